Context: an optimization exercise on an open-source flow, tuned for a short achievable clock period and few clock cycles. The choices shown serve that exercise and are no tape-out recipe.
Function was checked by simulation only, so behaviour that the tests miss may differ from the original.
Runs are listed by start time; runs that overlapped did not see each other's results, and the first one shown may already differ from the original design.
Some runs may be left out. An edit can pass the tests and still lose a function that they never use.
Power is estimated from default activity; no workload was simulated.

<file path="flow/design.v">
module rgbvm_core (
    input  wire        clk,
    input  wire        rst,
    input  wire        start,
    input  wire [31:0] entry_ip,
    input  wire [16:0] entry_sp,
    input  wire [16:0] stack_top,
    input  wire [16:0] stack_low,
    input  wire        budget_en,
    input  wire [31:0] budget,
    output reg         busy,
    output reg         done,
    output reg  [2:0]  status,
    output wire [31:0] res_ip,
    output wire [16:0] res_sp,
    output wire [31:0] res_count,
    output reg         mem_en,
    output reg         mem_we,
    output reg  [15:0] mem_addr,
    output reg  [7:0]  mem_wdata,
    input  wire [7:0]  mem_rdata,
    output wire        call_req,
    output wire [7:0]  call_id,
    output wire [16:0] call_sp,
    input  wire        call_ack,
    input  wire        call_ok,
    output wire        out_req,
    output wire [7:0]  out_data,
    input  wire        out_ack,
    input  wire        out_ok
);
    localparam integer QN = 16;
    localparam [2:0] ST_HALTED    = 3'd0;
    localparam [2:0] ST_INVALIDOP = 3'd1;
    localparam [2:0] ST_OVERFLOW  = 3'd2;
    localparam [2:0] ST_UNDERFLOW = 3'd3;
    localparam [2:0] ST_DIVZERO   = 3'd4;
    localparam [2:0] ST_INVCALL   = 3'd5;
    localparam [2:0] ST_OOB       = 3'd6;
    localparam [2:0] ST_YIELDED   = 3'd7;
    localparam [7:0] OP_NOOP  = 8'h00, OP_PUSH  = 8'h01, OP_POP   = 8'h02,
                     OP_PC8   = 8'h03, OP_PC16  = 8'h04, OP_PC32  = 8'h05,
                     OP_DUP   = 8'h06, OP_SWAP  = 8'h07, OP_POP8  = 8'h08,
                     OP_PUSH8 = 8'h09, OP_CONS  = 8'h0A, OP_OUT   = 8'h0E,
                     OP_HALT  = 8'h0F, OP_ADD   = 8'h10, OP_SUB   = 8'h11,
                     OP_MUL   = 8'h12, OP_DIV   = 8'h13, OP_MOD   = 8'h14,
                     OP_INV   = 8'h15, OP_ABS   = 8'h16, OP_ADD8  = 8'h17,
                     OP_JRNZ  = 8'h20, OP_JRZ   = 8'h21, OP_JR    = 8'h22,
                     OP_CALL  = 8'h23, OP_EQ    = 8'h30, OP_NEQ   = 8'h31,
                     OP_LT    = 8'h32, OP_BT    = 8'h33, OP_LTE   = 8'h34,
                     OP_BTE   = 8'h35, OP_SIN   = 8'h40, OP_COS   = 8'h41;
    localparam [3:0] E_IDLE = 4'd0,
                     E_RUN  = 4'd1,    
                     E_MEM  = 4'd2,    
                     E_WB   = 4'd3,    
                     E_HOST = 4'd4,    
                     E_MUL1 = 4'd5,
                     E_MUL2 = 4'd6,
                     E_DIVA = 4'd7,
                     E_DIVB = 4'd8,
                     E_DIVI = 4'd9,
                     E_DIVF = 4'd10;
    localparam [2:0] K_PUSH = 3'd0, K_PUSH8 = 3'd1, K_FILL = 3'd2,
                     K_POP  = 3'd3, K_SPILL = 3'd4;
    reg [3:0]  est;
    reg [31:0] ip;
    reg [31:0] ip_cur;      
    reg [16:0] sp, spp4, spm4;
    reg [14:0] dep;         
    reg [31:0] cnt;
    reg        bud_ok;      
    reg [16:0] top_r;
    reg [17:0] lowp4_r;
    reg        ben_r;
    reg [31:0] bud_r;
    reg [16:0] minsp;
    reg [31:0] cv [0:7];
    reg [16:0] ca [0:7];
    reg [7:0]  cvl, cdt;
    reg [7:0]  q [0:QN-1];
    reg [4:0]  qn;
    reg [16:0] fa;          
    reg        acc_f;       
    reg        arr_f;       
    reg        acc_r;       
    reg        arr_r;       
    reg [2:0]  mo_kind;
    reg        mo_we;
    reg [15:0] mo_addr;
    reg [16:0] mo_a0;
    reg [2:0]  mo_n;        
    reg [1:0]  mo_ri;       
    reg [1:0]  mo_last;
    reg [23:0] mo_wd;
    reg [23:0] mo_rb;
    reg [2:0]  mo_e;
    reg        pop_qf, pop_inv;
    reg [2:0]  wb_e;
    reg [1:0]  wb_i;
    reg [15:0] wb_addr;
    reg [31:0] wb_data;
    reg        hk_call;
    reg [7:0]  call_id_r;
    reg [7:0]  out_data_r;
    reg [31:0] ma, mb;
    reg [31:0] mp0;
    reg [15:0] mp1;
    reg        dv_mod, dv_qneg, dv_rneg;
    reg [31:0] dq, drem, ddvs;
    reg [4:0]  dcnt;
    assign res_ip    = ip;
    assign res_sp    = sp;
    assign res_count = cnt;
    assign call_req = (est == E_HOST) && hk_call;
    assign out_req  = (est == E_HOST) && !hk_call;
    assign call_id  = call_id_r;
    assign call_sp  = sp;
    assign out_data = out_data_r;
    wire [7:0] op = q[0];
    wire [7:0] b1 = q[1];
    wire [7:0] b2 = q[2];
    wire [7:0] b3 = q[3];
    wire [7:0] b4 = q[4];
    reg        d_valid;
    reg [2:0]  d_len;
    reg [1:0]  d_need;
    reg        d_push;
    always @(*) begin
        d_valid = 1'b1;
        d_len   = 3'd1;
        d_need  = 2'd0;
        d_push  = 1'b0;
        case (op)
            OP_NOOP, OP_HALT: ;
            OP_PUSH, OP_PUSH8: begin d_len = 3'd3; d_push = 1'b1; end
            OP_PC8:  begin d_len = 3'd2; d_push = 1'b1; end
            OP_PC16: begin d_len = 3'd3; d_push = 1'b1; end
            OP_PC32: begin d_len = 3'd5; d_push = 1'b1; end
            OP_DUP:  begin d_need = 2'd1; d_push = 1'b1; end
            OP_POP, OP_POP8: begin d_len = 3'd3; d_need = 2'd1; end
            OP_CONS, OP_OUT, OP_INV, OP_ABS, OP_SIN, OP_COS: d_need = 2'd1;
            OP_ADD8, OP_JRNZ, OP_JRZ: begin d_len = 3'd2; d_need = 2'd1; end
            OP_JR, OP_CALL: d_len = 3'd2;
            OP_SWAP, OP_ADD, OP_SUB, OP_MUL, OP_DIV, OP_MOD,
            OP_EQ, OP_NEQ, OP_LT, OP_BT, OP_LTE, OP_BTE: d_need = 2'd2;
            default: d_valid = 1'b0;
        endcase
    end
    wire c_pushm = (op == OP_PUSH);
    wire c_push8 = (op == OP_PUSH8);
    wire c_popm  = (op == OP_POP);
    wire c_pop8  = (op == OP_POP8);
    wire c_pc    = (op == OP_PC8) || (op == OP_PC16) || (op == OP_PC32);
    wire c_dup   = (op == OP_DUP);
    wire c_swap  = (op == OP_SWAP);
    wire c_cons  = (op == OP_CONS);
    wire c_out   = (op == OP_OUT);
    wire c_halt  = (op == OP_HALT);
    wire c_call  = (op == OP_CALL);
    wire c_mul   = (op == OP_MUL);
    wire c_div   = (op == OP_DIV) || (op == OP_MOD);
    wire c_jcc   = (op == OP_JRNZ) || (op == OP_JRZ);
    wire c_jr    = (op == OP_JR);
    wire c_bin   = (op == OP_ADD) || (op == OP_SUB) || (op == OP_EQ) || (op == OP_NEQ) ||
                   (op == OP_LT) || (op == OP_BT) || (op == OP_LTE) || (op == OP_BTE);
    wire c_un    = (op == OP_INV) || (op == OP_ABS) || (op == OP_ADD8) ||
                   (op == OP_SIN) || (op == OP_COS);
    wire [2:0]  e0 = dep[2:0];             
    wire [2:0]  e1 = dep[2:0] - 3'd1;      
    wire [2:0]  ep = dep[2:0] + 3'd1;      
    wire [31:0] tos = cv[e0];
    wire [31:0] nos = cv[e1];
    wire        tos_hit = cvl[e0] && (ca[e0] == sp);
    wire        nos_hit = cvl[e1] && (ca[e1] == spp4);
    wire        ps_ok   = !(cvl[ep] && cdt[ep] && (ca[ep] != spm4));
    wire        any_dirty = |cdt;
    reg [2:0] dprio;       
    always @(*) begin
        casez (cdt)
            8'b???????1: dprio = 3'd0;
            8'b??????10: dprio = 3'd1;
            8'b?????100: dprio = 3'd2;
            8'b????1000: dprio = 3'd3;
            8'b???10000: dprio = 3'd4;
            8'b??100000: dprio = 3'd5;
            8'b?1000000: dprio = 3'd6;
            default:     dprio = 3'd7;
        endcase
    end
    wire        ip_bad   = |ip[31:16];
    wire [16:0] last_b   = {1'b0, ip[15:0]} + {14'd0, d_len} - 17'd1;
    wire        opnd_oob = last_b[16];
    wire        ovf      = (d_need != 2'd0) && (dep < {13'd0, d_need});
    wire        unf      = d_push && ({1'b0, sp} < lowp4_r);
    wire [15:0] ea       = {b2, b1};
    wire        ea_oob   = (ea > 16'hFFFC);
    wire [17:0] ea_end   = {2'b00, ea} + ((c_pushm || c_popm) ? 18'd4 : 18'd1);
    wire        ea_ovl   = (ea_end > {1'b0, minsp}) && ({2'b00, ea} < {1'b0, top_r});
    wire        ea_qovl  = ({2'b00, ea} <= {1'b0, fa}) && (ea_end > {2'b00, ip[15:0]});
    wire        r2_near  = ({1'b0, sp} <= {1'b0, fa} + 18'd4) &&
                           ({1'b0, sp} + 18'd8 > {2'b00, ip[15:0]});
    wire        zblk_fa  = any_dirty && (fa >= minsp) && (fa < top_r);
    wire [7:0]  sin_idx = (op == OP_COS) ? (tos[7:0] + 8'd64) : tos[7:0];
    wire [7:0]  sin_val;
    rgbvm_sin_rom u_sin (
        .idx(sin_idx),
        .val(sin_val)
    );
    wire [31:0] sx8 = {{24{b1[7]}}, b1};
    wire        eqv = (nos == tos);
    wire        ltv = ($signed(nos) < $signed(tos));
    reg [31:0] alu;
    always @(*) begin
        case (op)
            OP_ADD:  alu = nos + tos;
            OP_SUB:  alu = nos - tos;
            OP_EQ:   alu = {31'd0, eqv};
            OP_NEQ:  alu = {31'd0, !eqv};
            OP_LT:   alu = {31'd0, ltv};
            OP_BT:   alu = {31'd0, !ltv && !eqv};
            OP_LTE:  alu = {31'd0, ltv || eqv};
            OP_BTE:  alu = {31'd0, !ltv};
            OP_INV:  alu = 32'd0 - tos;
            OP_ABS:  alu = tos[31] ? (32'd0 - tos) : tos;
            OP_ADD8: alu = tos + sx8;
            OP_SIN, OP_COS: alu = {24'd0, sin_val};
            default: alu = 32'd0;
        endcase
    end
    reg [31:0] pval;       
    always @(*) begin
        case (op)
            OP_PC8:  pval = sx8;
            OP_PC16: pval = {{16{b2[7]}}, b2, b1};
            OP_PC32: pval = {b4, b3, b2, b1};
            default: pval = tos;
        endcase
    end
    wire [31:0] ip_nx  = ip + {29'd0, d_len};
    wire [31:0] ip_tgt = ip_nx + sx8;
    wire        tos_z  = (tos == 32'd0);
    wire        jtake  = c_jr || (op == OP_JRNZ && !tos_z) || (op == OP_JRZ && tos_z);
    reg [4:0] dclz;
    integer   k;
    always @(*) begin
        dclz = 5'd0;
        for (k = 0; k < 32; k = k + 1)
            if (dq[k]) dclz = 5'd31 - k[4:0];
    end
    wire        dq_zero = (dq == 32'd0);
    wire [4:0]  dsh     = {dclz[4:1], 1'b0};
    wire [32:0] dt1 = {drem, dq[31]} - {1'b0, ddvs};
    wire [31:0] dr1 = dt1[32] ? {drem[30:0], dq[31]} : dt1[31:0];
    wire [32:0] dt2 = {dr1, dq[30]} - {1'b0, ddvs};
    wire [31:0] dr2 = dt2[32] ? {dr1[30:0], dq[30]} : dt2[31:0];
    reg        t_eacc, t_ewe;         
    reg [15:0] t_eaddr;
    reg [7:0]  t_ewd;
    reg        t_hold;                
    reg [2:0]  t_cons;                
    reg        t_qfl;                 
    reg [16:0] t_qfa;                 
    reg        t_fin;
    reg [2:0]  t_fst;
    reg        t_wa;                  
    reg [2:0]  t_wae;
    reg [16:0] t_waa;
    reg [31:0] t_wav;
    reg        t_wad;
    reg        t_wb2;                 
    reg        t_cd;                  
    reg [2:0]  t_cde;
    reg        t_inv;                 
    reg [1:0]  t_spop;                
    reg        t_wbst;                
    reg        t_fault;
    reg [2:0]  t_fcode;
    reg [16:0] t_fa;
    reg        t_fgo;
    reg        t_room;
    reg [4:0]  t_base;
    reg [31:0] t_rv;
    reg [7:0]  t_rem;
    integer i;
    always @(posedge clk) begin
        t_eacc = 1'b0; t_ewe = 1'b0; t_eaddr = 16'd0; t_ewd = 8'd0;
        t_hold = 1'b0; t_cons = 3'd0; t_qfl = 1'b0; t_qfa = 17'd0;
        t_fin = 1'b0; t_fst = 3'd0;
        t_wa = 1'b0; t_wae = 3'd0; t_waa = 17'd0; t_wav = 32'd0; t_wad = 1'b0;
        t_wb2 = 1'b0; t_cd = 1'b0; t_cde = 3'd0; t_inv = 1'b0; t_spop = 2'd0;
        t_wbst = 1'b0; t_fault = 1'b0; t_fcode = 3'd0;
        t_rv = {mem_rdata, mo_rb};
        t_rem = 8'd0;
        if (rst) begin
            est    <= E_IDLE;
            busy   <= 1'b0;
            done   <= 1'b0;
            mem_en <= 1'b0;
            mem_we <= 1'b0;
            acc_f  <= 1'b0;
            arr_f  <= 1'b0;
            acc_r  <= 1'b0;
            arr_r  <= 1'b0;
            qn     <= 5'd0;
            cvl    <= 8'd0;
            cdt    <= 8'd0;
        end else begin
            done <= 1'b0;
            case (est)
                E_IDLE: begin
                    t_hold = 1'b1;
                    if (start) begin
                        ip      <= entry_ip;
                        sp      <= entry_sp;
                        spp4    <= entry_sp + 17'd4;
                        spm4    <= entry_sp - 17'd4;
                        dep     <= stack_top[16:2] - entry_sp[16:2];
                        cnt     <= 32'd0;
                        bud_ok  <= !(budget_en && budget == 32'd0);
                        top_r   <= stack_top;
                        lowp4_r <= {1'b0, stack_low} + 18'd4;
                        ben_r   <= budget_en;
                        bud_r   <= budget;
                        minsp   <= entry_sp;
                        t_inv   = 1'b1;
                        busy    <= 1'b1;
                        est     <= E_RUN;
                        t_hold  = 1'b0;
                        t_qfl   = 1'b1;
                        t_qfa   = (entry_ip[31:16] != 16'd0) ? 17'h10000 : {1'b0, entry_ip[15:0]};
                    end
                end
                E_RUN: begin
                    if (!bud_ok) begin
                        t_fault = 1'b1; t_fcode = ST_YIELDED;
                    end else if (ip_bad) begin
                        t_fault = 1'b1; t_fcode = ST_OOB;
                    end else if (qn == 5'd0) begin
                        if (zblk_fa) t_wbst = 1'b1;
                    end else if (!d_valid) begin
                        t_fault = 1'b1; t_fcode = ST_INVALIDOP;
                    end else if (opnd_oob) begin
                        t_fault = 1'b1; t_fcode = ST_OOB;
                    end else if (qn < {2'b00, d_len}) begin
                        if (zblk_fa) t_wbst = 1'b1;
                    end else if (ovf) begin
                        t_fault = 1'b1; t_fcode = ST_OVERFLOW;
                    end else if (unf) begin
                        t_fault = 1'b1; t_fcode = ST_UNDERFLOW;
                    end else if (d_need != 2'd0 && !tos_hit) begin
                        t_eacc = 1'b1;
                        mo_e   <= e0;
                        mo_ri  <= 2'd0;
                        mo_last <= 2'd3;
                        est    <= E_MEM;
                        if (cdt[e0]) begin
                            t_ewe   = 1'b1;
                            t_eaddr = ca[e0][15:0];
                            t_ewd   = cv[e0][7:0];
                            mo_kind <= K_SPILL;
                            mo_we   <= 1'b1;
                            mo_addr <= ca[e0][15:0] + 16'd1;
                            mo_wd   <= cv[e0][31:8];
                            mo_n    <= 3'd3;
                        end else begin
                            t_eaddr = sp[15:0];
                            mo_kind <= K_FILL;
                            mo_we   <= 1'b0;
                            mo_a0   <= sp;
                            mo_addr <= sp[15:0] + 16'd1;
                            mo_n    <= 3'd3;
                        end
                    end else if (d_need == 2'd2 && !nos_hit) begin
                        t_eacc = 1'b1;
                        mo_e   <= e1;
                        mo_ri  <= 2'd0;
                        mo_last <= 2'd3;
                        est    <= E_MEM;
                        if (cdt[e1]) begin
                            t_ewe   = 1'b1;
                            t_eaddr = ca[e1][15:0];
                            t_ewd   = cv[e1][7:0];
                            mo_kind <= K_SPILL;
                            mo_we   <= 1'b1;
                            mo_addr <= ca[e1][15:0] + 16'd1;
                            mo_wd   <= cv[e1][31:8];
                            mo_n    <= 3'd3;
                        end else begin
                            t_eaddr = spp4[15:0];
                            mo_kind <= K_FILL;
                            mo_we   <= 1'b0;
                            mo_a0   <= spp4;
                            mo_addr <= spp4[15:0] + 16'd1;
                            mo_n    <= 3'd3;
                        end
                    end else if (c_div && tos_z) begin
                        t_fault = 1'b1; t_fcode = ST_DIVZERO;
                    end else if ((c_pushm || c_popm) && ea_oob) begin
                        t_fault = 1'b1; t_fcode = ST_OOB;
                    end else if (d_push && !ps_ok) begin
                        t_eacc  = 1'b1;
                        t_ewe   = 1'b1;
                        t_eaddr = ca[ep][15:0];
                        t_ewd   = cv[ep][7:0];
                        mo_e    <= ep;
                        mo_kind <= K_SPILL;
                        mo_we   <= 1'b1;
                        mo_addr <= ca[ep][15:0] + 16'd1;
                        mo_wd   <= cv[ep][31:8];
                        mo_n    <= 3'd3;
                        est     <= E_MEM;
                    end else if (any_dirty && (c_out || c_call || c_halt ||
                                 ((c_pushm || c_push8 || c_popm || c_pop8) && ea_ovl))) begin
                        t_wbst = 1'b1;
                    end else begin
                        t_cons = d_len;
                        ip_cur <= ip;
                        ip     <= ip_nx;
                        cnt    <= cnt + 32'd1;
                        bud_ok <= !(ben_r && ((cnt + 32'd1) >= bud_r));
                        if (c_pc || c_dup) begin
                            t_wa = 1'b1; t_wae = ep; t_waa = spm4; t_wav = pval; t_wad = 1'b1;
                            t_spop = 2'd2;
                        end
                        if (c_swap) begin
                            t_wa = 1'b1; t_wae = e0; t_waa = sp; t_wav = nos; t_wad = 1'b1;
                            t_wb2 = 1'b1;
                        end
                        if (c_cons) t_spop = 2'd1;
                        if (c_bin) begin
                            t_wa = 1'b1; t_wae = e1; t_waa = spp4; t_wav = alu; t_wad = 1'b1;
                            t_spop = 2'd1;
                        end
                        if (c_un) begin
                            t_wa = 1'b1; t_wae = e0; t_waa = sp; t_wav = alu; t_wad = 1'b1;
                        end
                        if (c_jcc) t_spop = 2'd1;
                        if (jtake) begin
                            ip    <= ip_tgt;
                            t_qfl = 1'b1;
                            t_qfa = (ip_tgt[31:16] != 16'd0) ? 17'h10000 : {1'b0, ip_tgt[15:0]};
                        end
                        if ((c_pc || c_dup || c_swap || c_bin || c_un) && r2_near) begin
                            t_qfl  = 1'b1;
                            t_qfa  = {1'b0, ip_nx[15:0]};
                            t_hold = 1'b1;
                        end
                        if (c_halt) begin
                            t_fin = 1'b1; t_fst = ST_HALTED;
                        end
                        if (c_call || c_out) begin
                            hk_call    <= c_call;
                            call_id_r  <= b1;
                            out_data_r <= tos[7:0];
                            t_hold     = 1'b1;
                            est        <= E_HOST;
                        end
                        if (c_mul) begin
                            ma  <= nos;
                            mb  <= tos;
                            est <= E_MUL1;
                        end
                        if (c_div) begin
                            ma     <= nos;
                            mb     <= tos;
                            dv_mod <= (op == OP_MOD);
                            est    <= E_DIVA;
                        end
                        if (c_pushm || c_push8) begin
                            t_eacc  = 1'b1;
                            t_eaddr = ea;
                            mo_kind <= c_pushm ? K_PUSH : K_PUSH8;
                            mo_we   <= 1'b0;
                            mo_addr <= ea + 16'd1;
                            mo_n    <= c_pushm ? 3'd3 : 3'd0;
                            mo_ri   <= 2'd0;
                            mo_last <= c_pushm ? 2'd3 : 2'd0;
                            est     <= E_MEM;
                        end
                        if (c_popm || c_pop8) begin
                            t_eacc  = 1'b1;
                            t_ewe   = 1'b1;
                            t_eaddr = ea;
                            t_ewd   = tos[7:0];
                            mo_kind <= K_POP;
                            mo_we   <= 1'b1;
                            mo_addr <= ea + 16'd1;
                            mo_wd   <= tos[31:8];
                            mo_n    <= c_popm ? 3'd3 : 3'd0;
                            pop_qf  <= ea_qovl;
                            pop_inv <= ea_ovl;
                            t_spop  = 2'd1;
                            est     <= E_MEM;
                        end
                    end
                    if (t_fault) begin
                        if (any_dirty) t_wbst = 1'b1;
                        else begin t_fin = 1'b1; t_fst = t_fcode; end
                    end
                    if (t_wbst) begin
                        t_eacc  = 1'b1;
                        t_ewe   = 1'b1;
                        t_eaddr = ca[dprio][15:0];
                        t_ewd   = cv[dprio][7:0];
                        wb_e    <= dprio;
                        wb_i    <= 2'd1;
                        wb_addr <= ca[dprio][15:0];
                        wb_data <= cv[dprio];
                        est     <= E_WB;
                    end
                end
                E_MEM: begin
                    if (mo_n != 3'd0) begin
                        t_eacc  = 1'b1;
                        t_ewe   = mo_we;
                        t_eaddr = mo_addr;
                        t_ewd   = mo_wd[7:0];
                        mo_addr <= mo_addr + 16'd1;
                        mo_n    <= mo_n - 3'd1;
                        mo_wd   <= {8'd0, mo_wd[23:8]};
                    end
                    if (arr_r) begin
                        mo_ri <= mo_ri + 2'd1;
                        case (mo_ri)
                            2'd0: mo_rb[7:0]   <= mem_rdata;
                            2'd1: mo_rb[15:8]  <= mem_rdata;
                            default: mo_rb[23:16] <= mem_rdata;
                        endcase
                    end
                    if (mo_we) begin
                        if (mo_n <= 3'd1) begin
                            est <= E_RUN;
                            if (mo_kind == K_SPILL) begin
                                t_cd = 1'b1; t_cde = mo_e;
                            end else begin
                                if (pop_inv) begin
                                    t_inv = 1'b1;
                                    minsp <= sp;
                                end
                                if (pop_qf) begin
                                    t_qfl = 1'b1;
                                    t_qfa = ip[31:16] != 16'd0 ? 17'h10000 : {1'b0, ip[15:0]};
                                end
                            end
                        end
                    end else if (arr_r && mo_ri == mo_last) begin
                        est <= E_RUN;
                        if (mo_kind == K_FILL) begin
                            t_wa = 1'b1; t_wae = mo_e; t_waa = mo_a0; t_wav = t_rv; t_wad = 1'b0;
                        end else begin
                            t_wa  = 1'b1; t_wae = ep; t_waa = spm4; t_wad = 1'b1;
                            t_wav = (mo_kind == K_PUSH) ? t_rv : {24'd0, mem_rdata};
                            t_spop = 2'd2;
                            if (r2_near) begin
                                t_qfl  = 1'b1;
                                t_qfa  = {1'b0, ip[15:0]};
                                t_hold = 1'b1;
                            end
                        end
                    end
                end
                E_WB: begin
                    t_eacc  = 1'b1;
                    t_ewe   = 1'b1;
                    t_eaddr = wb_addr + {14'd0, wb_i};
                    case (wb_i)
                        2'd0: t_ewd = wb_data[7:0];
                        2'd1: t_ewd = wb_data[15:8];
                        2'd2: t_ewd = wb_data[23:16];
                        default: t_ewd = wb_data[31:24];
                    endcase
                    wb_i <= wb_i + 2'd1;
                    if (wb_i == 2'd3) begin
                        t_cd = 1'b1; t_cde = wb_e;
                        t_rem = cdt & ~(8'd1 << wb_e);
                        if (t_rem == 8'd0) begin
                            est <= E_RUN;
                        end else begin
                            for (i = 7; i >= 0; i = i - 1)
                                if (t_rem[i]) begin
                                    wb_e    <= i[2:0];
                                    wb_addr <= ca[i][15:0];
                                    wb_data <= cv[i];
                                end
                        end
                    end
                end
                E_HOST: begin
                    t_hold = 1'b1;
                    if (hk_call && call_ack) begin
                        if (call_ok) begin
                            t_inv  = 1'b1;
                            minsp  <= sp;
                            t_qfl  = 1'b1;
                            t_qfa  = ip[31:16] != 16'd0 ? 17'h10000 : {1'b0, ip[15:0]};
                            t_hold = 1'b0;
                            est    <= E_RUN;
                        end else begin
                            ip  <= ip_cur;
                            cnt <= cnt - 32'd1;
                            t_fin = 1'b1; t_fst = ST_INVCALL;
                        end
                    end else if (!hk_call && out_ack) begin
                        if (out_ok) begin
                            t_spop = 2'd1;
                            t_hold = 1'b0;
                            est    <= E_RUN;
                        end else begin
                            ip  <= ip_cur;
                            cnt <= cnt - 32'd1;
                            t_fin = 1'b1; t_fst = ST_INVCALL;
                        end
                    end
                end
                E_MUL1: begin
                    mp0 <= ma * mb[15:0];
                    mp1 <= ma[15:0] * mb[31:16];
                    est <= E_MUL2;
                end
                E_MUL2: begin
                    t_wa = 1'b1; t_wae = e1; t_waa = spp4; t_wad = 1'b1;
                    t_wav = mp0 + {mp1, 16'd0};
                    t_spop = 2'd1;
                    est <= E_RUN;
                    if (r2_near) begin
                        t_qfl  = 1'b1;
                        t_qfa  = {1'b0, ip[15:0]};
                        t_hold = 1'b1;
                    end
                end
                E_DIVA: begin
                    dq      <= ma[31] ? (32'd0 - ma) : ma;
                    ddvs    <= mb[31] ? (32'd0 - mb) : mb;
                    dv_qneg <= ma[31] ^ mb[31];
                    dv_rneg <= ma[31];
                    est     <= E_DIVB;
                end
                E_DIVB: begin
                    drem <= 32'd0;
                    if (dq_zero) begin
                        est <= E_DIVF;
                    end else begin
                        dq   <= dq << dsh;
                        dcnt <= 5'd15 - {1'b0, dsh[4:1]};
                        est  <= E_DIVI;
                    end
                end
                E_DIVI: begin
                    drem <= dr2;
                    dq   <= {dq[29:0], !dt1[32], !dt2[32]};
                    dcnt <= dcnt - 5'd1;
                    if (dcnt == 5'd0) est <= E_DIVF;
                end
                E_DIVF: begin
                    t_wa = 1'b1; t_wae = e1; t_waa = spp4; t_wad = 1'b1;
                    if (dv_mod) t_wav = dv_rneg ? (32'd0 - drem) : drem;
                    else        t_wav = dv_qneg ? (32'd0 - dq) : dq;
                    t_spop = 2'd1;
                    est <= E_RUN;
                    if (r2_near) begin
                        t_qfl  = 1'b1;
                        t_qfa  = {1'b0, ip[15:0]};
                        t_hold = 1'b1;
                    end
                end
                default: begin
                    est <= E_IDLE;
                    t_hold = 1'b1;
                end
            endcase
            if (t_fin) begin
                status <= t_fst;
                busy   <= 1'b0;
                done   <= 1'b1;
                est    <= E_IDLE;
                t_hold = 1'b1;
            end
            if (t_wa) begin
                cv[t_wae] <= t_wav;
                ca[t_wae] <= t_waa;
            end
            if (t_wb2) begin
                cv[e1] <= tos;
                ca[e1] <= spp4;
            end
            if (t_inv) begin
                cvl <= 8'd0;
                cdt <= 8'd0;
            end else begin
                for (i = 0; i < 8; i = i + 1) begin
                    if ((t_wa && t_wae == i[2:0]) || (t_wb2 && e1 == i[2:0])) begin
                        cvl[i] <= 1'b1;
                        cdt[i] <= t_wb2 ? 1'b1 : t_wad;
                    end else if (t_cd && t_cde == i[2:0]) begin
                        cdt[i] <= 1'b0;
                    end
                end
            end
            if (t_spop == 2'd1) begin
                sp   <= spp4;
                spp4 <= spp4 + 17'd4;
                spm4 <= sp;
                dep  <= dep - 15'd1;
            end else if (t_spop == 2'd2) begin
                sp   <= spm4;
                spp4 <= sp;
                spm4 <= spm4 - 17'd4;
                dep  <= dep + 15'd1;
                if (spm4 < minsp) minsp <= spm4;
            end
            t_base = qn - {2'b00, t_cons};
            if (t_qfl) begin
                qn <= 5'd0;
            end else begin
                qn <= t_base + {4'd0, arr_f};
                for (i = 0; i < QN; i = i + 1) begin
                    if (arr_f && t_base == i[4:0])
                        q[i] <= mem_rdata;
                    else
                        case (t_cons)
                            3'd1: q[i] <= (i + 1 < QN) ? q[(i + 1) % QN] : 8'd0;
                            3'd2: q[i] <= (i + 2 < QN) ? q[(i + 2) % QN] : 8'd0;
                            3'd3: q[i] <= (i + 3 < QN) ? q[(i + 3) % QN] : 8'd0;
                            3'd4: q[i] <= (i + 4 < QN) ? q[(i + 4) % QN] : 8'd0;
                            3'd5: q[i] <= (i + 5 < QN) ? q[(i + 5) % QN] : 8'd0;
                            default: ;
                        endcase
                end
            end
            t_fa   = t_qfl ? t_qfa : fa;
            t_room = t_qfl || ({1'b0, qn} + {5'd0, arr_f} + {5'd0, acc_f} <= QN - 1);
            t_fgo  = !t_eacc && !t_hold && !t_fa[16] && t_room &&
                     !(any_dirty && (t_fa >= minsp) && (t_fa < top_r));
            if (t_eacc) begin
                mem_en    <= 1'b1;
                mem_we    <= t_ewe;
                mem_addr  <= t_eaddr;
                mem_wdata <= t_ewd;
            end else if (t_fgo) begin
                mem_en    <= 1'b1;
                mem_we    <= 1'b0;
                mem_addr  <= t_fa[15:0];
            end else begin
                mem_en    <= 1'b0;
                mem_we    <= 1'b0;
            end
            fa    <= t_fgo ? t_fa + 17'd1 : t_fa;
            acc_f <= t_fgo && !t_eacc;
            arr_f <= acc_f && !t_qfl;
            acc_r <= t_eacc && !t_ewe;
            arr_r <= acc_r;
        end
    end
endmodule
module rgbvm_sin_rom (
    input  wire [7:0] idx,
    output reg  [7:0] val
);
    always @(*) begin
        case (idx)
            8'd0: val = 8'd128;
            8'd1: val = 8'd131;
            8'd2: val = 8'd134;
            8'd3: val = 8'd137;
            8'd4: val = 8'd140;
            8'd5: val = 8'd143;
            8'd6: val = 8'd146;
            8'd7: val = 8'd149;
            8'd8: val = 8'd152;
            8'd9: val = 8'd155;
            8'd10: val = 8'd158;
            8'd11: val = 8'd162;
            8'd12: val = 8'd165;
            8'd13: val = 8'd167;
            8'd14: val = 8'd170;
            8'd15: val = 8'd173;
            8'd16: val = 8'd176;
            8'd17: val = 8'd179;
            8'd18: val = 8'd182;
            8'd19: val = 8'd185;
            8'd20: val = 8'd188;
            8'd21: val = 8'd190;
            8'd22: val = 8'd193;
            8'd23: val = 8'd196;
            8'd24: val = 8'd198;
            8'd25: val = 8'd201;
            8'd26: val = 8'd203;
            8'd27: val = 8'd206;
            8'd28: val = 8'd208;
            8'd29: val = 8'd211;
            8'd30: val = 8'd213;
            8'd31: val = 8'd215;
            8'd32: val = 8'd218;
            8'd33: val = 8'd220;
            8'd34: val = 8'd222;
            8'd35: val = 8'd224;
            8'd36: val = 8'd226;
            8'd37: val = 8'd228;
            8'd38: val = 8'd230;
            8'd39: val = 8'd232;
            8'd40: val = 8'd234;
            8'd41: val = 8'd235;
            8'd42: val = 8'd237;
            8'd43: val = 8'd238;
            8'd44: val = 8'd240;
            8'd45: val = 8'd241;
            8'd46: val = 8'd243;
            8'd47: val = 8'd244;
            8'd48: val = 8'd245;
            8'd49: val = 8'd246;
            8'd50: val = 8'd248;
            8'd51: val = 8'd249;
            8'd52: val = 8'd250;
            8'd53: val = 8'd250;
            8'd54: val = 8'd251;
            8'd55: val = 8'd252;
            8'd56: val = 8'd253;
            8'd57: val = 8'd253;
            8'd58: val = 8'd254;
            8'd59: val = 8'd254;
            8'd60: val = 8'd254;
            8'd61: val = 8'd255;
            8'd62: val = 8'd255;
            8'd63: val = 8'd255;
            8'd64: val = 8'd255;
            8'd65: val = 8'd255;
            8'd66: val = 8'd255;
            8'd67: val = 8'd255;
            8'd68: val = 8'd254;
            8'd69: val = 8'd254;
            8'd70: val = 8'd254;
            8'd71: val = 8'd253;
            8'd72: val = 8'd253;
            8'd73: val = 8'd252;
            8'd74: val = 8'd251;
            8'd75: val = 8'd250;
            8'd76: val = 8'd250;
            8'd77: val = 8'd249;
            8'd78: val = 8'd248;
            8'd79: val = 8'd246;
            8'd80: val = 8'd245;
            8'd81: val = 8'd244;
            8'd82: val = 8'd243;
            8'd83: val = 8'd241;
            8'd84: val = 8'd240;
            8'd85: val = 8'd238;
            8'd86: val = 8'd237;
            8'd87: val = 8'd235;
            8'd88: val = 8'd234;
            8'd89: val = 8'd232;
            8'd90: val = 8'd230;
            8'd91: val = 8'd228;
            8'd92: val = 8'd226;
            8'd93: val = 8'd224;
            8'd94: val = 8'd222;
            8'd95: val = 8'd220;
            8'd96: val = 8'd218;
            8'd97: val = 8'd215;
            8'd98: val = 8'd213;
            8'd99: val = 8'd211;
            8'd100: val = 8'd208;
            8'd101: val = 8'd206;
            8'd102: val = 8'd203;
            8'd103: val = 8'd201;
            8'd104: val = 8'd198;
            8'd105: val = 8'd196;
            8'd106: val = 8'd193;
            8'd107: val = 8'd190;
            8'd108: val = 8'd188;
            8'd109: val = 8'd185;
            8'd110: val = 8'd182;
            8'd111: val = 8'd179;
            8'd112: val = 8'd176;
            8'd113: val = 8'd173;
            8'd114: val = 8'd170;
            8'd115: val = 8'd167;
            8'd116: val = 8'd165;
            8'd117: val = 8'd162;
            8'd118: val = 8'd158;
            8'd119: val = 8'd155;
            8'd120: val = 8'd152;
            8'd121: val = 8'd149;
            8'd122: val = 8'd146;
            8'd123: val = 8'd143;
            8'd124: val = 8'd140;
            8'd125: val = 8'd137;
            8'd126: val = 8'd134;
            8'd127: val = 8'd131;
            8'd128: val = 8'd128;
            8'd129: val = 8'd124;
            8'd130: val = 8'd121;
            8'd131: val = 8'd118;
            8'd132: val = 8'd115;
            8'd133: val = 8'd112;
            8'd134: val = 8'd109;
            8'd135: val = 8'd106;
            8'd136: val = 8'd103;
            8'd137: val = 8'd100;
            8'd138: val = 8'd97;
            8'd139: val = 8'd93;
            8'd140: val = 8'd90;
            8'd141: val = 8'd88;
            8'd142: val = 8'd85;
            8'd143: val = 8'd82;
            8'd144: val = 8'd79;
            8'd145: val = 8'd76;
            8'd146: val = 8'd73;
            8'd147: val = 8'd70;
            8'd148: val = 8'd67;
            8'd149: val = 8'd65;
            8'd150: val = 8'd62;
            8'd151: val = 8'd59;
            8'd152: val = 8'd57;
            8'd153: val = 8'd54;
            8'd154: val = 8'd52;
            8'd155: val = 8'd49;
            8'd156: val = 8'd47;
            8'd157: val = 8'd44;
            8'd158: val = 8'd42;
            8'd159: val = 8'd40;
            8'd160: val = 8'd37;
            8'd161: val = 8'd35;
            8'd162: val = 8'd33;
            8'd163: val = 8'd31;
            8'd164: val = 8'd29;
            8'd165: val = 8'd27;
            8'd166: val = 8'd25;
            8'd167: val = 8'd23;
            8'd168: val = 8'd21;
            8'd169: val = 8'd20;
            8'd170: val = 8'd18;
            8'd171: val = 8'd17;
            8'd172: val = 8'd15;
            8'd173: val = 8'd14;
            8'd174: val = 8'd12;
            8'd175: val = 8'd11;
            8'd176: val = 8'd10;
            8'd177: val = 8'd9;
            8'd178: val = 8'd7;
            8'd179: val = 8'd6;
            8'd180: val = 8'd5;
            8'd181: val = 8'd5;
            8'd182: val = 8'd4;
            8'd183: val = 8'd3;
            8'd184: val = 8'd2;
            8'd185: val = 8'd2;
            8'd186: val = 8'd1;
            8'd187: val = 8'd1;
            8'd188: val = 8'd1;
            8'd189: val = 8'd0;
            8'd190: val = 8'd0;
            8'd191: val = 8'd0;
            8'd192: val = 8'd0;
            8'd193: val = 8'd0;
            8'd194: val = 8'd0;
            8'd195: val = 8'd0;
            8'd196: val = 8'd1;
            8'd197: val = 8'd1;
            8'd198: val = 8'd1;
            8'd199: val = 8'd2;
            8'd200: val = 8'd2;
            8'd201: val = 8'd3;
            8'd202: val = 8'd4;
            8'd203: val = 8'd5;
            8'd204: val = 8'd5;
            8'd205: val = 8'd6;
            8'd206: val = 8'd7;
            8'd207: val = 8'd9;
            8'd208: val = 8'd10;
            8'd209: val = 8'd11;
            8'd210: val = 8'd12;
            8'd211: val = 8'd14;
            8'd212: val = 8'd15;
            8'd213: val = 8'd17;
            8'd214: val = 8'd18;
            8'd215: val = 8'd20;
            8'd216: val = 8'd21;
            8'd217: val = 8'd23;
            8'd218: val = 8'd25;
            8'd219: val = 8'd27;
            8'd220: val = 8'd29;
            8'd221: val = 8'd31;
            8'd222: val = 8'd33;
            8'd223: val = 8'd35;
            8'd224: val = 8'd37;
            8'd225: val = 8'd40;
            8'd226: val = 8'd42;
            8'd227: val = 8'd44;
            8'd228: val = 8'd47;
            8'd229: val = 8'd49;
            8'd230: val = 8'd52;
            8'd231: val = 8'd54;
            8'd232: val = 8'd57;
            8'd233: val = 8'd59;
            8'd234: val = 8'd62;
            8'd235: val = 8'd65;
            8'd236: val = 8'd67;
            8'd237: val = 8'd70;
            8'd238: val = 8'd73;
            8'd239: val = 8'd76;
            8'd240: val = 8'd79;
            8'd241: val = 8'd82;
            8'd242: val = 8'd85;
            8'd243: val = 8'd88;
            8'd244: val = 8'd90;
            8'd245: val = 8'd93;
            8'd246: val = 8'd97;
            8'd247: val = 8'd100;
            8'd248: val = 8'd103;
            8'd249: val = 8'd106;
            8'd250: val = 8'd109;
            8'd251: val = 8'd112;
            8'd252: val = 8'd115;
            8'd253: val = 8'd118;
            8'd254: val = 8'd121;
            8'd255: val = 8'd124;
            default: val = 8'd0;
        endcase
    end
endmodule
</file>
<file path="flow/run.sh">
#!/bin/bash
# synth_recipe.tcl (not shown) runs the flow's synth.tcl, then flattens the netlist and writes it again
# the make line also repeats each setting of config.mk as NAME=value (left out here)
make -C /OpenROAD-flow-scripts/flow DESIGN_CONFIG=/design/flow/config.mk WORK_HOME=/design/flow/orfs CLKGATE_MAP_FILE= SYNTH_SCRIPT=/design/flow/synth_recipe.tcl finish
</file>
<file path="flow/constraint.sdc">
create_clock -name core_clock -period 9.5 [get_ports {clk}]
set_input_delay 1.9000 -clock core_clock [delete_from_list [all_inputs] [get_ports {clk}]]
set_output_delay 1.9000 -clock core_clock [all_outputs]
set_load 0.01 [all_outputs]
</file>
<file path="flow/config.mk">
export PLATFORM = sky130hd
export DESIGN_NAME = rgbvm_core
export DESIGN_NICKNAME = rgbvm_core
export VERILOG_FILES = /design/flow/design.v
export SDC_FILE = /design/flow/constraint.sdc
export NUM_CORES = 4
export LEC_CHECK = 0
export CAP_MARGIN = 20
export CORE_MARGIN = 2
export CORE_UTILIZATION = 40
export SLEW_MARGIN = 20
</file>
==> results of run 1 <==
[per-layer routing]
| layer | up-vias | wire length (µm) | GRT usage (%) | part of all wire (%) |
|---|---|---|---|---|
| li1 | 47590 | - | - | - |
| met1 | 53090 | 202200 | 45.12 | 40 |
| met2 | 7135 | 215000 | 48.12 | 42 |
| met3 | 1263 | 61660 | 7.944 | 12 |
| met4 | 18 | 28760 | 16.14 | 5.7 |
| met5 | - | 132 | 0 | 0.026 |
[cell type report]
cell class | count | share of cell area [%]
Antenna cell | 17 | 0.03204
Clock buffer | 186 | 3.249
Clock inverter | 109 | 0.8831
Inverter | 839 | 2.374
Multi-Input combinational cell | 9982 | 56.89
Sequential cell | 1237 | 27.66
Tap cell | 3919 | 3.694
Timing Repair Buffer | 799 | 5.210
[cell usage after synthesis (76+ instances only)]
library cell	count	area [µm²]
a211oi_1	290	2177
a21o_1	126	945.9
a21oi_1	1210	6056
a222oi_1	153	1531
a22oi_1	77	578.1
a31oi_1	90	563.0
and2_1	264	1652
and3_1	93	581.8
buf_1	134	503.0
clkbuf_1	761	2856
edfxtp_1	1194	35850
fa_1	395	7908
ha_1	627	7845
inv_1	826	3100
mux2_2	82	923.4
mux2i_1	360	3603
mux4_2	361	8130
nand2_1	1416	5315
nand2b_1	76	475.5
nand3_1	304	1521
nand4_1	86	538.0
nor2_1	1178	4422
nor3_1	214	1071
o211ai_1	82	615.6
o21a_1	89	668.1
o21ai_0	733	3669
o31ai_1	122	915.9
or3_1	87	544.3
xnor2_1	456	3994
xor2_1	197	1725
[power breakdown]
| group | switching [W] | internal, W |
|---|---|---|
| clock network | 0.00277 | 0.00384 |
| registers | 0.000573 | 0.00656 |
| logic | 0.00621 | 0.00351 |
| total | 0.00955 | 0.0139 |
[repair_timing]
item,CTS,global route
endpoints found under the hold margin,0,0
gates resized for setup,3,35
endpoints found under the setup margin,30,76
pin swaps,0,8
setup buffers,0,5
[through the flow]
step	total power (W)	instances	TNS (ns)	cell area (µm²)
2_1_floorplan	0.01290	13030	-97.11	118400
3_3_place_gp	0.01657	16770	-0.8072	126900
3_5_place_dp	0.01655	16770	-1.606	126900
4_1_cts	0.02314	17060	0	132400
5_1_grt	0.02426	17070	-0.02178	132700
6_report	0.02347	17090	0	132800
[placed cells by master (no fill, tap or decap), types with 76 or more instances in the layout]
master and count:
nand2_1 1404, a21oi_1 1204, edfxtp_1 1194, nor2_1 1155, inv_1 825, o21ai_0 717, ha_1 624, buf_4 501
xnor2_1 449, fa_1 395, mux4_2 361, mux2i_1 357, nand3_1 302, a211oi_1 283, clkdlybuf4s50_1 276, and2_1 264
nor3_1 197, xor2_1 194, clkbuf_16 169, a222oi_1 153, a21o_1 125, o31ai_1 117, and3_1 90, o21a_1 88
a31oi_1 88, nand4_1 86, or3_1 86, mux2_2 82, o211ai_1 82, a22oi_1 77, nand2b_1 76
[final timing paths]
check	endpoint	depth (start not counted)
worst max-delay path	flop	28
worst min-delay path	arr_r$_SDFF_PP0_	1
worst max register to register	flop	28
worst min register to register	arr_r$_SDFF_PP0_	1
[kinds of logic after synthesis]
group | after synthesis
AO/OA/AOI/OAI | 3469
AND/OR/NAND/NOR | 4027
multiplexers | 809
flip-flops | 1237
buffers and inverters | 1814
adder cells (fa/ha/maj) | 1022
XOR/XNOR | 655
==> results by group, run 1 <==
Synth
  • Top FF cell, synth: edfxtp_1
  • Post-synthesis compound-gate area fraction: 18.50%
  • Post-synthesis mux area share: 10.79%
  • Mapped Cells: 13,030
  • Simple-gate share of the synthesized area: 15.56%
  • Distinct cells, synth: 116
  • Async SR Flop Fraction: 0%
  • Synthesized-area fraction occupied by xor and xnor cells: 4.860%
  • Synth warnings: 3
  • Adder-Cell Fraction of Synth Area: 13.31%
  • Flops & latches, synth: 1,237
  • Number of synthesized flops with an enable pin: 1,194
  • Syn avg cell area: 9.081 µm²
  • Largest family of logic cells by synthesized area: compound AO/OA/AOI/OAI gates
  • Cell area after synthesis: 118,400 µm²
  • Post-synthesis sequential area ratio: 31.02%
  • Synth Net Count: 14,190

Global route
  • Gr usage total: 32.81%
  • Gr ovfl total: 0
  • Number of global-route vias before repair: 101,000
  • Global-route wire length before repair: 729.6 mm
  • Initial antenna violation count: 26
  • Largest net degree at the start of global routing: 98

STA
  • Slew Limit Fails: 0
  • Setup violators final: 0
  • Min cycle time layout: 9.172 ns
  • Fmax: 109.0 MHz
  • Tcrit/Tclk final: 96.55%
  • Slew headroom: 14.44%
  • Final Hold Fails: 0
  • Worst setup margin: 0.3278 ns
  • Worst slew pin tran: 1.248 ns
  • Setup Skew: 0.1095 ns
  • Hold_ws: 0.4644 ns

Layout
  • Core Util, Final: 45.15%
  • Register area: 36,730 µm²
  • Fillers: 28,050
  • Max reg flops: 256
  • P&R area growth vs syn: 12.17%
  • Net count, final: 14,180
  • Registers with the most flip-flops: cv (256), ca (136), q (128)
  • Multi-input gate area: 75,530 µm²
  • Reg with most FFs: cv
  • Fraction of layout cells with a size suffix above 1: 11.15%

Critical path
  • Startpoint types: flop
  • WP data arrival: 9.99 ns
  • Max incr delay on CP: 0.85 ns
  • Most frequent CP cell: nand2_1
  • CP Buf/Inv Count: 7
  • Slowest CP cell: nor4_1
  • Critical path class: reg -> reg
  • Worst-path maximum fanout: 26
  • CP delay by family, top: simple AND/OR/NAND/NOR gates
  • Setup crit start: dep[0]$_DFFE_PP_
  • Critical Path RT: 10.32 ns
  • Worst reg2reg path startpoint: dep[0]$_DFFE_PP_
  • Register-to-register path setup slack: 0.33 ns
  • Nature of the critical path endpoint: flop

Die
  • # rows: 199
  • Top-Level Pins: 278
  • Die height: 548.0 µm
  • Initial Utilization: 40.25%
  • Die width: 548.0 µm
  • Core ar.: 294,100 µm²
  • Die area: 300,200 µm²

Routing
  • Drt wl/cell: 29.71 µm
  • Drt pass-1 iters: 17
  • Vias/cell: 6.385
  • Vias: 109,100
  • Total wire length: 507.8 mm
  • Final ANT Viol Nets: 0
  • DRC: 0
  • Initial DRC count: 16,050

Clock tree
  • Num CTS Buffers: 167
  • Worst-skew pair later-pin latency: 0.92 ns
  • Clk sinks: 1,237
  • Clock H-tree levels: 4
  • Root buffer cell: clkbuf_16
  • Hold buffer count at CTS: 0
  • CTS tree: done
  • Clock transition at path regs: 0.07 ns
  • Clock Path Buffers: 4

Worst hold path
  • Min-delay src: acc_r$_SDFF_PP0_
  • Worst Hold Class: reg -> reg

Place
  • Placer congestion estimate: 1.009
  • Post-Place Worst Slack: -0.1947 ns
  • Post-DP HPWL: 369.4 mm
  • IO buf count: 277

Status
  • Outcome: timing/DRC/antenna clean

Power and ir drop
  • IR drop worst, VDD: 0.1734 mV
  • Power per cell area: 176.8 nW/µm²
  • Leak: 49.36 nW

Flow run
  • Max cap viols: 0
Testbench counts, summed over its fixed seeds: cycles 711,311.
==> inputs of run 2 (changes only) <==
--- a/flow/design.v
+++ b/flow/design.v
@@ -59,13 +59,15 @@
                      E_DIVA = 4'd7,
                      E_DIVB = 4'd8,
                      E_DIVI = 4'd9,
-                     E_DIVF = 4'd10;
+                     E_DIVF = 4'd10,
+                     E_DIVC = 4'd11,
+                     E_MUL3 = 4'd12;
     localparam [2:0] K_PUSH = 3'd0, K_PUSH8 = 3'd1, K_FILL = 3'd2,
                      K_POP  = 3'd3, K_SPILL = 3'd4;
     reg [3:0]  est;
     reg [31:0] ip;
     reg [31:0] ip_cur;      
-    reg [16:0] sp, spp4, spm4;
+    reg [16:0] sp, spp4, spm4, spp8, spm8;
     reg [14:0] dep;         
     reg [31:0] cnt;
     reg        bud_ok;      
@@ -74,9 +76,27 @@
     reg        ben_r;
     reg [31:0] bud_r;
     reg [16:0] minsp;
+    reg [12:0] minsp_c;     
+    reg [14:0] rooms;       
+    reg [31:0] brem;        
+    reg        dz, d1, room_ok, r2n;
     reg [31:0] cv [0:7];
     reg [16:0] ca [0:7];
     reg [7:0]  cvl, cdt;
+    reg [31:0] cm [0:7];
+    reg [3:0]  cmk [0:7];
+    reg [31:0] wbv;
+    reg [2:0]  wbe;
+    reg [1:0]  wbb;
+    integer    j3;
+    always @(*) begin
+        for (j3 = 0; j3 < 32; j3 = j3 + 1)
+            wbv[j3] = cdt[j3 / 4] && !(cmk[j3 / 4][j3 % 4] &&
+                      (cv[j3 / 4][8 * (j3 % 4) +: 8] == cm[j3 / 4][8 * (j3 % 4) +: 8]));
+        wbe = 3'd0; wbb = 2'd0;
+        for (j3 = 31; j3 >= 0; j3 = j3 - 1)
+            if (wbv[j3]) begin wbe = j3 / 4; wbb = j3 % 4; end
+    end
     reg [7:0]  q [0:QN-1];
     reg [4:0]  qn;
     reg [16:0] fa;          
@@ -103,8 +123,21 @@
     reg [7:0]  call_id_r;
     reg [7:0]  out_data_r;
     reg [31:0] ma, mb;
+    reg [31:0] mq0;
+    reg [27:0] mq1;
+    reg [23:0] mq2;
+    reg [19:0] mq3;
+    reg [15:0] mq4;
+    reg [11:0] mq5;
+    reg [7:0]  mq6;
+    reg [3:0]  mq7;
     reg [31:0] mp0;
-    reg [15:0] mp1;
+    reg [23:0] mp1;
+    reg [15:0] mp2;
+    reg [7:0]  mp3;
+    reg [31:0] dd1;
+    reg [33:0] dd3;
+    reg [4:0]  dk;
     reg        dv_mod, dv_qneg, dv_rneg;
     reg [31:0] dq, drem, ddvs;
     reg [4:0]  dcnt;
@@ -121,58 +154,93 @@
     wire [7:0] b2 = q[2];
     wire [7:0] b3 = q[3];
     wire [7:0] b4 = q[4];
-    reg        d_valid;
-    reg [2:0]  d_len;
-    reg [1:0]  d_need;
-    reg        d_push;
-    always @(*) begin
-        d_valid = 1'b1;
-        d_len   = 3'd1;
-        d_need  = 2'd0;
-        d_push  = 1'b0;
-        case (op)
-            OP_NOOP, OP_HALT: ;
-            OP_PUSH, OP_PUSH8: begin d_len = 3'd3; d_push = 1'b1; end
-            OP_PC8:  begin d_len = 3'd2; d_push = 1'b1; end
-            OP_PC16: begin d_len = 3'd3; d_push = 1'b1; end
-            OP_PC32: begin d_len = 3'd5; d_push = 1'b1; end
-            OP_DUP:  begin d_need = 2'd1; d_push = 1'b1; end
-            OP_POP, OP_POP8: begin d_len = 3'd3; d_need = 2'd1; end
-            OP_CONS, OP_OUT, OP_INV, OP_ABS, OP_SIN, OP_COS: d_need = 2'd1;
-            OP_ADD8, OP_JRNZ, OP_JRZ: begin d_len = 3'd2; d_need = 2'd1; end
-            OP_JR, OP_CALL: d_len = 3'd2;
-            OP_SWAP, OP_ADD, OP_SUB, OP_MUL, OP_DIV, OP_MOD,
-            OP_EQ, OP_NEQ, OP_LT, OP_BT, OP_LTE, OP_BTE: d_need = 2'd2;
-            default: d_valid = 1'b0;
-        endcase
-    end
-    wire c_pushm = (op == OP_PUSH);
-    wire c_push8 = (op == OP_PUSH8);
-    wire c_popm  = (op == OP_POP);
-    wire c_pop8  = (op == OP_POP8);
-    wire c_pc    = (op == OP_PC8) || (op == OP_PC16) || (op == OP_PC32);
-    wire c_dup   = (op == OP_DUP);
-    wire c_swap  = (op == OP_SWAP);
-    wire c_cons  = (op == OP_CONS);
-    wire c_out   = (op == OP_OUT);
-    wire c_halt  = (op == OP_HALT);
-    wire c_call  = (op == OP_CALL);
-    wire c_mul   = (op == OP_MUL);
-    wire c_div   = (op == OP_DIV) || (op == OP_MOD);
-    wire c_jcc   = (op == OP_JRNZ) || (op == OP_JRZ);
-    wire c_jr    = (op == OP_JR);
-    wire c_bin   = (op == OP_ADD) || (op == OP_SUB) || (op == OP_EQ) || (op == OP_NEQ) ||
-                   (op == OP_LT) || (op == OP_BT) || (op == OP_LTE) || (op == OP_BTE);
-    wire c_un    = (op == OP_INV) || (op == OP_ABS) || (op == OP_ADD8) ||
-                   (op == OP_SIN) || (op == OP_COS);
+    localparam integer PW = 24;
+    function [PW-1:0] pdec(input [7:0] o);
+        reg v, pu; reg [2:0] l; reg [1:0] n;
+        begin
+            v = 1'b1; l = 3'd1; n = 2'd0; pu = 1'b0;
+            case (o)
+                OP_NOOP, OP_HALT: ;
+                OP_PUSH, OP_PUSH8: begin l = 3'd3; pu = 1'b1; end
+                OP_PC8:  begin l = 3'd2; pu = 1'b1; end
+                OP_PC16: begin l = 3'd3; pu = 1'b1; end
+                OP_PC32: begin l = 3'd5; pu = 1'b1; end
+                OP_DUP:  begin n = 2'd1; pu = 1'b1; end
+                OP_POP, OP_POP8: begin l = 3'd3; n = 2'd1; end
+                OP_CONS, OP_OUT, OP_INV, OP_ABS, OP_SIN, OP_COS: n = 2'd1;
+                OP_ADD8, OP_JRNZ, OP_JRZ: begin l = 3'd2; n = 2'd1; end
+                OP_JR, OP_CALL: l = 3'd2;
+                OP_SWAP, OP_ADD, OP_SUB, OP_MUL, OP_DIV, OP_MOD,
+                OP_EQ, OP_NEQ, OP_LT, OP_BT, OP_LTE, OP_BTE: n = 2'd2;
+                default: v = 1'b0;
+            endcase
+            pdec = {(o == OP_INV) || (o == OP_ABS) || (o == OP_ADD8) || (o == OP_SIN) || (o == OP_COS),
+                    (o == OP_ADD) || (o == OP_SUB) || (o == OP_EQ) || (o == OP_NEQ) ||
+                    (o == OP_LT) || (o == OP_BT) || (o == OP_LTE) || (o == OP_BTE),
+                    (o == OP_JR),
+                    (o == OP_JRNZ) || (o == OP_JRZ),
+                    (o == OP_DIV) || (o == OP_MOD),
+                    (o == OP_MUL),
+                    (o == OP_CALL),
+                    (o == OP_HALT),
+                    (o == OP_OUT),
+                    (o == OP_CONS),
+                    (o == OP_SWAP),
+                    (o == OP_DUP),
+                    (o == OP_PC8) || (o == OP_PC16) || (o == OP_PC32),
+                    (o == OP_POP8),
+                    (o == OP_POP),
+                    (o == OP_PUSH8),
+                    (o == OP_PUSH),
+                    pu, n, l, v};
+        end
+    endfunction
+    reg [PW-1:0] pq [0:QN-1];
+    wire [PW-1:0] h = pq[0];
+    wire       d_valid = h[0];
+    wire [2:0] d_len   = h[3:1];
+    wire [1:0] d_need  = h[5:4];
+    wire       d_push  = h[6];
+    wire c_pushm = h[7];
+    wire c_push8 = h[8];
+    wire c_popm  = h[9];
+    wire c_pop8  = h[10];
+    wire c_pc    = h[11];
+    wire c_dup   = h[12];
+    wire c_swap  = h[13];
+    wire c_cons  = h[14];
+    wire c_out   = h[15];
+    wire c_halt  = h[16];
+    wire c_call  = h[17];
+    wire c_mul   = h[18];
+    wire c_div   = h[19];
+    wire c_jcc   = h[20];
+    wire c_jr    = h[21];
+    wire c_bin   = h[22];
+    wire c_un    = h[23];
     wire [2:0]  e0 = dep[2:0];             
     wire [2:0]  e1 = dep[2:0] - 3'd1;      
     wire [2:0]  ep = dep[2:0] + 3'd1;      
-    wire [31:0] tos = cv[e0];
-    wire [31:0] nos = cv[e1];
-    wire        tos_hit = cvl[e0] && (ca[e0] == sp);
-    wire        nos_hit = cvl[e1] && (ca[e1] == spp4);
-    wire        ps_ok   = !(cvl[ep] && cdt[ep] && (ca[ep] != spm4));
+    reg  [31:0] tos, nos;
+    wire        tos_hit_c = cvl[e0] && (ca[e0] == sp);
+    wire        nos_hit_c = cvl[e1] && (ca[e1] == spp4);
+    wire        ps_ok_c   = !(cvl[ep] && cdt[ep] && (ca[ep] != spm4));
+    reg         tos_hit, nos_hit, ps_ok;
+    wire [2:0]  em2 = dep[2:0] - 3'd2;
+    wire [2:0]  ep2 = dep[2:0] + 3'd2;
+    wire [4:0]  hm;         
+    assign hm[0] = cvl[em2] && (ca[em2] == spp8);
+    assign hm[1] = cvl[e1]  && (ca[e1]  == spp4);
+    assign hm[2] = cvl[e0]  && (ca[e0]  == sp);
+    assign hm[3] = cvl[ep]  && (ca[ep]  == spm4);
+    assign hm[4] = cvl[ep2] && (ca[ep2] == spm8);
+    wire [4:0]  hd = {cdt[ep2], cdt[ep], cdt[e0], cdt[e1], cdt[em2]};
+    wire [2:0]  eo [0:4];
+    assign eo[0] = em2;
+    assign eo[1] = e1;
+    assign eo[2] = e0;
+    assign eo[3] = ep;
+    assign eo[4] = ep2;
     wire        any_dirty = |cdt;
     reg [2:0] dprio;       
     always @(*) begin
@@ -188,17 +256,16 @@
         endcase
     end
     wire        ip_bad   = |ip[31:16];
-    wire [16:0] last_b   = {1'b0, ip[15:0]} + {14'd0, d_len} - 17'd1;
-    wire        opnd_oob = last_b[16];
-    wire        ovf      = (d_need != 2'd0) && (dep < {13'd0, d_need});
-    wire        unf      = d_push && ({1'b0, sp} < lowp4_r);
+    wire        fstop    = fa[16] && !acc_f && !arr_f;
+    wire        opnd_oob = fstop && (qn < {2'b00, d_len});
+    wire        ovf      = ((d_need == 2'd1) && dz) || ((d_need == 2'd2) && (dz || d1));
+    wire        unf      = d_push && !room_ok;
     wire [15:0] ea       = {b2, b1};
     wire        ea_oob   = (ea > 16'hFFFC);
-    wire [17:0] ea_end   = {2'b00, ea} + ((c_pushm || c_popm) ? 18'd4 : 18'd1);
-    wire        ea_ovl   = (ea_end > {1'b0, minsp}) && ({2'b00, ea} < {1'b0, top_r});
+    wire [17:0] ea_end   = {2'b00, ea} + 18'd4;      
+    wire        ea_ovl   = ({1'b0, ea[15:4]} >= minsp_c) && ({1'b0, ea[15:4]} <= top_r[16:4]);
     wire        ea_qovl  = ({2'b00, ea} <= {1'b0, fa}) && (ea_end > {2'b00, ip[15:0]});
-    wire        r2_near  = ({1'b0, sp} <= {1'b0, fa} + 18'd4) &&
-                           ({1'b0, sp} + 18'd8 > {2'b00, ip[15:0]});
+    wire        r2_near  = r2n;
     wire        zblk_fa  = any_dirty && (fa >= minsp) && (fa < top_r);
     wire [7:0]  sin_idx = (op == OP_COS) ? (tos[7:0] + 8'd64) : tos[7:0];
     wire [7:0]  sin_val;
@@ -208,12 +275,13 @@
     );
     wire [31:0] sx8 = {{24{b1[7]}}, b1};
     wire        eqv = (nos == tos);
-    wire        ltv = ($signed(nos) < $signed(tos));
+    wire [32:0] dif = {nos[31], nos} - {tos[31], tos};
+    wire        ltv = dif[32];
     reg [31:0] alu;
     always @(*) begin
         case (op)
             OP_ADD:  alu = nos + tos;
-            OP_SUB:  alu = nos - tos;
+            OP_SUB:  alu = dif[31:0];
             OP_EQ:   alu = {31'd0, eqv};
             OP_NEQ:  alu = {31'd0, !eqv};
             OP_LT:   alu = {31'd0, ltv};
@@ -240,19 +308,27 @@
     wire [31:0] ip_tgt = ip_nx + sx8;
     wire        tos_z  = (tos == 32'd0);
     wire        jtake  = c_jr || (op == OP_JRNZ && !tos_z) || (op == OP_JRZ && tos_z);
-    reg [4:0] dclz;
-    integer   k;
-    always @(*) begin
-        dclz = 5'd0;
-        for (k = 0; k < 32; k = k + 1)
-            if (dq[k]) dclz = 5'd31 - k[4:0];
-    end
-    wire        dq_zero = (dq == 32'd0);
-    wire [4:0]  dsh     = {dclz[4:1], 1'b0};
-    wire [32:0] dt1 = {drem, dq[31]} - {1'b0, ddvs};
-    wire [31:0] dr1 = dt1[32] ? {drem[30:0], dq[31]} : dt1[31:0];
-    wire [32:0] dt2 = {dr1, dq[30]} - {1'b0, ddvs};
-    wire [31:0] dr2 = dt2[32] ? {dr1[30:0], dq[30]} : dt2[31:0];
+    wire        need_clean = c_out || c_call || c_halt ||
+                             ((c_pushm || c_push8 || c_popm || c_pop8) && ea_ovl);
+    wire        x_go = bud_ok && !ip_bad && d_valid && (qn != 5'd0) && (qn >= {2'b00, d_len}) && !ovf && !unf &&
+                       (d_need == 2'd0 || tos_hit) && (d_need != 2'd2 || nos_hit) &&
+                       !(c_div && tos_z) && !((c_pushm || c_popm) && ea_oob) &&
+                       (!d_push || ps_ok) && !(any_dirty && need_clean);
+    function [5:0] clz32(input [31:0] x);
+        integer j;
+        begin
+            clz32 = 6'd32;
+            for (j = 0; j < 32; j = j + 1)
+                if (x[j]) clz32 = 6'd31 - j[5:0];
+        end
+    endfunction
+    wire [5:0]  clz_a = clz32(dq);
+    wire [5:0]  clz_b = clz32(ddvs);
+    wire [6:0]  dsdiff = {1'b0, clz_b} - {1'b0, clz_a};       
+    wire [5:0]  dsh    = dsdiff[5:0] + {5'd0, !dsdiff[0]};     
+    wire [34:0] ds1 = {3'b000, drem} - {3'b000, dd1};
+    wire [34:0] ds2 = {3'b000, drem} - {2'b00, dd1, 1'b0};
+    wire [34:0] ds3 = {3'b000, drem} - {1'b0, dd3};
     reg        t_eacc, t_ewe;         
     reg [15:0] t_eaddr;
     reg [7:0]  t_ewd;
@@ -269,28 +345,62 @@
     reg        t_wad;
     reg        t_wb2;                 
     reg        t_cd;                  
+    reg        t_cdall;               
     reg [2:0]  t_cde;
     reg        t_inv;                 
     reg [1:0]  t_spop;                
     reg        t_wbst;                
     reg        t_fault;
     reg [2:0]  t_fcode;
-    reg [16:0] t_fa;
+    reg        t_start;
+    reg [4:0]  t_nm, t_nd;
+    reg [31:0] t_nv [0:3];
+    reg        t_wr;
+    reg [16:0] t_spn;
+    reg [14:0] t_depn;
+    reg [17:0] t_lp4;
     reg        t_fgo;
     reg        t_room;
     reg [4:0]  t_base;
     reg [31:0] t_rv;
     reg [7:0]  t_rem;
     integer i;
+    wire dep_is0 = (dep == 15'd0);
+    wire dep_is1 = (dep == 15'd1);
+    wire dep_is2 = (dep == 15'd2);
+    wire rk_m = (rooms >= 15'd2);
+    reg  [16:0] t_mins;
+    reg         t_minu;
+    reg  [16:0] t_mm;
+    wire [4:0] qn_ml = qn - {2'b00, d_len};
+    reg  [7:0]    qsh  [0:QN-1];
+    reg  [PW-1:0] pqsh [0:QN-1];
+    reg  [QN-1:0] qapp, qapp_ml;
+    integer j2;
+    always @(*) begin
+        for (j2 = 0; j2 < QN; j2 = j2 + 1) begin
+            qapp[j2]    = (qn == j2[4:0]);
+            qapp_ml[j2] = (qn_ml == j2[4:0]);
+            case (d_len)
+                3'd1: begin qsh[j2] = (j2 + 1 < QN) ? q[(j2 + 1) % QN] : 8'd0; pqsh[j2] = (j2 + 1 < QN) ? pq[(j2 + 1) % QN] : {PW{1'b0}}; end
+                3'd2: begin qsh[j2] = (j2 + 2 < QN) ? q[(j2 + 2) % QN] : 8'd0; pqsh[j2] = (j2 + 2 < QN) ? pq[(j2 + 2) % QN] : {PW{1'b0}}; end
+                3'd3: begin qsh[j2] = (j2 + 3 < QN) ? q[(j2 + 3) % QN] : 8'd0; pqsh[j2] = (j2 + 3 < QN) ? pq[(j2 + 3) % QN] : {PW{1'b0}}; end
+                3'd4: begin qsh[j2] = (j2 + 4 < QN) ? q[(j2 + 4) % QN] : 8'd0; pqsh[j2] = (j2 + 4 < QN) ? pq[(j2 + 4) % QN] : {PW{1'b0}}; end
+                default: begin qsh[j2] = (j2 + 5 < QN) ? q[(j2 + 5) % QN] : 8'd0; pqsh[j2] = (j2 + 5 < QN) ? pq[(j2 + 5) % QN] : {PW{1'b0}}; end
+            endcase
+        end
+    end
     always @(posedge clk) begin
         t_eacc = 1'b0; t_ewe = 1'b0; t_eaddr = 16'd0; t_ewd = 8'd0;
         t_hold = 1'b0; t_cons = 3'd0; t_qfl = 1'b0; t_qfa = 17'd0;
         t_fin = 1'b0; t_fst = 3'd0;
         t_wa = 1'b0; t_wae = 3'd0; t_waa = 17'd0; t_wav = 32'd0; t_wad = 1'b0;
-        t_wb2 = 1'b0; t_cd = 1'b0; t_cde = 3'd0; t_inv = 1'b0; t_spop = 2'd0;
+        t_wb2 = 1'b0; t_cd = 1'b0; t_cdall = 1'b0; t_cde = 3'd0; t_inv = 1'b0; t_spop = 2'd0;
         t_wbst = 1'b0; t_fault = 1'b0; t_fcode = 3'd0;
         t_rv = {mem_rdata, mo_rb};
         t_rem = 8'd0;
+        t_start = 1'b0;
+        t_minu = 1'b0; t_mins = 17'd0; t_mm = 17'd0;
         if (rst) begin
             est    <= E_IDLE;
             busy   <= 1'b0;
@@ -310,18 +420,22 @@
                 E_IDLE: begin
                     t_hold = 1'b1;
                     if (start) begin
+                        t_start = 1'b1;
                         ip      <= entry_ip;
                         sp      <= entry_sp;
                         spp4    <= entry_sp + 17'd4;
                         spm4    <= entry_sp - 17'd4;
+                        spp8    <= entry_sp + 17'd8;
+                        spm8    <= entry_sp - 17'd8;
                         dep     <= stack_top[16:2] - entry_sp[16:2];
                         cnt     <= 32'd0;
                         bud_ok  <= !(budget_en && budget == 32'd0);
+                        brem    <= budget;
                         top_r   <= stack_top;
                         lowp4_r <= {1'b0, stack_low} + 18'd4;
                         ben_r   <= budget_en;
                         bud_r   <= budget;
-                        minsp   <= entry_sp;
+                        t_minu  = 1'b1; t_mins = entry_sp;
                         t_inv   = 1'b1;
                         busy    <= 1'b1;
                         est     <= E_RUN;
@@ -331,93 +445,13 @@
                     end
                 end
                 E_RUN: begin
-                    if (!bud_ok) begin
-                        t_fault = 1'b1; t_fcode = ST_YIELDED;
-                    end else if (ip_bad) begin
-                        t_fault = 1'b1; t_fcode = ST_OOB;
-                    end else if (qn == 5'd0) begin
-                        if (zblk_fa) t_wbst = 1'b1;
-                    end else if (!d_valid) begin
-                        t_fault = 1'b1; t_fcode = ST_INVALIDOP;
-                    end else if (opnd_oob) begin
-                        t_fault = 1'b1; t_fcode = ST_OOB;
-                    end else if (qn < {2'b00, d_len}) begin
-                        if (zblk_fa) t_wbst = 1'b1;
-                    end else if (ovf) begin
-                        t_fault = 1'b1; t_fcode = ST_OVERFLOW;
-                    end else if (unf) begin
-                        t_fault = 1'b1; t_fcode = ST_UNDERFLOW;
-                    end else if (d_need != 2'd0 && !tos_hit) begin
-                        t_eacc = 1'b1;
-                        mo_e   <= e0;
-                        mo_ri  <= 2'd0;
-                        mo_last <= 2'd3;
-                        est    <= E_MEM;
-                        if (cdt[e0]) begin
-                            t_ewe   = 1'b1;
-                            t_eaddr = ca[e0][15:0];
-                            t_ewd   = cv[e0][7:0];
-                            mo_kind <= K_SPILL;
-                            mo_we   <= 1'b1;
-                            mo_addr <= ca[e0][15:0] + 16'd1;
-                            mo_wd   <= cv[e0][31:8];
-                            mo_n    <= 3'd3;
-                        end else begin
-                            t_eaddr = sp[15:0];
-                            mo_kind <= K_FILL;
-                            mo_we   <= 1'b0;
-                            mo_a0   <= sp;
-                            mo_addr <= sp[15:0] + 16'd1;
-                            mo_n    <= 3'd3;
-                        end
-                    end else if (d_need == 2'd2 && !nos_hit) begin
-                        t_eacc = 1'b1;
-                        mo_e   <= e1;
-                        mo_ri  <= 2'd0;
-                        mo_last <= 2'd3;
-                        est    <= E_MEM;
-                        if (cdt[e1]) begin
-                            t_ewe   = 1'b1;
-                            t_eaddr = ca[e1][15:0];
-                            t_ewd   = cv[e1][7:0];
-                            mo_kind <= K_SPILL;
-                            mo_we   <= 1'b1;
-                            mo_addr <= ca[e1][15:0] + 16'd1;
-                            mo_wd   <= cv[e1][31:8];
-                            mo_n    <= 3'd3;
-                        end else begin
-                            t_eaddr = spp4[15:0];
-                            mo_kind <= K_FILL;
-                            mo_we   <= 1'b0;
-                            mo_a0   <= spp4;
-                            mo_addr <= spp4[15:0] + 16'd1;
-                            mo_n    <= 3'd3;
-                        end
-                    end else if (c_div && tos_z) begin
-                        t_fault = 1'b1; t_fcode = ST_DIVZERO;
-                    end else if ((c_pushm || c_popm) && ea_oob) begin
-                        t_fault = 1'b1; t_fcode = ST_OOB;
-                    end else if (d_push && !ps_ok) begin
-                        t_eacc  = 1'b1;
-                        t_ewe   = 1'b1;
-                        t_eaddr = ca[ep][15:0];
-                        t_ewd   = cv[ep][7:0];
-                        mo_e    <= ep;
-                        mo_kind <= K_SPILL;
-                        mo_we   <= 1'b1;
-                        mo_addr <= ca[ep][15:0] + 16'd1;
-                        mo_wd   <= cv[ep][31:8];
-                        mo_n    <= 3'd3;
-                        est     <= E_MEM;
-                    end else if (any_dirty && (c_out || c_call || c_halt ||
-                                 ((c_pushm || c_push8 || c_popm || c_pop8) && ea_ovl))) begin
-                        t_wbst = 1'b1;
-                    end else begin
+                    if (x_go) begin
                         t_cons = d_len;
                         ip_cur <= ip;
                         ip     <= ip_nx;
                         cnt    <= cnt + 32'd1;
-                        bud_ok <= !(ben_r && ((cnt + 32'd1) >= bud_r));
+                        bud_ok <= !(ben_r && (brem == 32'd1));
+                        brem   <= brem - 32'd1;
                         if (c_pc || c_dup) begin
                             t_wa = 1'b1; t_wae = ep; t_waa = spm4; t_wav = pval; t_wad = 1'b1;
                             t_spop = 2'd2;
@@ -435,6 +469,7 @@
                             t_wa = 1'b1; t_wae = e0; t_waa = sp; t_wav = alu; t_wad = 1'b1;
                         end
                         if (c_jcc) t_spop = 2'd1;
+                        if (c_jcc || c_jr) t_hold = 1'b1;
                         if (jtake) begin
                             ip    <= ip_tgt;
                             t_qfl = 1'b1;
@@ -492,22 +527,92 @@
                             t_spop  = 2'd1;
                             est     <= E_MEM;
                         end
+                    end else if (!bud_ok) begin
+                        t_fault = 1'b1; t_fcode = ST_YIELDED;
+                    end else if (ip_bad) begin
+                        t_fault = 1'b1; t_fcode = ST_OOB;
+                    end else if (qn == 5'd0) begin
+                        if (zblk_fa) t_wbst = 1'b1;
+                    end else if (!d_valid) begin
+                        t_fault = 1'b1; t_fcode = ST_INVALIDOP;
+                    end else if (opnd_oob) begin
+                        t_fault = 1'b1; t_fcode = ST_OOB;
+                    end else if (qn < {2'b00, d_len}) begin
+                        if (zblk_fa) t_wbst = 1'b1;
+                    end else if (ovf) begin
+                        t_fault = 1'b1; t_fcode = ST_OVERFLOW;
+                    end else if (unf) begin
+                        t_fault = 1'b1; t_fcode = ST_UNDERFLOW;
+                    end else if (d_need != 2'd0 && !tos_hit) begin
+                        t_eacc = 1'b1;
+                        mo_e   <= e0;
+                        mo_ri  <= 2'd0;
+                        mo_last <= 2'd3;
+                        est    <= E_MEM;
+                        if (cdt[e0]) begin
+                            t_ewe   = 1'b1;
+                            t_eaddr = ca[e0][15:0];
+                            t_ewd   = cv[e0][7:0];
+                            mo_kind <= K_SPILL;
+                            mo_we   <= 1'b1;
+                            mo_addr <= ca[e0][15:0] + 16'd1;
+                            mo_wd   <= cv[e0][31:8];
+                            mo_n    <= 3'd3;
+                        end else begin
+                            t_eaddr = sp[15:0];
+                            mo_kind <= K_FILL;
+                            mo_we   <= 1'b0;
+                            mo_a0   <= sp;
+                            mo_addr <= sp[15:0] + 16'd1;
+                            mo_n    <= 3'd3;
+                        end
+                    end else if (d_need == 2'd2 && !nos_hit) begin
+                        t_eacc = 1'b1;
+                        mo_e   <= e1;
+                        mo_ri  <= 2'd0;
+                        mo_last <= 2'd3;
+                        est    <= E_MEM;
+                        if (cdt[e1]) begin
+                            t_ewe   = 1'b1;
+                            t_eaddr = ca[e1][15:0];
+                            t_ewd   = cv[e1][7:0];
+                            mo_kind <= K_SPILL;
+                            mo_we   <= 1'b1;
+                            mo_addr <= ca[e1][15:0] + 16'd1;
+                            mo_wd   <= cv[e1][31:8];
+                            mo_n    <= 3'd3;
+                        end else begin
+                            t_eaddr = spp4[15:0];
+                            mo_kind <= K_FILL;
+                            mo_we   <= 1'b0;
+                            mo_a0   <= spp4;
+                            mo_addr <= spp4[15:0] + 16'd1;
+                            mo_n    <= 3'd3;
+                        end
+                    end else if (c_div && tos_z) begin
+                        t_fault = 1'b1; t_fcode = ST_DIVZERO;
+                    end else if ((c_pushm || c_popm) && ea_oob) begin
+                        t_fault = 1'b1; t_fcode = ST_OOB;
+                    end else if (d_push && !ps_ok) begin
+                        t_eacc  = 1'b1;
+                        t_ewe   = 1'b1;
+                        t_eaddr = ca[ep][15:0];
+                        t_ewd   = cv[ep][7:0];
+                        mo_e    <= ep;
+                        mo_kind <= K_SPILL;
+                        mo_we   <= 1'b1;
+                        mo_addr <= ca[ep][15:0] + 16'd1;
+                        mo_wd   <= cv[ep][31:8];
+                        mo_n    <= 3'd3;
+                        est     <= E_MEM;
+                    end else if (any_dirty && need_clean) begin
+                        t_wbst = 1'b1;
                     end
                     if (t_fault) begin
                         if (any_dirty) t_wbst = 1'b1;
                         else begin t_fin = 1'b1; t_fst = t_fcode; end
                     end
-                    if (t_wbst) begin
-                        t_eacc  = 1'b1;
-                        t_ewe   = 1'b1;
-                        t_eaddr = ca[dprio][15:0];
-                        t_ewd   = cv[dprio][7:0];
-                        wb_e    <= dprio;
-                        wb_i    <= 2'd1;
-                        wb_addr <= ca[dprio][15:0];
-                        wb_data <= cv[dprio];
-                        est     <= E_WB;
-                    end
+                    if (t_wbst) est <= E_WB;
                 end
                 E_MEM: begin
                     if (mo_n != 3'd0) begin
@@ -532,10 +637,12 @@
                             est <= E_RUN;
                             if (mo_kind == K_SPILL) begin
                                 t_cd = 1'b1; t_cde = mo_e;
+                                cm[mo_e]  <= cv[mo_e];
+                                cmk[mo_e] <= 4'hF;
                             end else begin
                                 if (pop_inv) begin
                                     t_inv = 1'b1;
-                                    minsp <= sp;
+                                    t_minu = 1'b1; t_mins = sp;
                                 end
                                 if (pop_qf) begin
                                     t_qfl = 1'b1;
@@ -560,29 +667,16 @@
                     end
                 end
                 E_WB: begin
-                    t_eacc  = 1'b1;
-                    t_ewe   = 1'b1;
-                    t_eaddr = wb_addr + {14'd0, wb_i};
-                    case (wb_i)
-                        2'd0: t_ewd = wb_data[7:0];
-                        2'd1: t_ewd = wb_data[15:8];
-                        2'd2: t_ewd = wb_data[23:16];
-                        default: t_ewd = wb_data[31:24];
-                    endcase
-                    wb_i <= wb_i + 2'd1;
-                    if (wb_i == 2'd3) begin
-                        t_cd = 1'b1; t_cde = wb_e;
-                        t_rem = cdt & ~(8'd1 << wb_e);
-                        if (t_rem == 8'd0) begin
-                            est <= E_RUN;
-                        end else begin
-                            for (i = 7; i >= 0; i = i - 1)
-                                if (t_rem[i]) begin
-                                    wb_e    <= i[2:0];
-                                    wb_addr <= ca[i][15:0];
-                                    wb_data <= cv[i];
-                                end
-                        end
+                    if (wbv != 32'd0) begin
+                        t_eacc  = 1'b1;
+                        t_ewe   = 1'b1;
+                        t_eaddr = ca[wbe][15:0] + {14'd0, wbb};
+                        t_ewd   = cv[wbe][8 * wbb +: 8];
+                        cm[wbe][8 * wbb +: 8] <= cv[wbe][8 * wbb +: 8];
+                        cmk[wbe][wbb] <= 1'b1;
+                    end else begin
+                        t_cdall = 1'b1;
+                        est <= E_RUN;
                     end
                 end
                 E_HOST: begin
@@ -590,7 +684,7 @@
                     if (hk_call && call_ack) begin
                         if (call_ok) begin
                             t_inv  = 1'b1;
-                            minsp  <= sp;
+                            t_minu = 1'b1; t_mins = sp;
                             t_qfl  = 1'b1;
                             t_qfa  = ip[31:16] != 16'd0 ? 17'h10000 : {1'b0, ip[15:0]};
                             t_hold = 1'b0;
@@ -613,19 +707,31 @@
                     end
                 end
                 E_MUL1: begin
-                    mp0 <= ma * mb[15:0];
-                    mp1 <= ma[15:0] * mb[31:16];
+                    mq0 <= ma * mb[3:0];
+                    mq1 <= ma[27:0] * mb[7:4];
+                    mq2 <= ma[23:0] * mb[11:8];
+                    mq3 <= ma[19:0] * mb[15:12];
+                    mq4 <= ma[15:0] * mb[19:16];
+                    mq5 <= ma[11:0] * mb[23:20];
+                    mq6 <= ma[7:0] * mb[27:24];
+                    mq7 <= ma[3:0] * mb[31:28];
+                    est <= E_MUL3;
+                end
+                E_MUL3: begin
+                    mp0 <= mq0 + {mq1, 4'd0};
+                    mp1 <= mq2 + {mq3[19:0], 4'd0};
+                    mp2 <= mq4 + {mq5[11:0], 4'd0};
+                    mp3 <= mq6 + {mq7[3:0], 4'd0};
                     est <= E_MUL2;
                 end
                 E_MUL2: begin
                     t_wa = 1'b1; t_wae = e1; t_waa = spp4; t_wad = 1'b1;
-                    t_wav = mp0 + {mp1, 16'd0};
+                    t_wav = mp0 + {mp1[23:0], 8'd0} + {mp2[15:0], 16'd0} + {mp3[7:0], 24'd0};
                     t_spop = 2'd1;
                     est <= E_RUN;
                     if (r2_near) begin
                         t_qfl  = 1'b1;
                         t_qfa  = {1'b0, ip[15:0]};
-                        t_hold = 1'b1;
                     end
                 end
                 E_DIVA: begin
@@ -636,18 +742,34 @@
                     est     <= E_DIVB;
                 end
                 E_DIVB: begin
-                    drem <= 32'd0;
-                    if (dq_zero) begin
+                    drem <= dq;
+                    dq   <= 32'd0;
+                    if (dsdiff[6]) begin
                         est <= E_DIVF;
                     end else begin
-                        dq   <= dq << dsh;
-                        dcnt <= 5'd15 - {1'b0, dsh[4:1]};
-                        est  <= E_DIVI;
+                        dk   <= dsh[4:0] - 5'd1;
+                        dd3  <= {2'b00, ddvs} + {1'b0, ddvs, 1'b0};
+                        dcnt <= dsh[5:1];
+                        est  <= E_DIVC;
                     end
                 end
+                E_DIVC: begin
+                    dd1 <= ddvs << dk;
+                    dd3 <= dd3 << dk;
+                    est <= E_DIVI;
+                end
                 E_DIVI: begin
-                    drem <= dr2;
-                    dq   <= {dq[29:0], !dt1[32], !dt2[32]};
+                    if (!ds3[34]) begin
+                        drem <= ds3[31:0]; dq <= {dq[29:0], 2'd3};
+                    end else if (!ds2[34]) begin
+                        drem <= ds2[31:0]; dq <= {dq[29:0], 2'd2};
+                    end else if (!ds1[34]) begin
+                        drem <= ds1[31:0]; dq <= {dq[29:0], 2'd1};
+                    end else begin
+                        dq <= {dq[29:0], 2'd0};
+                    end
+                    dd1  <= {2'b00, dd1[31:2]};
+                    dd3  <= {2'b00, dd3[33:2]};
                     dcnt <= dcnt - 5'd1;
                     if (dcnt == 5'd0) est <= E_DIVF;
                 end
@@ -660,7 +782,6 @@
                     if (r2_near) begin
                         t_qfl  = 1'b1;
                         t_qfa  = {1'b0, ip[15:0]};
-                        t_hold = 1'b1;
                     end
                 end
                 default: begin
@@ -683,6 +804,17 @@
                 cv[e1] <= tos;
                 ca[e1] <= spp4;
             end
+            for (i = 0; i < 8; i = i + 1) begin
+                if (t_wa && t_wae == i[2:0]) begin
+                    if (!t_wad) begin
+                        cm[i]  <= t_wav;
+                        cmk[i] <= 4'hF;
+                    end else if (!(cvl[i] && ca[i] == t_waa))
+                        cmk[i] <= 4'h0;
+                end
+                if (t_wb2 && e1 == i[2:0] && !(cvl[i] && ca[i] == spp4))
+                    cmk[i] <= 4'h0;
+            end
             if (t_inv) begin
                 cvl <= 8'd0;
                 cdt <= 8'd0;
@@ -691,46 +823,110 @@
                     if ((t_wa && t_wae == i[2:0]) || (t_wb2 && e1 == i[2:0])) begin
                         cvl[i] <= 1'b1;
                         cdt[i] <= t_wb2 ? 1'b1 : t_wad;
-                    end else if (t_cd && t_cde == i[2:0]) begin
+                    end else if (t_cdall || (t_cd && t_cde == i[2:0])) begin
                         cdt[i] <= 1'b0;
                     end
                 end
             end
+            for (i = 0; i < 5; i = i + 1) begin
+                t_wr = (t_wa && t_wae == eo[i]) || (t_wb2 && e1 == eo[i]);
+                t_nm[i] = !t_inv && (t_wr || hm[i]);
+                t_nd[i] = !t_inv && !t_wr && hd[i] && !hm[i] && !(t_cd && t_cde == eo[i]) && !t_cdall;
+            end
+            for (i = 0; i < 4; i = i + 1) begin
+                if (t_wb2 && e1 == eo[i])
+                    t_nv[i] = tos;
+                else if (t_wa && t_wae == eo[i])
+                    t_nv[i] = t_wav;
+                else
+                    t_nv[i] = cv[eo[i]];
+            end
             if (t_spop == 2'd1) begin
+                tos <= t_nv[1]; nos <= t_nv[0];
+            end else if (t_spop == 2'd2) begin
+                tos <= t_nv[3]; nos <= t_nv[2];
+            end else begin
+                tos <= t_nv[2]; nos <= t_nv[1];
+            end
+            if (t_start) begin
+                tos_hit <= 1'b0; nos_hit <= 1'b0; ps_ok <= 1'b1;
+            end else if (t_spop == 2'd1) begin
+                tos_hit <= t_nm[1]; nos_hit <= t_nm[0]; ps_ok <= !t_nd[2];
+            end else if (t_spop == 2'd2) begin
+                tos_hit <= t_nm[3]; nos_hit <= t_nm[2]; ps_ok <= !t_nd[4];
+            end else begin
+                tos_hit <= t_nm[2]; nos_hit <= t_nm[1]; ps_ok <= !t_nd[3];
+            end
+            t_spn  = sp;
+            t_depn = dep;
+            t_lp4  = lowp4_r;
+            if (t_start) begin
+                t_spn  = entry_sp;
+                t_depn = stack_top[16:2] - entry_sp[16:2];
+                t_lp4  = {1'b0, stack_low} + 18'd4;
+            end else if (t_spop == 2'd1) begin
+                t_spn  = spp4;
+                t_depn = dep - 15'd1;
                 sp   <= spp4;
-                spp4 <= spp4 + 17'd4;
+                spp4 <= spp8;
+                spp8 <= spp8 + 17'd4;
                 spm4 <= sp;
+                spm8 <= spm4;
                 dep  <= dep - 15'd1;
             end else if (t_spop == 2'd2) begin
+                t_spn  = spm4;
+                t_depn = dep + 15'd1;
                 sp   <= spm4;
                 spp4 <= sp;
-                spm4 <= spm4 - 17'd4;
+                spp8 <= spp4;
+                spm4 <= spm8;
+                spm8 <= spm8 - 17'd4;
                 dep  <= dep + 15'd1;
-                if (spm4 < minsp) minsp <= spm4;
+                if (spm4 < minsp) begin t_minu = 1'b1; t_mins = spm4; end
             end
-            t_base = qn - {2'b00, t_cons};
+            if (t_start) begin
+                dz      <= (t_depn == 15'd0);
+                d1      <= (t_depn == 15'd1);
+                room_ok <= ({1'b0, t_spn} >= t_lp4);
+                rooms   <= entry_sp[16:2] - stack_low[16:2] - {14'd0, entry_sp[1:0] < stack_low[1:0]};
+            end else if (t_spop == 2'd1) begin
+                dz      <= dep_is1;
+                d1      <= dep_is2;
+                room_ok <= 1'b1;
+                rooms   <= rooms + 15'd1;
+            end else if (t_spop == 2'd2) begin
+                dz      <= 1'b0;
+                d1      <= dep_is0;
+                room_ok <= rk_m;
+                rooms   <= rooms - 15'd1;
+            end else begin
+                dz      <= dep_is0;
+                d1      <= dep_is1;
+            end
+            if (t_minu) begin
+                minsp   <= t_mins;
+                t_mm     = t_mins - 17'd16;
+                minsp_c <= (t_mins < 17'd16) ? 13'd0 : t_mm[16:4];
+            end
+            r2n     <= ({1'b0, sp} <= {1'b0, fa} + 18'd36) &&
+                       ({1'b0, sp} + 18'd40 > {2'b00, ip[15:0]});
+            if (t_qfl) t_hold = 1'b1;
             if (t_qfl) begin
                 qn <= 5'd0;
             end else begin
-                qn <= t_base + {4'd0, arr_f};
+                qn <= (t_cons != 3'd0 ? qn_ml : qn) + {4'd0, arr_f};
                 for (i = 0; i < QN; i = i + 1) begin
-                    if (arr_f && t_base == i[4:0])
-                        q[i] <= mem_rdata;
-                    else
-                        case (t_cons)
-                            3'd1: q[i] <= (i + 1 < QN) ? q[(i + 1) % QN] : 8'd0;
-                            3'd2: q[i] <= (i + 2 < QN) ? q[(i + 2) % QN] : 8'd0;
-                            3'd3: q[i] <= (i + 3 < QN) ? q[(i + 3) % QN] : 8'd0;
-                            3'd4: q[i] <= (i + 4 < QN) ? q[(i + 4) % QN] : 8'd0;
-                            3'd5: q[i] <= (i + 5 < QN) ? q[(i + 5) % QN] : 8'd0;
-                            default: ;
-                        endcase
+                    if (arr_f && (t_cons != 3'd0 ? qapp_ml[i] : qapp[i])) begin
+                        q[i]  <= mem_rdata;
+                        pq[i] <= pdec(mem_rdata);
+                    end else if (t_cons != 3'd0) begin
+                        q[i]  <= qsh[i];
+                        pq[i] <= pqsh[i];
+                    end
                 end
             end
-            t_fa   = t_qfl ? t_qfa : fa;
-            t_room = t_qfl || ({1'b0, qn} + {5'd0, arr_f} + {5'd0, acc_f} <= QN - 1);
-            t_fgo  = !t_eacc && !t_hold && !t_fa[16] && t_room &&
-                     !(any_dirty && (t_fa >= minsp) && (t_fa < top_r));
+            t_room = ({1'b0, qn} + {5'd0, arr_f} + {5'd0, acc_f} <= QN - 1);
+            t_fgo  = !t_eacc && !t_hold && !fa[16] && t_room && !zblk_fa;
             if (t_eacc) begin
                 mem_en    <= 1'b1;
                 mem_we    <= t_ewe;
@@ -739,13 +935,13 @@
             end else if (t_fgo) begin
                 mem_en    <= 1'b1;
                 mem_we    <= 1'b0;
-                mem_addr  <= t_fa[15:0];
+                mem_addr  <= fa[15:0];
             end else begin
                 mem_en    <= 1'b0;
                 mem_we    <= 1'b0;
             end
-            fa    <= t_fgo ? t_fa + 17'd1 : t_fa;
-            acc_f <= t_fgo && !t_eacc;
+            fa    <= t_qfl ? t_qfa : (t_fgo ? fa + 17'd1 : fa);
+            acc_f <= t_fgo;
             arr_f <= acc_f && !t_qfl;
             acc_r <= t_eacc && !t_ewe;
             arr_r <= acc_r;
--- a/flow/config.mk
+++ b/flow/config.mk
@@ -5,7 +5,10 @@
 export SDC_FILE = /design/flow/constraint.sdc
 export NUM_CORES = 4
 export LEC_CHECK = 0
+export ABC_CLOCK_PERIOD_IN_PS = 3000
 export CAP_MARGIN = 20
 export CORE_MARGIN = 2
-export CORE_UTILIZATION = 40
+export CORE_UTILIZATION = 35
+export SETUP_SLACK_MARGIN = 4.5
 export SLEW_MARGIN = 20
+export TNS_END_PERCENT = 5
==> results by group, run 2 <==
Synth
  • Count leader, synth: nand2_1
  • Post-synthesis sequential area ratio: 35.55% (+4.5 points)
  • Synth Net Count: 21,480 (+51%)
  • Distinct cells, synth: 121 (+4.3%)
  • Synth warnings: 7 (+4)
  • Top FF cell, synth: edfxtp_1
  • Cell area after synthesis: 187,200 µm² (+58%)
  • Number of synthesized flops with an enable pin: 2,187 (+83%)
  • Mapped Cells: 20,280 (+56%)
  • Top cell type's share of synthesized area: 35.09% (+4.8 points)
  • Syn avg cell area: 9.229 µm² (+1.6%)
  • Flops & latches, synth: 2,230 (+80%)
  • Async SR Flop Fraction: 0% (unchanged)
  • Cell taking the most area after synthesis: edfxtp_1
  • Commonest cells post-synth: nand2_1 (2,244), edfxtp_1 (2,187), nor2_1 (1,756)
  • Ranking of synthesized cells by area: edfxtp_1 (35%), ha_1 (5.3%), mux4_2 (4.7%), nand2_1 (4.5%), xnor2_1 (4.4%)

STA
  • Final Hold Fails: 0 (unchanged)
  • Slew Limit Fails: 0 (unchanged)
  • Setup TNS: 0 ns (unchanged)
  • Unrepaired setup endpoints after global routing: yes
  • Fmax: 170.5 MHz (+56%)
  • Min cycle time layout: 5.865 ns (-3.307 ns)
  • Worst slew pin tran: 1.350 ns (+0.1019 ns)
  • Tcrit/Tclk final: 61.74% (-35 points)
  • Hold_ws: 0.4190 ns (-0.04543 ns)
  • Setup violators final: 0 (unchanged)
  • Slew headroom: 10.03% (-4.4 points)
  • Setup Skew: 0.08768 ns (-0.02177 ns)
  • Worst setup margin: 3.635 ns (+3.307 ns)

Place
  • IO buf count: 277 (unchanged)
  • Post-Place Worst Slack: 2.174 ns (+2.368 ns)
  • Post-DP HPWL: 669.2 mm (+81%)
  • Placed cell count: 26,610 (+59%)
  • Placer congestion estimate: 1.044 (+3.5%)

Layout
  • Most frequent cells in the layout: nand2_1 (2,206), edfxtp_1 (2,187), nor2_1 (1,696)
  • Max reg flops: 384 (+50%)
  • Register area: 66,560 µm² (+81%)
  • Fin cells: 27,670 (+62%)
  • Most common cell after layout, fill and taps aside: nand2_1
  • Fillers: 52,010 (+85%)
  • Registers with the most flip-flops: pq (384), cm (256), cv (256)
  • Fraction of layout cells with a size suffix above 1: 14.38% (+3.2 points)
  • P&R area growth vs syn: 15.98%
  • Reg with most FFs: pq
  • Multi-input gate area: 115,800 µm² (+53%)
  • Net count, final: 21,560 (+52%)

Routing
  • Vias: 181,500 (+66%)
  • Vias/cell: 6.562 (+2.8%)
  • Drt wl/cell: 35.09 µm (+18%)
  • Final ANT Viol Nets: 0 (unchanged)
  • Drt pass-1 iters: 12 (-5)
  • Total wire length: 970.8 mm (+91%)
  • Initial DRC count: 29,810 (+86%)
  • DRC: 0 (unchanged)

Die
  • Core ar.: 532,800 µm² (+81%)
  • Die height: 735.3 µm (+34%)
  • # rows: 268 (+35%)
  • Top-Level Pins: 278 (unchanged)
  • Initial Utilization: 35.13% (-5.1 points)
  • Die area: 540,600 µm² (+80%)
  • Die width: 735.3 µm (+34%)

Global route
  • Gr usage total: 34.23% (+1.4 points)
  • Largest net degree at the start of global routing: 145 (+48%)
  • Global-route wire length before repair: 1330 mm (+82%)
  • Number of global-route vias before repair: 168,300 (+67%)
  • Initial antenna violation count: 99 (+280%)
  • Gr ovfl total: 0 (unchanged)

Critical path
  • Nature of the critical path endpoint: flop
  • Worst reg2reg path depth: 17 (-39%)
  • Critical path class: reg -> reg
  • Worst-path maximum fanout: 15 (-42%)
  • Register-to-register path setup slack: 3.63 ns (+3.31 ns)
  • RR Endpoint: nos[15]$_DFFE_PN_
  • Setup crit start: q[0][2]$_DFFE_PP_
  • WP data arrival: 6.46 ns (-3.53 ns)
  • Startpoint types: flop
  • Worst reg2reg path startpoint: q[0][2]$_DFFE_PP_
  • End of the critical path: nos[15]$_DFFE_PN_
  • Critical Path RT: 10.10 ns (-0.22 ns)

Clock tree
  • Clock Path Buffers: 4 (unchanged)
  • Num CTS Buffers: 292 (+75%)
  • Root buffer cell: clkbuf_16
  • Clock transition at path regs: 0.06 ns (about the same)
  • CTS tree: done
  • Clock H-tree levels: 5 (+1)
  • Worst-skew pair later-pin latency: 1.04 ns (+0.12 ns)
  • Clk sinks: 2,230 (+80%)

Power and ir drop
  • Leak: 81.21 nW (+65%)
  • Power per cell area: 168.8 nW/µm² (-4.5%)
  • IR drop worst, VDD: 0.1635 mV (-5.7%)

Flow run
  • Max cap viols: 0 (unchanged)

Status
  • Outcome: timing/DRC/antenna clean

Worst hold path
  • Worst Hold Class: reg -> reg
[run 2: changes by cell type after synthesis, moves of 325 or more]
cell,previous run,this run
o21ai_0,733,1444
nand2_1,1416,2244
nor2_1,1178,1756
xnor2_1,456,945
o22ai_1,60,385
mux2i_1,360,820
clkbuf_1,761,1157
edfxtp_1,1194,2187
[run 2: logic make-up after synthesis]
logic type / share of synthesized area (%)
DFF: 35.55
muxes: 10.79
xor gates and xnor gates: 6.420
and+or+nand+nor: 14.91
buffers and inverters: 4.918
adders and majority gates: 8.221
AOI/OAI and AO/OA: 19.19
[run 2: critical path: stages, from the launching register on]
cell      delay [ns]
edfxtp_1        0.73
and3_4          0.33
nand3_4         0.09
buf_12          0.19
nor2_1          0.11
a21o_1          0.18
ha_4            0.22
a211o_1         0.29
a211oi_2        0.31
o21ai_2         0.13
a21o_4          0.25
a31o_2          0.26
a21oi_2         0.15
xnor2_1         0.16
a221oi_2        0.12
o221ai_4        0.55
o21ai_0         0.24
a221oi_1        1.11
[run 2: through the flow]
stage / power (W) / util (%) / cell area [µm²]
final: 0.03664 / 40.74 / 217100
after global routing: 0.03724 / 40.71 / 216900
after CTS: 0.03575 / 40.12 / 213800
after detailed placement: 0.02368 / 37.28 / 198600
after global placement: 0.02372 / 37.26 / 198500
after floorplan: 0.01875 / - / 187400
[run 2: timing repair]
| action | 4_1_cts | 5_1_grt |
|---|---|---|
| setup buffers | 264 | 160 |
| hold endpoints to repair | 0 | 0 |
| cloned | 39 | 13 |
| pin swaps | 145 | 90 |
| endpoints found under the setup margin | 2938 | 2293 |
| hold buffers | 0 | 0 |
| gates resized for setup | 484 | 371 |
[run 2: layer usage]
metal / vias up / part of all wire (%) / track usage [%]
li1: 75440 / - / -
met1: 88250 / 35 / 41.59
met2: 14050 / 42 / 50.55
met3: 3743 / 13 / 10.38
met4: 58 / 9.8 / 26.67
met5: - / 0.048 / 0.04409
[run 2: area by class of cell]
cell class	instances	area share [%]
multi-input cells	15720	53.33
clock inverters	168	0.9649
repair inverters	2	0.008070
diodes	66	0.07608
flip-flops and latches	2230	30.66
inverters	758	1.353
well taps	7020	4.046
clock buffers	345	3.516
repair buffers	1361	6.043
[run 2: how the worst min path moves through the flow]
stage                           startpoint               end  slack, ns  depth (start not counted)
after floorplan           mq0[0]$_DFFE_PP_  mp0[0]$_DFFE_PP_       0.40                          0
after global placement    mq6[0]$_DFFE_PP_  mp3[0]$_DFFE_PP_       0.40                          0
after detailed placement  mq6[0]$_DFFE_PP_  mp3[0]$_DFFE_PP_       0.40                          0
after CTS                 mq6[0]$_DFFE_PP_  mp3[0]$_DFFE_PP_       0.42                          0
after global routing      mq4[3]$_DFFE_PP_  mp2[3]$_DFFE_PP_       0.43                          0
final                     mq6[0]$_DFFE_PP_  mp3[0]$_DFFE_PP_       0.42                          0
[run 2: report_power, final]
| group | internal [W] | switching [W] |
|---|---|---|
| Combinational | 0.00443 | 0.00815 |
| Sequential | 0.0114 | 0.000877 |
| Clock | 0.00674 | 0.00508 |
Testbench counts for the RTL of run 2, summed over its fixed seeds: cycles 709,457.
==> inputs of run 3 (changes only) <==
--- a/flow/design.v
+++ b/flow/design.v
@@ -61,7 +61,8 @@
                      E_DIVI = 4'd9,
                      E_DIVF = 4'd10,
                      E_DIVC = 4'd11,
-                     E_MUL3 = 4'd12;
+                     E_MUL3 = 4'd12,
+                     E_MUL0 = 4'd13;
     localparam [2:0] K_PUSH = 3'd0, K_PUSH8 = 3'd1, K_FILL = 3'd2,
                      K_POP  = 3'd3, K_SPILL = 3'd4;
     reg [3:0]  est;
@@ -123,6 +124,7 @@
     reg [7:0]  call_id_r;
     reg [7:0]  out_data_r;
     reg [31:0] ma, mb;
+    reg [31:0] mr [0:15];
     reg [31:0] mq0;
     reg [27:0] mq1;
     reg [23:0] mq2;
@@ -256,7 +258,8 @@
         endcase
     end
     wire        ip_bad   = |ip[31:16];
-    wire        fstop    = fa[16] && !acc_f && !arr_f;
+    wire [16:0] fa_eff   = refa ? {ip[31:16] != 16'd0, ip[15:0]} : fa;
+    wire        fstop    = fa_eff[16] && !acc_f && !arr_f;
     wire        opnd_oob = fstop && (qn < {2'b00, d_len});
     wire        ovf      = ((d_need == 2'd1) && dz) || ((d_need == 2'd2) && (dz || d1));
     wire        unf      = d_push && !room_ok;
@@ -266,13 +269,16 @@
     wire        ea_ovl   = ({1'b0, ea[15:4]} >= minsp_c) && ({1'b0, ea[15:4]} <= top_r[16:4]);
     wire        ea_qovl  = ({2'b00, ea} <= {1'b0, fa}) && (ea_end > {2'b00, ip[15:0]});
     wire        r2_near  = r2n;
-    wire        zblk_fa  = any_dirty && (fa >= minsp) && (fa < top_r);
-    wire [7:0]  sin_idx = (op == OP_COS) ? (tos[7:0] + 8'd64) : tos[7:0];
-    wire [7:0]  sin_val;
+    wire        zblk_fa  = any_dirty && (fa_eff >= minsp) && (fa_eff < top_r);
+    wire [7:0]  sin_val, cos_val;
     rgbvm_sin_rom u_sin (
-        .idx(sin_idx),
+        .idx(tos[7:0]),
         .val(sin_val)
     );
+    rgbvm_sin_rom u_cos (
+        .idx({tos[7:6] + 2'd1, tos[5:0]}),
+        .val(cos_val)
+    );
     wire [31:0] sx8 = {{24{b1[7]}}, b1};
     wire        eqv = (nos == tos);
     wire [32:0] dif = {nos[31], nos} - {tos[31], tos};
@@ -291,7 +297,8 @@
             OP_INV:  alu = 32'd0 - tos;
             OP_ABS:  alu = tos[31] ? (32'd0 - tos) : tos;
             OP_ADD8: alu = tos + sx8;
-            OP_SIN, OP_COS: alu = {24'd0, sin_val};
+            OP_SIN:  alu = {24'd0, sin_val};
+            OP_COS:  alu = {24'd0, cos_val};
             default: alu = 32'd0;
         endcase
     end
@@ -335,7 +342,7 @@
     reg        t_hold;                
     reg [2:0]  t_cons;                
     reg        t_qfl;                 
-    reg [16:0] t_qfa;                 
+    reg        refa;                  
     reg        t_fin;
     reg [2:0]  t_fst;
     reg        t_wa;                  
@@ -392,7 +399,7 @@
     end
     always @(posedge clk) begin
         t_eacc = 1'b0; t_ewe = 1'b0; t_eaddr = 16'd0; t_ewd = 8'd0;
-        t_hold = 1'b0; t_cons = 3'd0; t_qfl = 1'b0; t_qfa = 17'd0;
+        t_hold = 1'b0; t_cons = 3'd0; t_qfl = 1'b0;
         t_fin = 1'b0; t_fst = 3'd0;
         t_wa = 1'b0; t_wae = 3'd0; t_waa = 17'd0; t_wav = 32'd0; t_wad = 1'b0;
         t_wb2 = 1'b0; t_cd = 1'b0; t_cdall = 1'b0; t_cde = 3'd0; t_inv = 1'b0; t_spop = 2'd0;
@@ -441,7 +448,6 @@
                         est     <= E_RUN;
                         t_hold  = 1'b0;
                         t_qfl   = 1'b1;
-                        t_qfa   = (entry_ip[31:16] != 16'd0) ? 17'h10000 : {1'b0, entry_ip[15:0]};
                     end
                 end
                 E_RUN: begin
@@ -473,11 +479,9 @@
                         if (jtake) begin
                             ip    <= ip_tgt;
                             t_qfl = 1'b1;
-                            t_qfa = (ip_tgt[31:16] != 16'd0) ? 17'h10000 : {1'b0, ip_tgt[15:0]};
                         end
                         if ((c_pc || c_dup || c_swap || c_bin || c_un) && r2_near) begin
                             t_qfl  = 1'b1;
-                            t_qfa  = {1'b0, ip_nx[15:0]};
                             t_hold = 1'b1;
                         end
                         if (c_halt) begin
@@ -646,7 +650,6 @@
                                 end
                                 if (pop_qf) begin
                                     t_qfl = 1'b1;
-                                    t_qfa = ip[31:16] != 16'd0 ? 17'h10000 : {1'b0, ip[15:0]};
                                 end
                             end
                         end
@@ -660,7 +663,6 @@
                             t_spop = 2'd2;
                             if (r2_near) begin
                                 t_qfl  = 1'b1;
-                                t_qfa  = {1'b0, ip[15:0]};
                                 t_hold = 1'b1;
                             end
                         end
@@ -686,7 +688,6 @@
                             t_inv  = 1'b1;
                             t_minu = 1'b1; t_mins = sp;
                             t_qfl  = 1'b1;
-                            t_qfa  = ip[31:16] != 16'd0 ? 17'h10000 : {1'b0, ip[15:0]};
                             t_hold = 1'b0;
                             est    <= E_RUN;
                         end else begin
@@ -707,14 +708,20 @@
                     end
                 end
                 E_MUL1: begin
-                    mq0 <= ma * mb[3:0];
-                    mq1 <= ma[27:0] * mb[7:4];
-                    mq2 <= ma[23:0] * mb[11:8];
-                    mq3 <= ma[19:0] * mb[15:12];
-                    mq4 <= ma[15:0] * mb[19:16];
-                    mq5 <= ma[11:0] * mb[23:20];
-                    mq6 <= ma[7:0] * mb[27:24];
-                    mq7 <= ma[3:0] * mb[31:28];
+                    for (i = 0; i < 16; i = i + 1)
+                        mr[i] <= (mb[2 * i] ? (ma << (2 * i)) : 32'd0) +
+                                 (mb[2 * i + 1] ? (ma << (2 * i + 1)) : 32'd0);
+                    est <= E_MUL0;
+                end
+                E_MUL0: begin
+                    mq0 <= mr[0] + mr[1];
+                    mq1 <= mr[2][31:4] + mr[3][31:4];
+                    mq2 <= mr[4][31:8] + mr[5][31:8];
+                    mq3 <= mr[6][31:12] + mr[7][31:12];
+                    mq4 <= mr[8][31:16] + mr[9][31:16];
+                    mq5 <= mr[10][31:20] + mr[11][31:20];
+                    mq6 <= mr[12][31:24] + mr[13][31:24];
+                    mq7 <= mr[14][31:28] + mr[15][31:28];
                     est <= E_MUL3;
                 end
                 E_MUL3: begin
@@ -731,7 +738,6 @@
                     est <= E_RUN;
                     if (r2_near) begin
                         t_qfl  = 1'b1;
-                        t_qfa  = {1'b0, ip[15:0]};
                     end
                 end
                 E_DIVA: begin
@@ -781,7 +787,6 @@
                     est <= E_RUN;
                     if (r2_near) begin
                         t_qfl  = 1'b1;
-                        t_qfa  = {1'b0, ip[15:0]};
                     end
                 end
                 default: begin
@@ -885,9 +890,9 @@
                 if (spm4 < minsp) begin t_minu = 1'b1; t_mins = spm4; end
             end
             if (t_start) begin
-                dz      <= (t_depn == 15'd0);
-                d1      <= (t_depn == 15'd1);
-                room_ok <= ({1'b0, t_spn} >= t_lp4);
+                dz      <= 1'b1;
+                d1      <= 1'b0;
+                room_ok <= 1'b0;
                 rooms   <= entry_sp[16:2] - stack_low[16:2] - {14'd0, entry_sp[1:0] < stack_low[1:0]};
             end else if (t_spop == 2'd1) begin
                 dz      <= dep_is1;
@@ -902,6 +907,7 @@
             end else begin
                 dz      <= dep_is0;
                 d1      <= dep_is1;
+                room_ok <= (rooms != 15'd0);
             end
             if (t_minu) begin
                 minsp   <= t_mins;
@@ -926,7 +932,7 @@
                 end
             end
             t_room = ({1'b0, qn} + {5'd0, arr_f} + {5'd0, acc_f} <= QN - 1);
-            t_fgo  = !t_eacc && !t_hold && !fa[16] && t_room && !zblk_fa;
+            t_fgo  = !t_eacc && !t_hold && !fa_eff[16] && t_room && !zblk_fa;
             if (t_eacc) begin
                 mem_en    <= 1'b1;
                 mem_we    <= t_ewe;
@@ -935,12 +941,13 @@
             end else if (t_fgo) begin
                 mem_en    <= 1'b1;
                 mem_we    <= 1'b0;
-                mem_addr  <= fa[15:0];
+                mem_addr  <= fa_eff[15:0];
             end else begin
                 mem_en    <= 1'b0;
                 mem_we    <= 1'b0;
             end
-            fa    <= t_qfl ? t_qfa : (t_fgo ? fa + 17'd1 : fa);
+            fa    <= t_fgo ? fa_eff + 17'd1 : fa_eff;
+            refa  <= t_qfl;
             acc_f <= t_fgo;
             arr_f <= acc_f && !t_qfl;
             acc_r <= t_eacc && !t_ewe;
==> results by group, run 3 <==
Die
  • # rows: 274 (+2.2%)
  • Die area: 565,300 µm² (+4.6%)
  • Top-Level Pins: 278 (unchanged)
  • Initial Utilization: 35.14% (about the same)
  • Core ar.: 557,100 µm² (+4.6%)
  • Die width: 751.8 µm (+2.3%)
  • Die height: 751.8 µm (+2.3%)

Clock tree
  • Num CTS Buffers: 311 (+6.5%)
  • CTS tree: done
  • Root buffer cell: clkbuf_16
  • Clock H-tree levels: 5 (unchanged)
  • Hold buffer count at CTS: 0 (unchanged)
  • Clk sinks: 2,494 (+12%)
  • Clock Path Buffers: 4 (unchanged)
  • Clock transition at path regs: 0.06 ns (about the same)
  • Worst-skew pair later-pin latency: 1.09 ns (+0.05 ns)

Place
  • Placer congestion estimate: 1.070 (+2.5%)
  • DP Area: 208,100 µm² (+4.8%)
  • Post-DP HPWL: 631.5 mm (-5.6%)
  • Placed cell count: 27,460 (+3.2%)
  • IO buf count: 277 (unchanged)

Power and ir drop
  • Comb pwr share: 31.1% (-3.2 points)
  • Power per cell area: 161.8 nW/µm² (-4.2%)
  • Leak: 87.32 nW (+7.5%)
  • Clock group share of total power: 33.5% (+1.2 points)
  • Seq pwr share: 35.5% (+2.1 points)
  • Switching share of power: 35.90% (-2.6 points)
  • IR drop worst, VDD: 0.1444 mV (-12%)
  • Internal cell power: 0.02398 W (+6.4%)
  • Switching pwr: 0.01343 W (-4.9%)

Synth
  • Mapped Cells: 20,660 (+1.9%)
  • Distinct cells, synth: 115 (-5.0%)
  • Ranking of synthesized cells by area: edfxtp_1 (37%), ha_1 (6.4%), xnor2_1 (4.7%), mux4_2 (4.7%), a21oi_1 (4.5%)
  • Synth Net Count: 21,850 (+1.8%)
  • Top cell type's share of synthesized area: 37.48% (+2.4 points)
  • Post-synthesis sequential area ratio: 38.00% (+2.5 points)
  • Flops & latches, synth: 2,494 (+12%)
  • Top FF cell, synth: edfxtp_1
  • Cell area after synthesis: 195,700 µm² (+4.6%)
  • Syn avg cell area: 9.475 µm² (+2.7%)
  • Synth warnings: 8 (+1)
  • Commonest cells post-synth: edfxtp_1 (2,443), nor2_1 (1,795), nand2_1 (1,768)
  • Cell taking the most area after synthesis: edfxtp_1
  • Async SR Flop Fraction: 0% (unchanged)
  • Number of synthesized flops with an enable pin: 2,443 (+12%)
  • Count leader, synth: edfxtp_1

Layout
  • Most common cell after layout, fill and taps aside: edfxtp_1
  • P&R area growth vs syn: 18.12%
  • Design area: 231,200 µm² (+6.5%)
  • Max reg flops: 384 (unchanged)
  • Reg with most FFs: pq
  • Register area: 74,410 µm² (+12%)
  • Multi-input gate area: 118,700 µm² (+2.6%)
  • Net count, final: 22,230 (+3.1%)
  • Core Util, Final: 41.50% (+0.76 points)
  • Fin cells: 28,790 (+4.1%)
  • Fillers: 53,760 (+3.4%)
  • Registers with the most flip-flops: pq (384), mr (272)
  • Most frequent cells in the layout: edfxtp_1 (2,443), nor2_1 (1,714), nand2_1 (1,713)
  • Fraction of layout cells with a size suffix above 1: 15.18% (+0.80 points)

STA
  • Unrepaired setup endpoints after global routing: yes
  • Min cycle time layout: 5.817 ns (-0.04766 ns)
  • Setup TNS: 0 ns (unchanged)
  • Setup violators final: 0 (unchanged)
  • Final Hold Fails: 0 (unchanged)
  • Setup Skew: 0.09288 ns (+0.005193 ns)
  • Slew headroom: 8.947% (-1.1 points)
  • Slew Limit Fails: 0 (unchanged)
  • Tcrit/Tclk final: 61.24% (-0.50 points)
  • Worst slew pin tran: 1.352 ns (+0.001946 ns)
  • Fmax: 171.9 MHz (+0.82%)

Routing
  • Top routing layer in use: met5
  • Met2 Routed Length: 368.0 mm (-9.6%)
  • Vias/cell: 6.419 (-2.2%)
  • DR WL met3: 128.0 mm (+3.6%)
  • Drt pass-1 iters: 11 (-1)
  • Total wire length: 912.8 mm (-6.0%)
  • Vias: 184,800 (+1.8%)
  • Drt wl/cell: 31.71 µm (-9.6%)
  • Initial DRC count: 29,380 (-1.4%)
  • DRC: 0 (unchanged)
  • DRT met1 WL: 343.3 mm (-0.31%)
  • Final ANT Viol Nets: 0 (unchanged)

Critical path
  • WP data arrival: 6.62 ns (+0.16 ns)
  • Max incr delay on CP: 0.63 ns (-0.48 ns)
  • Slowest CP cell: buf_4
  • CP delay by family, top: simple AND/OR/NAND/NOR gates
  • Critical path class: reg -> reg
  • Critical Path, Cell by Cell: nor4_2 -> and2_4 -> o21ai_1 -> or4_4 -> a31oi_4 -> buf_12 -> nand2_1 -> buf_4 -> nor2_2 -> nand3_4 -> buf_4 -> mux2_2
  • Critical Path RT: 10.31 ns (+0.21 ns)
  • Most frequent CP cell: buf_4
  • CP Buf/Inv Count: 3 (+2)
  • Nature of the critical path endpoint: flop
  • Worst-path maximum fanout: 60 (+45)
  • Startpoint types: flop

Worst hold path
  • Worst Hold Class: reg -> reg

Global route
  • Global-route wire length before repair: 1260 mm (-5.3%)
  • Gr ovfl total: 0 (unchanged)
  • Number of global-route vias before repair: 168,100 (-0.12%)
  • Largest net degree at the start of global routing: 167 (+15%)
  • Gr usage total: 30.51% (-3.7 points)
  • Initial antenna violation count: 98 (-1.0%)

Status
  • Outcome: timing/DRC/antenna clean

Flow run
  • Max cap viols: 0 (unchanged)
run 3: power by group through the flow:
| stage | Sequential (W) | Clock [W] | Combinational [W] |
|---|---|---|---|
| 4_1_cts | 0.0132 | 0.0125 | 0.0106 |
| 3_3_place_gp | 0.0135 | 0 | 0.00984 |
| 5_1_grt | 0.0133 | 0.0129 | 0.0120 |
| 6_report | 0.0133 | 0.0125 | 0.0116 |
| 3_5_place_dp | 0.0135 | 0 | 0.00982 |
| 2_1_floorplan | 0.0131 | 0 | 0.00617 |
run 3: what timing repair did:
item                       4_1_cts  5_1_grt
setup endpoints to repair     3161     2784
pin swaps                      163      277
gates cloned                    29       25
setup buffers                  304      350
gates resized for setup        577      731
run 3: worst paths after layout:
kind              slack [ns]                  end  cells after the start               startpoint
setup reg to reg        3.68  cv[4][24]$_DFFE_PP_                     12      cdt[0]$_SDFFE_PP0P_
setup / recovery        3.68  cv[4][24]$_DFFE_PP_                     12      cdt[0]$_SDFFE_PP0P_
hold reg to reg         0.41     mq3[0]$_DFFE_PP_                      0  mr[6][12]$_SDFFCE_PN0P_
hold / removal          0.41     mq3[0]$_DFFE_PP_                      0  mr[6][12]$_SDFFCE_PN0P_
run 3: cell families (layout without fill, tap and decap cells):
kind of cell / count (synthesis) / after routing / synth area share (%)
flops: 2494 / 2494 / 38.00
xor+xnor: 1584 / 1584 / 7.088
other cells: 0 / 56 / 0
mux: 1339 / 1339 / 9.515
fa+ha+maj: 1063 / 1063 / 7.048
compound gates: 6000 / 6004 / 19.82
buf+inv: 2251 / 2860 / 4.439
simple gates: 5927 / 5936 / 14.09
run 3: per-layer routing:
layer | GRT usage, % | vias to the layer above
li1 | - | 78090
met1 | 39.59 | 89900
met2 | 43.51 | 13680
met3 | 10.13 | 3079
met4 | 19.20 | 58
met5 | 0 | -
run 3: metrics by stage:
stage / total power (W) / hold WS, ns / setup WS, ns
global route: 0.03814 / 0.4126 / 3.666
floorplan: 0.01932 / 0.4003 / 2.484
finish: 0.03740 / 0.4123 / 3.683
global placement: 0.02333 / 0.4022 / 1.594
detailed placement: 0.02330 / 0.4045 / 1.659
CTS: 0.03634 / 0.4159 / 3.874
run 3: area by class of cell:
cell class | instances | area share [%]
multi-input cells | 15930 | 51.36
flip-flops and latches | 2494 | 32.18
repair buffers | 1581 | 6.718
well taps | 7452 | 4.033
clock buffers | 368 | 3.495
inverters | 720 | 1.202
clock inverters | 191 | 0.9546
diodes | 56 | 0.06061
run 3: worst register-to-register path: cells and delay by family (launching register included):
family	cells	cell delay, ns
buffers and inverters	3	1.15
DFF	1	0.58
muxes	1	0.51
and+or+nand+nor	6	2.83
AOI/OAI and AO/OA	2	0.46
Testbench counts for the RTL of run 3, summed over its fixed seeds: cycles 713,588.

==> port drivers added, routing unchanged <==
The flow's constraints put no driver on any port. The routed layouts listed below were extracted and timed again, unchanged, in two steps. Step 1 assumes that a clkbuf_16 drives the clock port and a buf_2 every other input. Step 2, shift: input delay + t, output delay - t, t = (earliest + latest rising clock arrival at the registers) / 2. This alone moves slack from input paths to output paths. Slacks: ideal / step 1 / step 2; pairs: ideal / step 1.
run | t, ns | setup slack, ns | worst setup path after step 2 | slew at the worst register clock pin (ns) | worst slew at a driven data input, ns
run 1 | 0.977 | 0.328 / 0.328 / 0.328 | register to register | 0.07 / 0.07 | 0.13
run 2 | 1.118 | 3.635 / 3.635 / 2.830 | input to register | 0.07 / 0.07 | 0.28
run 3 | 1.147 | 3.683 / 3.683 / 2.960 | input to register | 0.08 / 0.08 | 0.26
After both steps setup and hold are still met in every run listed. For run 2, which loses most, drivers alone change the setup slack by 0.000 ns; drivers and shift together by -0.805 ns.
